From an optimization exercise on the open Yosys and OpenROAD flow, aimed at small area, a short achievable clock period and few clock cycles; shortcuts taken in it are not production practice. In this exercise RTL edits were held to simulation tests only and were not proved equivalent to the original. Runs are listed by start time; runs that overlapped did not see each other's results, and the first one shown may already differ from the original design. The series may have gaps, and a smaller design here may also do less where the tests do not look.

[flow/config.mk]
export PLATFORM = sky130hd
export DESIGN_NAME = ring_buffer_fifo
export DESIGN_NICKNAME = ring_buffer_fifo
export VERILOG_FILES = /design/flow/design.v
export SDC_FILE = /design/flow/constraint.sdc
export NUM_CORES = 4
export LEC_CHECK = 0
export CAP_MARGIN = 20
export CORE_MARGIN = 2
export CORE_UTILIZATION = 40
export SLEW_MARGIN = 20
export SYNTH_MEMORY_MAX_BITS = 16384
[flow/constraint.sdc]
create_clock -name core_clock -period 10.0 [get_ports {clk}]
set_input_delay 2.0000 -clock core_clock [delete_from_list [all_inputs] [get_ports {clk}]]
set_output_delay 2.0000 -clock core_clock [all_outputs]
set_load 0.01 [all_outputs]
[flow/design.v]
module ring_buffer_fifo #(
    parameter MAX_STORAGE = 512
) (
    input  wire        clk,
    input  wire        rst,
    input  wire        cmd_valid,
    output wire        cmd_ready,
    input  wire [31:0] cmd_word,
    input  wire        din_valid,
    output wire        din_ready,
    input  wire [7:0]  din_data,
    output wire        dout_valid,
    input  wire        dout_ready,
    output wire [7:0]  dout_data,
    output wire        rsp_valid,
    input  wire        rsp_ready,
    output wire [1:0]  rsp_status,
    output wire [31:0] rsp_value,
    output wire        ev_trunc
);
    localparam IDX_W = (MAX_STORAGE > 1) ? $clog2(MAX_STORAGE) : 1;
    localparam CAP_W = $clog2(MAX_STORAGE + 1);
    localparam [7:0] OP_CONFIGURE = 8'h10;
    localparam [7:0] OP_RESET     = 8'h11;
    localparam [7:0] OP_PUSH      = 8'h12;
    localparam [7:0] OP_POP       = 8'h13;
    localparam [7:0] OP_CHECKSUM  = 8'h20;
    localparam [7:0] OP_RDREG     = 8'h30;
    localparam [1:0] ST_OK      = 2'd0;
    localparam [1:0] ST_PARTIAL = 2'd1;
    localparam [1:0] ST_INVCAP  = 2'd2;
    localparam [1:0] ST_ILLEGAL = 2'd3;
    localparam [2:0] S_IDLE = 3'd0;
    localparam [2:0] S_EXEC = 3'd1;
    localparam [2:0] S_PUSH = 3'd2;
    localparam [2:0] S_POP  = 3'd3;
    localparam [2:0] S_CRC  = 3'd4;
    localparam [2:0] S_RESP = 3'd5;
    reg [2:0]  state;
    reg [7:0]  op;
    reg [23:0] arg;
    reg [7:0]       storage [0:MAX_STORAGE-1];
    reg [CAP_W-1:0] capacity;
    reg [IDX_W-1:0] head;
    reg [IDX_W-1:0] tail;
    reg [31:0]      total_pushed;
    reg [31:0]      total_popped;
    reg        ready;
    reg [15:0] crc;
    reg [23:0] count;       
    reg [23:0] remaining;   
    reg [1:0]  status_r;
    reg [31:0] value_r;
    reg        trunc_r;
    wire [CAP_W-1:0] head_plus1 = head + 1'b1;
    wire [CAP_W-1:0] tail_plus1 = tail + 1'b1;
    wire [IDX_W-1:0] head_next  = (head_plus1 == capacity) ? {IDX_W{1'b0}} : head_plus1[IDX_W-1:0];
    wire [IDX_W-1:0] tail_next  = (tail_plus1 == capacity) ? {IDX_W{1'b0}} : tail_plus1[IDX_W-1:0];
    wire rb_empty = (head == tail);
    wire rb_full  = (head_next == tail);
    wire [CAP_W-1:0] occupancy = (head >= tail) ? (head - tail)
                                                : (capacity - tail + head);
    wire [7:0] crc_idx = crc[15:8] ^ din_data;
    reg  [15:0] tbl_val;
    integer b;
    always @(*) begin
        tbl_val = {crc_idx, 8'h00};
        for (b = 0; b < 8; b = b + 1) begin
            if (tbl_val[15])
                tbl_val = {tbl_val[14:0], 1'b0} ^ 16'h1021;
            else
                tbl_val = {tbl_val[14:0], 1'b0};
        end
    end
    wire [15:0] crc_next = {crc[7:0], 8'h00} ^ tbl_val;
    reg [31:0] rdreg_val;
    always @(*) begin
        case (arg[3:0])
            4'd0:    rdreg_val = {{(32-CAP_W){1'b0}}, capacity};
            4'd1:    rdreg_val = {{(32-IDX_W){1'b0}}, head};
            4'd2:    rdreg_val = {{(32-IDX_W){1'b0}}, tail};
            4'd3:    rdreg_val = {30'd0, rb_full, rb_empty};
            4'd4:    rdreg_val = {{(32-CAP_W){1'b0}}, occupancy};
            4'd5:    rdreg_val = total_pushed;
            4'd6:    rdreg_val = total_popped;
            4'd7:    rdreg_val = {31'd0, ready};
            4'd8:    rdreg_val = MAX_STORAGE;
            default: rdreg_val = 32'd0;
        endcase
    end
    assign cmd_ready  = (state == S_IDLE);
    assign din_ready  = ((state == S_PUSH) || (state == S_CRC)) && (remaining != 24'd0);
    assign dout_valid = (state == S_POP) && (count != arg) && !rb_empty;
    assign dout_data  = storage[tail];
    assign rsp_valid  = (state == S_RESP);
    assign rsp_status = status_r;
    assign rsp_value  = value_r;
    assign ev_trunc   = (state == S_RESP) && trunc_r;
    wire cmd_fire  = cmd_valid && cmd_ready;
    wire din_fire  = din_valid && din_ready;
    wire dout_fire = dout_valid && dout_ready;
    wire rsp_fire  = rsp_valid && rsp_ready;
    always @(posedge clk) begin
        if (state == S_PUSH && din_fire && !rb_full)
            storage[head] <= din_data;
    end
    always @(posedge clk) begin
        if (rst) begin
            state        <= S_IDLE;
            op           <= 8'd0;
            arg          <= 24'd0;
            capacity     <= MAX_STORAGE;
            head         <= {IDX_W{1'b0}};
            tail         <= {IDX_W{1'b0}};
            total_pushed <= 32'd0;
            total_popped <= 32'd0;
            ready        <= 1'b0;
            crc          <= 16'hFFFF;
            count        <= 24'd0;
            remaining    <= 24'd0;
            status_r     <= ST_OK;
            value_r      <= 32'd0;
            trunc_r      <= 1'b0;
        end else begin
            case (state)
                S_IDLE: begin
                    if (cmd_fire) begin
                        op    <= cmd_word[31:24];
                        arg   <= cmd_word[23:0];
                        state <= S_EXEC;
                    end
                end
                S_EXEC: begin
                    trunc_r <= 1'b0;
                    count   <= 24'd0;
                    case (op)
                        OP_CONFIGURE: begin
                            if (arg == 24'd0 || arg > MAX_STORAGE) begin
                                status_r <= ST_INVCAP;
                                value_r  <= 32'd0;
                            end else begin
                                capacity <= arg[CAP_W-1:0];
                                head     <= {IDX_W{1'b0}};
                                tail     <= {IDX_W{1'b0}};
                                status_r <= ST_OK;
                                value_r  <= 32'd1;
                            end
                            state <= S_RESP;
                        end
                        OP_RESET: begin
                            if (arg != 24'd0) begin
                                status_r <= ST_ILLEGAL;
                            end else begin
                                head         <= {IDX_W{1'b0}};
                                tail         <= {IDX_W{1'b0}};
                                total_pushed <= 32'd0;
                                total_popped <= 32'd0;
                                status_r     <= ST_OK;
                            end
                            value_r <= 32'd0;
                            state   <= S_RESP;
                        end
                        OP_PUSH: begin
                            remaining <= arg;
                            state     <= S_PUSH;
                        end
                        OP_POP: begin
                            state <= S_POP;
                        end
                        OP_CHECKSUM: begin
                            ready     <= 1'b1;
                            crc       <= 16'hFFFF;
                            remaining <= arg;
                            state     <= S_CRC;
                        end
                        OP_RDREG: begin
                            if (arg > 24'd8) begin
                                status_r <= ST_ILLEGAL;
                                value_r  <= 32'd0;
                            end else begin
                                status_r <= ST_OK;
                                value_r  <= rdreg_val;
                            end
                            state <= S_RESP;
                        end
                        default: begin
                            status_r <= ST_ILLEGAL;
                            value_r  <= 32'd0;
                            state    <= S_RESP;
                        end
                    endcase
                end
                S_PUSH: begin
                    if (remaining == 24'd0) begin
                        total_pushed <= total_pushed + {8'd0, count};
                        status_r     <= (count == arg) ? ST_OK : ST_PARTIAL;
                        value_r      <= {8'd0, count};
                        trunc_r      <= (count != arg);
                        state        <= S_RESP;
                    end else if (din_fire) begin
                        if (!rb_full) begin
                            head  <= head_next;
                            count <= count + 1'b1;
                        end
                        remaining <= remaining - 1'b1;
                    end
                end
                S_POP: begin
                    if (count == arg || rb_empty) begin
                        total_popped <= total_popped + {8'd0, count};
                        status_r     <= (count == arg) ? ST_OK : ST_PARTIAL;
                        value_r      <= {8'd0, count};
                        state        <= S_RESP;
                    end else if (dout_fire) begin
                        tail  <= tail_next;
                        count <= count + 1'b1;
                    end
                end
                S_CRC: begin
                    if (remaining == 24'd0) begin
                        status_r <= ST_OK;
                        value_r  <= {16'd0, crc};
                        state    <= S_RESP;
                    end else if (din_fire) begin
                        crc       <= crc_next;
                        remaining <= remaining - 1'b1;
                    end
                end
                S_RESP: begin
                    if (rsp_fire)
                        state <= S_IDLE;
                end
                default: state <= S_IDLE;
            endcase
        end
    end
endmodule
[flow/run.sh]
#!/bin/bash
# synth_recipe.tcl (not shown) runs the flow's synth.tcl, then flattens the netlist and writes it again
# the make line also repeats each setting of config.mk as NAME=value (left out here)
make -C /OpenROAD-flow-scripts/flow DESIGN_CONFIG=/design/flow/config.mk WORK_HOME=/design/flow/orfs CLKGATE_MAP_FILE= SYNTH_SCRIPT=/design/flow/synth_recipe.tcl finish
==> metrics.cfg, run 1 <==
[yosys]
yosysWarnings=1
synth.distinct_cells=83
synth-compound-area-share=0.0200
ys.flop_type=edfxtp_1
synth_seq_cells=4332
ys_seq_area_frac=0.738
synth_top_area_share=0.711
yosys.area_share.adder=0.00667
async_flop_share=0
synthTopCellsByArea=edfxtp_1 71%, mux4_2 18%, dfxtp_1 2.7%
synth_edf_count=4096
synth_comb_area_leader=multiplexers
yosys.area_share.simple=0.0353
syn-instance-count=8454
avgSynthCellArea_um2=20.5
synth-xor-area-share=0.00811
synth_area_um2=173000
synth_mux_area_frac=0.178
yosys.area.top_type=edfxtp_1

[timing]
worst_pin_slew_ns=1.25
clock.fmax_ghz=0.122
min_period_over_period=0.820
hold_violations=0
rsz0062_at_grt=no
skew_ns=0.0963
hold-worst-slack_ns=0.457
max-slew-margin-rel=0.164
setup_tns_ns=0
drv_slew=0
setup_violations=0
min_period_ns=8.20

[cts]
insertion_delay_ns=1.02
clk_pin_slew_ns=0.06
cts_tree=done
cts.repair.resized=0
hold_buffers=0
cts_sinks=4332
cts_setup_buffers=0
cts-root-buf=clkbuf_16
cts-htree-levels=5
clockBufferDepth=4
numCtsBuffers=437

[floorplan]
num_rows=241
io_pins=93
die_w_um=662
die_area_um2=438000
initial_utilization=0.402
die_h_um=662
coreArea_um2=431000

[layout]
area_growth_pct=12.6
final-seq-area_um2=128000
stdcell_count=14723
multi_input_area_um2=43200
drive_gt1_frac=0.249
layout.nets=8775
fill_cells=35763

[drt]
detail-route-antenna-nets=0
drc=0
wire_per_inst_um=29.8
drt-total-wl_mm=439
dr.pass1.iters=6
drt_iter0_drc=9733
viasPerCell=5.79
num_vias=85301

[critical_path]
critPathArrivalTime_ns=6.20
r2r-start=head[6]
worst_setup_path_end_kind=output port
reg2reg_depth=12
r2r-end=storage[120][4]
crit_type=flop to output port
start_kind=flop
cp_max_fo=34
cp.required_ns=8.00
reg2reg_slack_ns=3.42

[global_routing]
grt_overflow=0
grt_use_total=0.198
antenna_found_initial=27
grt_max_degree=210
grt_pass1_wl_mm=630
grt_pass1_vias=86506

[place]
gp_congestion=0.847
hpwl_mm=270
port_buffers=92
place_inst=13910

[flow_run]
drv_cap=0

[status]
outcome=complete, no violations

[worst_hold_path]
holdPathStages=2
hold_path.class=flop to flop
hold_start=op[3]
holdPathEnd=op[3]

-- final cells by class --
type                            instances  area share
Antenna cell                            6   0.0000770
Clock buffer                          549      0.0591
Clock inverter                        253      0.0117
Inverter                               69     0.00133
Multi-Input combinational cell       3536       0.221
Sequential cell                      4332       0.655
Tap cell                             5710      0.0367
Timing Repair Buffer                  268      0.0141
-- cell usage in the layout, fill, tap and decap left out, types with 103 or more instances in the layout --
master,n
clkinv_1,103
dfxtp_1,230
nand2_1,277
nand3_1,116
clkbuf_16,442
a21oi_1,191
edfxtp_1,4096
mux4_2,1360
nor2_1,638
buf_4,136
-- registers in the layout (all words and copies together), names as in the netlist, named ones only --
register,count
count,24
tail,9
value_r,32
status_r,2
total_popped,32
arg,24
storage,4096
total_pushed,32
capacity,10
op,8
crc,16
trunc_r,1
state,3
remaining,24
head,9
ready,1
-- critical path: stages, from the launching register on --
cell and delay, ns:
dfxtp_4 0.98, buf_4 0.61, buf_4 0.49, mux4_2 0.57, mux4_2 0.53, mux4_2 0.58
mux4_2 0.51, mux2_2 0.38, clkdlybuf4s50_1 0.51
-- how the worst max path moves through the flow --
stage | start | to | cells past startpoint
final | flop | dout_data[4] | 8
after detailed placement | flop | dout_data[0] | 8
after floorplan | flop | dout_data[0] | 8
after CTS | flop | dout_data[0] | 8
after global routing | flop | dout_data[0] | 8
after global placement | flop | dout_data[4] | 8
-- synthesized netlist by cell type, drive strengths merged, types with 22 or more instances --
| cell type | n |
|---|---|
| o21ai | 112 |
| mux4 | 1360 |
| xnor2 | 91 |
| edfxtp | 4096 |
| nor2 | 662 |
| nand3 | 121 |
| xor2 | 58 |
| or3 | 22 |
| clkbuf | 308 |
| a22oi | 33 |
| a21o | 31 |
| inv | 67 |
| nand4 | 29 |
| nand2b | 43 |
| ha | 73 |
| dfxtp | 236 |
| nand2 | 288 |
| a21oi | 195 |
| nor3 | 98 |
| and3 | 27 |
| buf | 209 |
-- kinds of logic (layout without fill, tap and decap cells) --
family / count (synthesis) / in the layout
AOI/OAI and AO/OA: 542 / 542
xor gates and xnor gates: 153 / 153
adders and majority gates: 85 / 85
buffers and inverters: 586 / 1139
DFF: 4332 / 4332
muxes: 1376 / 1376
other: 0 / 6
and+or+nand+nor: 1380 / 1380
-- per-layer routing --
layer / global-route usage / vias up / wire length (um)
li1: - / 35372 / -
met3: 0.0389 / 710 / 34700
met1: 0.273 / 45709 / 178000
met5: 0 / - / 80
met4: 0.0602 / 12 / 14200
met2: 0.322 / 3498 / 212000
-- metrics by stage --
| stage | worst slack [ns] | util | instance area [um2] |
|---|---|---|---|
| 4_1_cts | 1.63 | 0.452 | 195000 |
| 5_1_grt | 1.50 | 0.452 | 195000 |
| 3_3_place_gp | 2.71 | 0.420 | 181000 |
| 2_1_floorplan | 4.59 | - | 173000 |
| 3_5_place_dp | 2.66 | 0.420 | 181000 |
| 6_report | 1.80 | 0.452 | 195000 |
Testbench counts, summed over its fixed seeds: cycles 62,289.
Power of run 1 is not shown: the default activity estimate is doubtful for this run.
==> inputs of run 2 (changes only) <==
==> flow/design.v (replaced) <==
module ring_buffer_fifo #(
    parameter MAX_STORAGE = 512
) (
    input  wire        clk,
    input  wire        rst,
    input  wire        cmd_valid,
    output wire        cmd_ready,
    input  wire [31:0] cmd_word,
    input  wire        din_valid,
    output wire        din_ready,
    input  wire [7:0]  din_data,
    output wire        dout_valid,
    input  wire        dout_ready,
    output wire [7:0]  dout_data,
    output wire        rsp_valid,
    input  wire        rsp_ready,
    output wire [1:0]  rsp_status,
    output wire [31:0] rsp_value,
    output wire        ev_trunc
);
    localparam IDX_W = (MAX_STORAGE > 1) ? $clog2(MAX_STORAGE) : 1;
    localparam CAP_W = $clog2(MAX_STORAGE + 1);
    localparam [7:0] OP_CONFIGURE = 8'h10;
    localparam [7:0] OP_RESET     = 8'h11;
    localparam [7:0] OP_PUSH      = 8'h12;
    localparam [7:0] OP_POP       = 8'h13;
    localparam [7:0] OP_CHECKSUM  = 8'h20;
    localparam [7:0] OP_RDREG     = 8'h30;
    localparam [1:0] ST_OK      = 2'd0;
    localparam [1:0] ST_PARTIAL = 2'd1;
    localparam [1:0] ST_INVCAP  = 2'd2;
    localparam [1:0] ST_ILLEGAL = 2'd3;
    reg        idle;         
    reg        din_rdy;      
    reg        dout_v;       
    reg        rsp_v;        
    reg        ev_r;         
    reg [1:0]  st_r;         
    reg [31:0] val_r;        
    reg        m_crc;        
    reg [23:0] rem;          
    reg        rem_is1;      
    reg [CAP_W-1:0] plen;    
    reg        plen_is1;     
    reg [IDX_W-1:0] cnt;     
    reg        drop;         
    reg [CAP_W-1:0] capacity;
    reg [CAP_W-1:0] cap_m1;      
    reg [IDX_W-1:0] head;
    reg [IDX_W-1:0] tail;
    reg [IDX_W-1:0] occ;         
    reg [31:0] total_pushed;
    reg [31:0] total_popped;
    reg        ready;
    reg [7:0]       storage [0:MAX_STORAGE-1];
    reg [IDX_W-1:0] wp;          
    reg [IDX_W-1:0] ra;          
    reg [7:0]       ob;          
    reg             obv;         
    reg [7:0]       din_r;       
    reg             wv_r;        
    reg             pv_r;        
    assign cmd_ready  = idle;
    assign din_ready  = din_rdy;
    assign dout_valid = dout_v;
    assign dout_data  = ob;
    assign rsp_valid  = rsp_v;
    assign rsp_status = st_r;
    assign rsp_value  = val_r;
    assign ev_trunc   = ev_r;
    wire cmd_fire  = cmd_valid & idle;
    wire din_fire  = din_valid & din_rdy;
    wire dout_fire = dout_ready & dout_v;
    wire rsp_fire  = rsp_ready & rsp_v;
    wire rb_empty = (occ == {IDX_W{1'b0}});
    wire rb_full  = ({1'b0, occ} == cap_m1);
    wire occ_is1  = (occ == {{(IDX_W-1){1'b0}}, 1'b1});
    wire [IDX_W-1:0] head_next = ({1'b0, head} == cap_m1) ? {IDX_W{1'b0}} : head + 1'b1;
    wire [IDX_W-1:0] tail_next = ({1'b0, tail} == cap_m1) ? {IDX_W{1'b0}} : tail + 1'b1;
    wire [IDX_W-1:0] cnt_p1    = cnt + 1'b1;
    wire             acc       = ~rb_full;
    wire [7:0]  c_op  = cmd_word[31:24];
    wire [23:0] c_arg = cmd_word[23:0];
    wire c_arg0  = (c_arg == 24'd0);
    wire c_arg1  = (c_arg == 24'd1);
    wire c_is_cfg  = (c_op == OP_CONFIGURE);
    wire c_is_rst  = (c_op == OP_RESET);
    wire c_is_push = (c_op == OP_PUSH);
    wire c_is_pop  = (c_op == OP_POP);
    wire c_is_crc  = (c_op == OP_CHECKSUM);
    wire c_is_rd   = (c_op == OP_RDREG);
    wire c_cfg_ok  = !c_arg0 && (c_arg <= MAX_STORAGE);
    wire c_rd_ok   = (c_arg <= 24'd8);
    reg [31:0] rdreg_val;
    always @(*) begin
        case (c_arg[3:0])
            4'd0:    rdreg_val = {{(32-CAP_W){1'b0}}, capacity};
            4'd1:    rdreg_val = {{(32-IDX_W){1'b0}}, head};
            4'd2:    rdreg_val = {{(32-IDX_W){1'b0}}, tail};
            4'd3:    rdreg_val = {30'd0, rb_full, rb_empty};
            4'd4:    rdreg_val = {{(32-IDX_W){1'b0}}, occ};
            4'd5:    rdreg_val = total_pushed;
            4'd6:    rdreg_val = total_popped;
            4'd7:    rdreg_val = {31'd0, ready};
            default: rdreg_val = MAX_STORAGE;
        endcase
    end
    reg [1:0]  c_st;
    reg [31:0] c_val;
    reg        c_now;        
    always @(*) begin
        c_now = 1'b1;
        c_st  = ST_ILLEGAL;
        c_val = 32'd0;
        if (c_is_cfg) begin
            c_st  = c_cfg_ok ? ST_OK : ST_INVCAP;
            c_val = {31'd0, c_cfg_ok};
        end else if (c_is_rst) begin
            c_st  = c_arg0 ? ST_OK : ST_ILLEGAL;
        end else if (c_is_push) begin
            c_st  = ST_OK;
            c_now = c_arg0;
        end else if (c_is_pop) begin
            c_st  = c_arg0 ? ST_OK : ST_PARTIAL;
            c_now = c_arg0 | rb_empty;
        end else if (c_is_crc) begin
            c_st  = ST_OK;
            c_val = 32'h0000FFFF;
            c_now = c_arg0;
        end else if (c_is_rd) begin
            c_st  = c_rd_ok ? ST_OK : ST_ILLEGAL;
            c_val = c_rd_ok ? rdreg_val : 32'd0;
        end
    end
    wire [15:0] crc = val_r[15:0];
    wire [7:0]  cx  = crc[15:8] ^ din_data;
    reg  [15:0] tbl_val;
    integer b;
    always @(*) begin
        tbl_val = {cx, 8'h00};
        for (b = 0; b < 8; b = b + 1) begin
            if (tbl_val[15])
                tbl_val = {tbl_val[14:0], 1'b0} ^ 16'h1021;
            else
                tbl_val = {tbl_val[14:0], 1'b0};
        end
    end
    wire [15:0] crc_next = {crc[7:0], 8'h00} ^ tbl_val;
    always @(posedge clk) begin
        if (wv_r)
            storage[wp] <= din_r;
    end
    wire [7:0] rd_byte = storage[ra];
    always @(posedge clk) begin
        din_r <= din_data;
    end
    wire flush = cmd_fire && ((c_is_cfg && c_cfg_ok) || (c_is_rst && c_arg0));
    wire push_acc = din_fire && !m_crc && acc;
    always @(posedge clk) begin
        if (rst) begin
            idle         <= 1'b1;
            din_rdy      <= 1'b0;
            dout_v       <= 1'b0;
            rsp_v        <= 1'b0;
            ev_r         <= 1'b0;
            m_crc        <= 1'b0;
            capacity     <= MAX_STORAGE;
            cap_m1       <= MAX_STORAGE - 1;
            head         <= {IDX_W{1'b0}};
            tail         <= {IDX_W{1'b0}};
            occ          <= {IDX_W{1'b0}};
            total_pushed <= 32'd0;
            total_popped <= 32'd0;
            ready        <= 1'b0;
            wp           <= {IDX_W{1'b0}};
            ra           <= {{(IDX_W-1){1'b0}}, 1'b1};
            obv          <= 1'b0;
            wv_r         <= 1'b0;
            pv_r         <= 1'b0;
        end else begin
            cap_m1 <= capacity - 1'b1;
            wv_r   <= push_acc;
            pv_r   <= dout_fire;
            if (wv_r)
                total_pushed <= total_pushed + 1'b1;
            if (pv_r)
                total_popped <= total_popped + 1'b1;
            if (cmd_fire) begin
                idle  <= 1'b0;
                rsp_v <= c_now;
                ev_r  <= 1'b0;
                m_crc <= c_is_crc;
                din_rdy <= (c_is_push | c_is_crc) & !c_arg0;
                dout_v  <= c_is_pop & !c_arg0 & !rb_empty;
                if (c_is_crc)
                    ready <= 1'b1;
                if (flush) begin
                    head <= {IDX_W{1'b0}};
                    tail <= {IDX_W{1'b0}};
                    occ  <= {IDX_W{1'b0}};
                    obv  <= 1'b0;
                    ra   <= wp + 1'b1;
                end
                if (c_is_cfg && c_cfg_ok)
                    capacity <= c_arg[CAP_W-1:0];
                if (c_is_rst && c_arg0) begin
                    total_pushed <= 32'd0;
                    total_popped <= 32'd0;
                end
            end
            if (din_fire) begin
                if (rem_is1) begin
                    din_rdy <= 1'b0;
                    rsp_v   <= 1'b1;
                    ev_r    <= !m_crc && (drop || !acc);
                end
                if (push_acc) begin
                    head <= head_next;
                    occ  <= occ + 1'b1;
                end
            end
            if (dout_fire) begin
                tail <= tail_next;
                occ  <= occ - 1'b1;
                ra   <= ra + 1'b1;
                if (plen_is1 || occ_is1) begin
                    dout_v <= 1'b0;
                    rsp_v  <= 1'b1;
                end
            end
            if (dout_fire) begin
                if (occ_is1)
                    obv <= 1'b0;
            end else if (wv_r && !obv) begin
                obv <= 1'b1;
            end
            if (rsp_fire) begin
                rsp_v <= 1'b0;
                ev_r  <= 1'b0;
                idle  <= 1'b1;
            end
            if (wv_r)
                wp <= wp + 1'b1;
        end
    end
    always @(posedge clk) begin
        if (dout_fire)
            ob <= rd_byte;
        else if (wv_r && !obv)
            ob <= din_r;
    end
    always @(posedge clk) begin
        if (cmd_fire) begin
            st_r     <= c_st;
            val_r    <= c_val;
            rem      <= c_arg;
            rem_is1  <= c_arg1;
            plen     <= (c_arg[23:CAP_W] != 0) ? {CAP_W{1'b1}} : c_arg[CAP_W-1:0];
            plen_is1 <= c_arg1;
            cnt      <= {IDX_W{1'b0}};
            drop     <= 1'b0;
        end else if (din_rdy) begin
            if (din_fire) begin
                rem     <= rem - 1'b1;
                rem_is1 <= (rem == 24'd2);
                if (m_crc) begin
                    val_r[15:0] <= crc_next;
                end else begin
                    cnt   <= acc ? cnt_p1 : cnt;
                    drop  <= drop | !acc;
                    val_r <= {{(32-IDX_W){1'b0}}, acc ? cnt_p1 : cnt};
                    st_r  <= (drop || !acc) ? ST_PARTIAL : ST_OK;
                end
            end
        end else if (dout_v) begin
            if (dout_fire) begin
                plen     <= plen - 1'b1;
                plen_is1 <= (plen == 2);
                cnt      <= cnt_p1;
                val_r    <= {{(32-IDX_W){1'b0}}, cnt_p1};
                st_r     <= plen_is1 ? ST_OK : ST_PARTIAL;
            end
        end
    end
endmodule
==> run 2 against run 1 <==
Against the previous run: critical endpoint is now ob[1]; final area decreased by 1.2%; area after synthesis decreased by 0.80%; routed wire length increased by 14%; largest cell class unchanged; now fails the layout checks on max-capacitance violations, max-slew violations; core utilization decreased by 0.15 points; clock skew increased by 0.0055 ns.
==> metrics.cfg, run 2 <==
[yosys]
yosys.area.top_type=edfxtp_1
synth_edf_count=4174  ; +1.9%
ys_seq_area_frac=0.750  ; +0.0115
synthTopCellsByArea=edfxtp_1 73%, mux4_2 12%, dfxtp_1 1.9%
synth_most_common_cell=edfxtp_1
yosysWarnings=1  ; unchanged
async_flop_share=0  ; unchanged
synth_area_um2=172000  ; -0.80%
syn-instance-count=8886  ; +5.1%
synth_top_area_share=0.730  ; +0.0194
synth.distinct_cells=87  ; +4.8%
synth_seq_cells=4340  ; +0.18%
synth_commonest_cells=4174 x edfxtp_1, 946 x mux4_2, 805 x nor2_1
ys.flop_type=edfxtp_1
avgSynthCellArea_um2=19.3  ; -5.6%

[timing]
drv_slew=3  ; +3
worst_pin_slew_ns=1.56  ; +0.304 ns
max-slew-margin-rel=-0.0520  ; -0.217
min_period_over_period=0.553  ; -0.267
setup_violations=0  ; unchanged
setup_tns_ns=0  ; unchanged
hold_violations=0  ; unchanged
clock.fmax_ghz=0.181  ; +48%
min_period_ns=5.53  ; -2.67 ns
skew_ns=0.102  ; +0.00548 ns
rsz0062_at_grt=no

[critical_path]
start_kind=flop
worst_setup_path_end_kind=flop
max_stage_delay_ns=1.18  ; +0.20 ns
crit_type=flop to flop
cp_max_fo=72  ; +110%
cp_cell_sequence=buf_4 > buf_12 > nand2b_1 > buf_4 > o22ai_1 > nor3_1 > nor3_1 > a2111oi_0 > buf_4 > o211ai_1 > o311ai_1
cp_common_cell=buf_4
cp.required_ns=10.72  ; +2.72 ns
critPathArrivalTime_ns=6.25  ; +0.05 ns
slowest_stage=nor3_1

[layout]
area_growth_pct=12.2
layout_commonest_cell=edfxtp_1
drive_gt1_frac=0.199  ; -0.0500
layout.nets=9139  ; +4.1%
fill_cells=35756  ; -0.020%
layout_common_cells=4174 x edfxtp_1, 946 x mux4_2, 799 x nor2_1
largest_reg_flops=4096  ; unchanged
largest_register=storage

[drt]
wire_per_inst_um=33.1  ; +11%
num_vias=91730  ; +7.5%
detail-route-antenna-nets=0  ; unchanged
drt_iter0_drc=13364  ; +37%
drt-total-wl_mm=501  ; +14%
drc=0  ; unchanged
dr.pass1.iters=8  ; +2
viasPerCell=6.06  ; +4.5%

[global_routing]
grt_overflow=0  ; unchanged
grt_use_total=0.226  ; +0.0278
antenna_found_initial=27  ; unchanged
grt_max_degree=216  ; +2.9%
grt_pass1_wl_mm=701  ; +11%
grt_pass1_vias=89834  ; +3.8%

[flow_run]
drv_cap=1  ; +1

[cts]
cts-htree-levels=5  ; unchanged
cts_setup_buffers=0  ; unchanged
clockBufferDepth=4  ; unchanged
cts_tree=done
hold_buffers=0  ; unchanged
clk_pin_slew_ns=0.06  ; about the same
cts_sinks=4340  ; +0.18%
numCtsBuffers=430  ; -1.6%
insertion_delay_ns=1.01  ; about the same
cts.repair.resized=0  ; unchanged
cts-root-buf=clkbuf_16

[place]
hpwl_mm=308  ; +14%
port_buffers=92  ; unchanged
gp_congestion=0.882  ; +4.2%

[floorplan]
coreArea_um2=427000  ; -0.83%
io_pins=93  ; unchanged
die_h_um=659  ; -0.40%
die_area_um2=434000  ; -0.80%
die_w_um=659  ; -0.40%
initial_utilization=0.402  ; about the same
num_rows=240  ; -0.41%

[status]
outcome=finished with violations
violations=max-capacitance violations, max-slew violations

[worst_hold_path]
hold_path.class=flop to flop

## run 2: per-layer routing
| layer | wire (um) | GRT usage | vias up |
|---|---|---|---|
| met5 | 64 | 0 | - |
| met4 | 21800 | 0.0881 | 10 |
| met3 | 51900 | 0.0503 | 890 |
| met2 | 231000 | 0.351 | 5270 |
| met1 | 196000 | 0.313 | 48826 |
| li1 | - | - | 36734 |
## run 2: final timing paths
check / startpoint / end / cells past startpoint / slack (ns)
max: flop / ob[1] / 11 / 4.47
min: capacity[0] / cap_m1[0] / 1 / 0.46
max reg2reg: flop / ob[1] / 11 / 4.47
min reg2reg: capacity[0] / cap_m1[0] / 1 / 0.46
## run 2: stage by stage
step                hold WS [ns]  cell area (um2)  cells  setup WS [ns]   util
floorplan                  0.401           172000   8886           1.94      -
global placement           0.454           179000  14324           4.21  0.418
detailed placement         0.454           179000  14325           4.27  0.418
CTS                        0.476           192000  15123           4.32  0.450
global route               0.484           193000  15128           4.43  0.451
finish                     0.465           193000  15144           4.47  0.451
## run 2: cell families (layout without fill, tap and decap cells)
family | after synthesis | after routing | share of synthesized area
adders and majority gates | 19 | 19 | 0.00138
DFF | 4340 | 4340 | 0.750
xor gates and xnor gates | 173 | 173 | 0.00883
other | 0 | 17 | 0
muxes | 1225 | 1225 | 0.142
and+or+nand+nor | 1686 | 1686 | 0.0442
buffers and inverters | 581 | 1135 | 0.0199
AOI/OAI and AO/OA | 862 | 862 | 0.0342
## run 2: final cells by class
type                       count  area, um2  area share
multi-input combinational   3965      40000       0.207
clock buffer                 527      11200      0.0582
tap                         5687       7120      0.0369
sequential                  4340     129000       0.668
antenna                       17       42.5    0.000221
inverter                      31        125    0.000650
clock inverter               271       2610      0.0135
timing repair buffer         306       2820      0.0147
## run 2: worst max-delay path: cells and delay by family (launching register included)
kind / cells / cell delay [ns]
buffers and inverters: 4 / 1.94
flip-flops: 1 / 0.57
AO/OA/AOI/OAI: 4 / 0.81
AND/OR/NAND/NOR: 3 / 1.78
Testbench counts for the RTL of run 2, summed over its fixed seeds: cycles 53,767.
Power of run 2 is not shown: the default activity estimate is doubtful for this run.
==> inputs of run 3 (changes only) <==
--- a/flow/design.v
+++ b/flow/design.v
@@ -53,7 +53,7 @@
     reg [31:0] total_popped;
     reg        ready;
-    reg [7:0]       storage [0:MAX_STORAGE-1];
-    reg [IDX_W-1:0] wp;          
-    reg [IDX_W-1:0] ra;          
+    localparam NST = MAX_STORAGE - 1;
+    reg [7:0]       storage [0:NST-1];
+    reg [IDX_W-1:0] sa;          
     reg [7:0]       ob;          
     reg             obv;         
@@ -147,9 +147,55 @@
     end
     wire [15:0] crc_next = {crc[7:0], 8'h00} ^ tbl_val;
+    localparam SBLK   = 16;
+    localparam SBLK_W = 4;
+    localparam NBLK   = (NST + SBLK - 1) / SBLK;
+    reg  [NBLK-1:0] sh_en;
+    integer si;
     always @(posedge clk) begin
-        if (wv_r)
-            storage[wp] <= din_r;
+        if (sh_en[0])
+            storage[0] <= din_r;
+        for (si = 1; si < NST; si = si + 1)
+            if (sh_en[si / SBLK])
+                storage[si] <= storage[si-1];
     end
-    wire [7:0] rd_byte = storage[ra];
+    localparam NGRP  = 8;
+    localparam GRP_W = 3;
+    localparam OFF_W = IDX_W - GRP_W;
+    reg [IDX_W-1:0] ga;          
+    localparam NLEAF = 1 << OFF_W;               
+    wire [7:0] lvl0 [0:NGRP*NLEAF-1];
+    wire [7:0] lvl1 [0:NGRP*NLEAF/4-1];
+    wire [7:0] lvl2 [0:NGRP*NLEAF/16-1];
+    wire [8*NGRP-1:0] slice;
+    genvar gm;
+    generate
+        for (gm = 0; gm < NGRP*NLEAF; gm = gm + 1) begin : g_l0
+            if (gm < NST) begin : g_st
+                assign lvl0[gm] = storage[gm];
+            end else begin : g_pad
+                assign lvl0[gm] = 8'd0;
+            end
+        end
+        for (gm = 0; gm < NGRP*NLEAF/4; gm = gm + 1) begin : g_m1
+            rbf_mux4 u_m (.s(sa[1:0]), .a(lvl0[4*gm]), .b(lvl0[4*gm+1]),
+                          .c(lvl0[4*gm+2]), .d(lvl0[4*gm+3]), .y(lvl1[gm]));
+        end
+        for (gm = 0; gm < NGRP*NLEAF/16; gm = gm + 1) begin : g_m2
+            rbf_mux4 u_m (.s(sa[3:2]), .a(lvl1[4*gm]), .b(lvl1[4*gm+1]),
+                          .c(lvl1[4*gm+2]), .d(lvl1[4*gm+3]), .y(lvl2[gm]));
+        end
+        for (gm = 0; gm < NGRP; gm = gm + 1) begin : g_m3
+            rbf_mux4 u_m (.s(sa[5:4]), .a(lvl2[4*gm]), .b(lvl2[4*gm+1]),
+                          .c(lvl2[4*gm+2]), .d(lvl2[4*gm+3]), .y(slice[8*gm +: 8]));
+        end
+    endgenerate
+    reg [8*NGRP-1:0] grp;
+    always @(posedge clk) begin
+        if (!dout_v || dout_ready) begin
+            grp <= slice;
+            ga  <= sa;
+        end
+    end
+    wire [7:0] rd_byte = grp[8*ga[IDX_W-1:OFF_W] +: 8];
     always @(posedge clk) begin
         din_r <= din_data;
@@ -157,4 +203,9 @@
     wire flush = cmd_fire && ((c_is_cfg && c_cfg_ok) || (c_is_rst && c_arg0));
     wire push_acc = din_fire && !m_crc && acc;
+    integer bi;
+    always @(posedge clk) begin
+        for (bi = 0; bi < NBLK; bi = bi + 1)
+            sh_en[bi] <= push_acc && (occ[IDX_W-1:SBLK_W] >= bi);
+    end
     always @(posedge clk) begin
         if (rst) begin
@@ -173,6 +224,5 @@
             total_popped <= 32'd0;
             ready        <= 1'b0;
-            wp           <= {IDX_W{1'b0}};
-            ra           <= {{(IDX_W-1){1'b0}}, 1'b1};
+            sa           <= {IDX_W{1'b1}} - 1'b1;
             obv          <= 1'b0;
             wv_r         <= 1'b0;
@@ -193,4 +243,6 @@
                 din_rdy <= (c_is_push | c_is_crc) & !c_arg0;
                 dout_v  <= c_is_pop & !c_arg0 & !rb_empty;
+                if (c_is_pop & !c_arg0 & !rb_empty)
+                    sa <= sa - 1'b1;
                 if (c_is_crc)
                     ready <= 1'b1;
@@ -200,5 +252,5 @@
                     occ  <= {IDX_W{1'b0}};
                     obv  <= 1'b0;
-                    ra   <= wp + 1'b1;
+                    sa   <= {IDX_W{1'b1}} - 1'b1;
                 end
                 if (c_is_cfg && c_cfg_ok)
@@ -218,4 +270,5 @@
                     head <= head_next;
                     occ  <= occ + 1'b1;
+                    sa   <= sa + 1'b1;
                 end
             end
@@ -223,5 +276,6 @@
                 tail <= tail_next;
                 occ  <= occ - 1'b1;
-                ra   <= ra + 1'b1;
+                if (!(plen_is1 || occ_is1))
+                    sa <= sa - 1'b1;
                 if (plen_is1 || occ_is1) begin
                     dout_v <= 1'b0;
@@ -240,6 +294,4 @@
                 idle  <= 1'b1;
             end
-            if (wv_r)
-                wp <= wp + 1'b1;
         end
     end
@@ -284,2 +336,12 @@
     end
 endmodule
+module rbf_mux4 (
+    input  wire [1:0] s,
+    input  wire [7:0] a,
+    input  wire [7:0] b,
+    input  wire [7:0] c,
+    input  wire [7:0] d,
+    output wire [7:0] y
+);
+    assign y = s[1] ? (s[0] ? d : c) : (s[0] ? b : a);
+endmodule
==> flow/flow/run.sh (new file) <==
#!/bin/bash
# The standard layout (standard.sh), with repair_timing aiming at a
# tighter clock than the 10 ns constraint (more setup margin) so that the
# achieved period is as short as the design allows. Constraints, synthesis
# and every other step are standard.sh's own.
cp standard.sh standard_sh.txt
bash standard.sh SETUP_SLACK_MARGIN=6.5 > standard.log 2>&1
==> flow/standard.sh (new file) <==
#!/bin/bash
# synth_recipe.tcl (not shown) runs the flow's synth.tcl, then flattens the netlist and writes it again
# the make line also repeats each setting of config.mk as NAME=value (left out here)
make -C /OpenROAD-flow-scripts/flow DESIGN_CONFIG=/design/flow/config.mk WORK_HOME=/design/flow/orfs CLKGATE_MAP_FILE= SYNTH_SCRIPT=/design/flow/synth_recipe.tcl "${@:-finish}"
--- a/flow/config.mk
+++ b/flow/config.mk
@@ -6,7 +6,11 @@
 export NUM_CORES = 4
 export LEC_CHECK = 0
-export CAP_MARGIN = 20
+export CAP_MARGIN = 30
 export CORE_MARGIN = 2
-export CORE_UTILIZATION = 40
-export SLEW_MARGIN = 20
+export CORE_UTILIZATION = 50
+export CTS_CLUSTER_DIAMETER = 80
+export CTS_CLUSTER_SIZE = 30
+export SLEW_MARGIN = 30
+export SYNTH_HIERARCHICAL = 1
 export SYNTH_MEMORY_MAX_BITS = 16384
+export SYNTH_MINIMUM_KEEP_SIZE = 0
removed: flow/run.sh
==> run 3 against run 2 <==
Against the previous run: now clean on timing, DRC and antenna; clock skew down 0.053 ns; final area fell by 4.3%; die area fell by 20%; worst setup slack improved by 1.9 ns; fmax up 54%; routed wire length down 36%; core utilization is 8.8 points higher.
==> metrics.cfg, run 3 <==
[place]
port_buffers=92  ; unchanged
gp_congestion=0.840  ; -4.8%
hpwl_mm=177  ; -43%

[cts]
cts-htree-levels=4  ; -1
numCtsBuffers=189  ; -56%
cts_tree=done
clk_pin_slew_ns=0.11  ; +0.05 ns
clockBufferDepth=4  ; unchanged
insertion_delay_ns=0.90  ; -0.11 ns
cts-root-buf=clkbuf_16
cts_sinks=4413  ; +1.7%

[drt]
num_vias=74306  ; -19%
drt_iter0_drc=7718  ; -42%
wl_met2_mm=146  ; -37%
wl_met1_mm=149  ; -24%
viasPerCell=6.13  ; +1.3%
wire_per_inst_um=26.3  ; -20%
detail-route-antenna-nets=0  ; unchanged
highest_layer=met4
drc=0  ; unchanged
drt-total-wl_mm=319  ; -36%
dr.pass1.iters=6  ; -2
wl_met3_mm=18.5  ; -64%

[timing]
rsz0062_at_grt=yes
min_period_over_period=0.360  ; -0.193
setup_tns_ns=0  ; unchanged
hold_violations=0  ; unchanged
skew_ns=0.0483  ; -0.0534 ns
min_period_ns=3.60  ; -1.93 ns
drv_slew=0  ; -3
max-slew-margin-rel=0.330  ; +0.382
worst_pin_slew_ns=1.01  ; -0.552 ns
clock.fmax_ghz=0.278  ; +54%
setup_violations=0  ; unchanged

[critical_path]
worst_setup_path_end_kind=flop
cpLargestDelayFamily=simple AND/OR/NAND/NOR gates
crit_type=input pin to flop
cp_max_fo=42  ; -42%
cp_cell_sequence=clkdlybuf4s50_1 > and2_4 > buf_6 > o2111ai_2 > o2111a_1 > or4_1
critPathArrivalTime_ns=4.38  ; -1.87 ns
path_buf_inv=2  ; -2
start_kind=input pin
slowest_stage=clkdlybuf4s50_1
cp.required_ns=10.78  ; +0.06 ns
max_stage_delay_ns=0.52  ; -0.66 ns

[yosys]
yosys.area.top_type=edfxtp_1
synth_top_area_share=0.740  ; +0.00960
synth_edf_count=4233  ; +1.4%
synth-xor-area-share=0.00856  ; -0.000263
synth_comb_area_leader=multiplexers
yosysWarnings=9  ; +8
yosys.area_share.adder=0.00117  ; -0.000220
synth_seq_cells=4413  ; +1.7%
synth_commonest_cells=4233 x edfxtp_1, 1365 x mux4_2, 180 x dfxtp_1
synth.distinct_cells=78  ; -10%
ys_seq_area_frac=0.761  ; +0.0112
avgSynthCellArea_um2=23.3  ; +20%
synth_mux_area_frac=0.180  ; +0.0383
synth-compound-area-share=0.0123  ; -0.0219
synth_area_um2=172000  ; about the same
async_flop_share=0  ; unchanged
ys.flop_type=edfxtp_1
yosys.area_share.simple=0.0180  ; -0.0262
synth_most_common_cell=edfxtp_1
syn-instance-count=7390  ; -17%
synthTopCellsByArea=edfxtp_1 74%, mux4_2 18%, dfxtp_1 2.1%

[layout]
largest_register=storage
drive_gt1_frac=0.266  ; +0.0667
area_growth_pct=7.32
layout.nets=7499  ; -18%
layout_common_cells=4233 x edfxtp_1, 1365 x mux4_2, 193 x clkbuf_16
top_regs=storage (4088), grp (64)
layout_commonest_cell=edfxtp_1
largest_reg_flops=4088  ; -0.20%

[floorplan]
die_area_um2=348000  ; -20%
coreArea_um2=342000  ; -20%
num_rows=215  ; -10%
io_pins=93  ; unchanged
die_h_um=590  ; -10%
initial_utilization=0.502  ; +0.100
die_w_um=590  ; -10%

[global_routing]
grt_max_degree=97  ; -55%
antenna_found_initial=16  ; -41%
grt_overflow=0  ; unchanged
grt_pass1_wl_mm=490  ; -30%
grt_use_total=0.181  ; -0.0449
grt_pass1_vias=76381  ; -15%

[status]
outcome=complete, no violations

[worst_hold_path]
hold_path.class=flop to flop

[flow_run]
drv_cap=0  ; -1

[run 3: changes by cell type in the layout (fill, tap and decap cells not counted), moves of 86 or more]
cell	change
a22oi_1	-180
buf_4	-86
clkbuf_16	-240
clkinv_1	-105
mux2i_1	-222
mux4_2	+419
nand2_1	-188
nor2_1	-635
o22ai_1	-110
[run 3: worst register-to-register path, delay by kind of cell, from the launching register on]
family	cells	cell delay [ns]
buffers and inverters	3	1.12
flip-flops	1	0.38
multiplexers	3	1.62
[run 3: area by class of cell]
type                       instances  area [um2]
timing repair buffer             283        3340
tap                             4557        5700
antenna                            2        5.00
sequential                      4413      131000
clock buffer                     210        4890
multi-input combinational       2517       38300
clock inverter                    97        1140
inverter                          33         124
fill                           25412      158000
[run 3: cell families after synthesis]
| kind of cell | Yosys count |
|---|---|
| mux | 1388 |
| xor+xnor | 168 |
| compound gates | 328 |
| fa+ha+maj | 16 |
| buf+inv | 467 |
| flops | 4413 |
| other cells | 1 |
| simple gates | 609 |
[run 3: per-stage QoR]
| stage | instances | util | worst slack [ns] | hold WS, ns | area (um2) |
|---|---|---|---|---|---|
| 2_1_floorplan | 7397 | - | 6.03 | 0.389 | 172000 |
| 3_3_place_gp | 11714 | 0.516 | 4.52 | 0.421 | 177000 |
| 3_5_place_dp | 11716 | 0.516 | 4.79 | 0.425 | 177000 |
| 4_1_cts | 12096 | 0.537 | 6.31 | 0.411 | 184000 |
| 5_1_grt | 12111 | 0.538 | 6.34 | 0.419 | 184000 |
| 6_report | 12112 | 0.538 | 6.40 | 0.412 | 184000 |
[run 3: timing repair]
item                                    4_1_cts  5_1_grt
endpoints found under the setup margin      275      137
cloned                                       15        1
resized for setup                           318       60
setup buffers                                58       12
hold buffers                                  0        0
hold endpoints to repair                      0        0
pin swaps                                    17       13
[run 3: metal layers]
layer	vias up	track usage
li1	31351	-
met1	40615	0.289
met2	2021	0.271
met3	319	0.0269
met4	0	0.0326
met5	-	0
[run 3: final timing paths]
path / from / cells after the start / end / slack [ns]
worst min-delay path: storage[171][0] / 0 / storage[172][0] / 0.41
worst min register to register: storage[171][0] / 0 / storage[172][0] / 0.41
worst max register to register: sa[0] / 6 / grp[51] / 6.61
worst max-delay path: cmd_valid / 6 / sa[2] / 6.40
[run 3: modules after synthesis (local to each module, per instance)]
module | times used | cells inside | cell area, um2 | flops+latches
rbf_mux4 | 168 | 10 | 196 | 0
ring_buffer_fifo | 1 | 5710 | 139000 | 4413
Testbench counts for the RTL of run 3, summed over its fixed seeds: cycles 53,767.
Power of run 3 is not shown: the default activity estimate is doubtful for this run.
==> inputs of run 4 (changes only) <==
--- a/flow/design.v
+++ b/flow/design.v
@@ -64,8 +64,8 @@
     assign din_ready  = din_rdy;
     assign dout_valid = dout_v;
-    assign dout_data  = ob;
+    assign dout_data  = ob_o;
     assign rsp_valid  = rsp_v;
-    assign rsp_status = st_r;
-    assign rsp_value  = val_r;
+    assign rsp_status = st_o;
+    assign rsp_value  = val_o;
     assign ev_trunc   = ev_r;
     wire cmd_fire  = cmd_valid & idle;
@@ -296,14 +296,49 @@
         end
     end
+    reg [1:0]  st_nx;
+    reg [31:0] val_nx;
+    always @(*) begin
+        st_nx  = st_r;
+        val_nx = val_r;
+        if (cmd_fire) begin
+            st_nx  = c_st;
+            val_nx = c_val;
+        end else if (din_rdy) begin
+            if (din_fire) begin
+                if (m_crc) begin
+                    val_nx[15:0] = crc_next;
+                end else begin
+                    val_nx = {{(32-IDX_W){1'b0}}, acc ? cnt_p1 : cnt};
+                    st_nx  = (drop || !acc) ? ST_PARTIAL : ST_OK;
+                end
+            end
+        end else if (dout_v) begin
+            if (dout_fire) begin
+                val_nx = {{(32-IDX_W){1'b0}}, cnt_p1};
+                st_nx  = plen_is1 ? ST_OK : ST_PARTIAL;
+            end
+        end
+    end
+    wire [7:0] ob_nx = dout_fire ? rd_byte : (wv_r && !obv) ? din_r : ob;
+    wire pop_last  = plen_is1 || occ_is1;
+    wire rsp_v_nx  = !rst && ((cmd_fire && c_now) || (din_fire && rem_is1) ||
+                              (dout_fire && pop_last) || (rsp_v && !rsp_fire));
+    wire dout_v_nx = !rst && (cmd_fire ? (c_is_pop && !c_arg0 && !rb_empty)
+                                       : (dout_v && !(dout_fire && pop_last)));
+    reg [1:0]  st_o;
+    reg [31:0] val_o;
+    reg [7:0]  ob_o;
     always @(posedge clk) begin
-        if (dout_fire)
-            ob <= rd_byte;
-        else if (wv_r && !obv)
-            ob <= din_r;
+        st_o  <= rsp_v_nx  ? st_nx  : 2'd0;
+        val_o <= rsp_v_nx  ? val_nx : 32'd0;
+        ob_o  <= dout_v_nx ? ob_nx  : 8'd0;
+    end
+    always @(posedge clk) begin
+        st_r  <= st_nx;
+        val_r <= val_nx;
+        ob    <= ob_nx;
     end
     always @(posedge clk) begin
         if (cmd_fire) begin
-            st_r     <= c_st;
-            val_r    <= c_val;
             rem      <= c_arg;
             rem_is1  <= c_arg1;
@@ -316,11 +351,7 @@
                 rem     <= rem - 1'b1;
                 rem_is1 <= (rem == 24'd2);
-                if (m_crc) begin
-                    val_r[15:0] <= crc_next;
-                end else begin
+                if (!m_crc) begin
                     cnt   <= acc ? cnt_p1 : cnt;
                     drop  <= drop | !acc;
-                    val_r <= {{(32-IDX_W){1'b0}}, acc ? cnt_p1 : cnt};
-                    st_r  <= (drop || !acc) ? ST_PARTIAL : ST_OK;
                 end
             end
@@ -330,6 +361,4 @@
                 plen_is1 <= (plen == 2);
                 cnt      <= cnt_p1;
-                val_r    <= {{(32-IDX_W){1'b0}}, cnt_p1};
-                st_r     <= plen_is1 ? ST_OK : ST_PARTIAL;
             end
         end
==> run 4 against run 3 <==
Against the previous run: still clean on timing, DRC and antenna; die area up 0.56%; final area grew 0.56%; routed wire length grew 3.0%; register-to-register slack worse by 0.02 ns.
==> metrics.cfg, run 4 <==
[yosys]
synth_commonest_cells=4191 x edfxtp_1, 1360 x mux4_2, 264 x dfxtp_1
synth.distinct_cells=85  ; +9.0%
async_flop_share=0  ; unchanged
synth_top_area_share=0.728  ; -0.0115
synth_edf_count=4191  ; -0.99%
syn-instance-count=7541  ; +2.0%
yosysWarnings=9  ; unchanged
synth_seq_cells=4455  ; +0.95%
ys_seq_area_frac=0.759  ; -0.00186
synthTopCellsByArea=edfxtp_1 73%, mux4_2 18%, dfxtp_1 3.1%
ys.flop_type=edfxtp_1
synth_area_um2=173000  ; +0.57%
synth_most_common_cell=edfxtp_1
yosys.area.top_type=edfxtp_1
avgSynthCellArea_um2=22.9  ; -1.4%

[timing]
skew_ns=0.0650  ; +0.0166 ns
drv_slew=0  ; unchanged
min_period_over_period=0.350  ; -0.00988
min_period_ns=3.50  ; -0.0988 ns
setup_tns_ns=0  ; unchanged
rsz0062_at_grt=yes
worst_pin_slew_ns=1.03  ; +0.0215 ns
setup_violations=0  ; unchanged
hold_violations=0  ; unchanged
max-slew-margin-rel=0.316  ; -0.0143
clock.fmax_ghz=0.285  ; +2.8%

[global_routing]
grt_use_total=0.186  ; +0.00471
grt_overflow=0  ; unchanged
grt_pass1_wl_mm=502  ; +2.4%
antenna_found_initial=14  ; -2
grt_max_degree=122  ; +26%
grt_pass1_vias=77392  ; +1.3%

[layout]
largest_reg_flops=4088  ; unchanged
layout_common_cells=4191 x edfxtp_1, 1360 x mux4_2, 201 x clkbuf_16
layout.nets=7615  ; +1.5%
fill_cells=25556  ; +0.57%
top_regs=storage (4088), grp (64)
layout_commonest_cell=edfxtp_1
area_growth_pct=7.31  ; about the same
largest_register=storage
stdcell_count=12238  ; +1.0%
drive_gt1_frac=0.261  ; -0.00507

[drt]
drt_iter0_drc=8442  ; +9.4%
wire_per_inst_um=26.8  ; +1.9%
dr.pass1.iters=6  ; unchanged
num_vias=75711  ; +1.9%
detail-route-antenna-nets=0  ; unchanged
drt-total-wl_mm=329  ; +3.0%
drc=0  ; unchanged
viasPerCell=6.19  ; +0.84%

[cts]
cts_tree=done
cts_sinks=4455  ; +0.95%
clockBufferDepth=4  ; unchanged
cts-htree-levels=4  ; unchanged
numCtsBuffers=190  ; +0.53%
clk_pin_slew_ns=0.11  ; about the same
insertion_delay_ns=0.95  ; +0.05 ns
cts-root-buf=clkbuf_16

[critical_path]
cp_max_fo=13  ; -69%
max_stage_delay_ns=0.60  ; +0.08 ns
slowest_stage=clkdlybuf4s50_1
crit_type=input pin to flop
cp_cell_sequence=clkdlybuf4s50_1 > and3b_1 > a21oi_2 > a221oi_1 > o31a_1 > o22ai_1 > or2_2
worst_setup_path_end_kind=flop
start_kind=input pin
critPathArrivalTime_ns=4.33  ; -0.05 ns
cp.required_ns=10.83  ; +0.05 ns

[floorplan]
coreArea_um2=344000  ; +0.31%
die_area_um2=350000  ; +0.56%
die_w_um=592  ; +0.28%
initial_utilization=0.503  ; +0.00127
num_rows=215  ; unchanged
die_h_um=592  ; +0.28%
io_pins=93  ; unchanged

[place]
gp_congestion=0.825  ; -1.8%
hpwl_mm=184  ; +3.7%
place_inst=11849  ; +1.1%
port_buffers=92  ; unchanged

[flow_run]
drv_cap=0  ; unchanged

[worst_hold_path]
hold_path.class=flop to flop

[status]
outcome=complete, no violations

run 4: cell count changes after synthesis, moves of 11 or more:
cell and delta:
nand2_1 -20, a31oi_1 +11, clkbuf_1 +23, and2_1 +35, dfxtp_1 +84, a22oi_1 +11
edfxtp_1 -42, nor2_1 +11, a211oi_1 +19
run 4: repair_timing:
| item | 4_1_cts | 5_1_grt |
|---|---|---|
| hold buffers | 0 | 0 |
| pin swaps | 15 | 16 |
| endpoints found under the setup margin | 323 | 154 |
| setup buffers | 39 | 6 |
| gates cloned | 15 | 7 |
| gates resized for setup | 352 | 51 |
run 4: critical path: cells and delay by family:
| kind | cells | cell delay [ns] |
|---|---|---|
| simple gates | 2 | 0.77 |
| compound gates | 4 | 0.95 |
| buf+inv | 1 | 0.60 |
run 4: path summary, 6_finish.rpt:
kind,from,end,slack [ns],cells after the start
worst max register to register,sa[1],grp[47],6.59,5
worst max-delay path,dout_ready,val_r[2],6.50,7
worst min-delay path,storage[156][3],storage[157][3],0.41,0
worst min register to register,storage[156][3],storage[157][3],0.41,0
run 4: modules after synthesis, one instance, submodules excluded:
module	cells inside	cell area, um2	times used
rbf_mux4	10	196	168
ring_buffer_fifo	5861	140000	1
run 4: area by class of cell:
cell class | instances | area [um2] | share of cell area
antenna | 4 | 10.0 | 0.0000540
clock buffer | 226 | 5010 | 0.0270
clock inverter | 90 | 1140 | 0.00615
inverter | 30 | 118 | 0.000634
multi-input combinational | 2619 | 38800 | 0.209
sequential | 4455 | 131000 | 0.708
tap | 4557 | 5700 | 0.0307
timing repair buffer | 257 | 3270 | 0.0177
run 4: per-layer routing:
| metal | wire length, um | track usage | vias up | share of wire |
|---|---|---|---|---|
| met4 | 5470 | 0.0332 | 0 | 0.017 |
| met5 | 0 | 0 | - | 0 |
| met3 | 17700 | 0.0232 | 333 | 0.054 |
| li1 | - | - | 31808 | - |
| met1 | 151000 | 0.294 | 41433 | 0.46 |
| met2 | 154000 | 0.284 | 2137 | 0.47 |
run 4: per-stage QoR:
stage	utilization	hold slack [ns]	setup slack [ns]	cell area (um2)
finish	0.540	0.410	6.50	185000
global route	0.540	0.420	6.46	185000
CTS	0.538	0.389	6.46	185000
detailed placement	0.517	0.428	4.37	178000
global placement	0.517	0.422	4.38	178000
floorplan	-	0.403	5.94	173000
run 4: kinds of logic after synthesis:
logic type      count (synthesis)  synth area share
xor+xnor                      160           0.00819
flops                        4455             0.759
other cells                     1         0.0000217
compound gates                373            0.0138
fa+ha+maj                      16           0.00116
mux                          1392             0.179
buf+inv                       476            0.0189
simple gates                  668            0.0199
Testbench counts for the RTL of run 4, summed over its fixed seeds: cycles 53,767.
Power of run 4 is not shown: the default activity estimate is doubtful for this run.
==> inputs of run 5 (changes only) <==
==> flow/flow/run.sh (replaced) <==
#!/bin/bash
# The standard layout (standard.sh), with repair_timing aiming at a
# tighter clock than the 10 ns constraint (more setup margin), and the port
# buffers inserted as plain buf_4 cells instead of the default delay-cell
# buffers. Constraints, synthesis and every other step are standard.sh's own.
cp standard.sh standard_sh.txt
bash standard.sh SETUP_SLACK_MARGIN=6.5 "BUFFER_PORTS_ARGS=-buffer_cell sky130_fd_sc_hd__buf_4" > standard.log 2>&1
==> run 5 against run 4 <==
Against the previous run: fmax down 0.48%; critical path type unchanged; sequential cell count is the same; sequential share of layout area grew 0.23 points.
==> metrics.cfg, run 5 <==
[status]
outcome=complete, no violations

[yosys]
yosys.area.top_type=edfxtp_1
ys.flop_type=edfxtp_1
synth_commonest_cells=4191 x edfxtp_1, 1360 x mux4_2, 264 x dfxtp_1
yosysWarnings=9  ; unchanged
synth_seq_cells=4455  ; unchanged
synth_most_common_cell=edfxtp_1
syn-instance-count=7541  ; unchanged
synth_edf_count=4191  ; unchanged
ys_seq_area_frac=0.759  ; unchanged
synth_top_area_share=0.728  ; unchanged
synth_area_um2=173000  ; unchanged
synthTopCellsByArea=edfxtp_1 73%, mux4_2 18%, dfxtp_1 3.1%
synth.distinct_cells=85  ; unchanged
async_flop_share=0  ; unchanged
avgSynthCellArea_um2=22.9  ; unchanged

[drt]
wire_per_inst_um=26.9  ; about the same
drc=0  ; unchanged
dr.pass1.iters=6  ; unchanged
num_vias=75568  ; -0.19%
detail-route-antenna-nets=0  ; unchanged
drt_iter0_drc=8020  ; -5.0%
viasPerCell=6.19  ; about the same
drt-total-wl_mm=328  ; -0.20%

[flow_run]
drv_cap=0  ; unchanged

[cts]
hold_buffers=0  ; unchanged
clk_pin_slew_ns=0.11  ; about the same
cts_sinks=4455  ; unchanged
cts-root-buf=clkbuf_16
numCtsBuffers=190  ; unchanged
cts_tree=done
insertion_delay_ns=0.92  ; -0.03 ns
cts-htree-levels=4  ; unchanged
clockBufferDepth=4  ; unchanged

[floorplan]
io_pins=93  ; unchanged
coreArea_um2=344000  ; unchanged
die_area_um2=350000  ; unchanged
die_w_um=592  ; unchanged
num_rows=215  ; unchanged
initial_utilization=0.503  ; unchanged
die_h_um=592  ; unchanged

[layout]
layout_common_cells=4191 x edfxtp_1, 1360 x mux4_2, 205 x dfxtp_1
top_regs=storage (4088), grp (64)
drive_gt1_frac=0.261  ; +0.000465
fill_cells=25557  ; +0.0039%
layout_commonest_cell=edfxtp_1
largest_register=storage
area_growth_pct=6.94
largest_reg_flops=4088  ; unchanged
layout.nets=7598  ; -0.22%

[critical_path]
worst_setup_path_end_kind=flop
reg2reg_depth=5  ; unchanged
cp.required_ns=10.79  ; -0.04 ns
cp_max_fo=32  ; +19
max_stage_delay_ns=0.75  ; +0.15 ns
critPathArrivalTime_ns=4.31  ; -0.02 ns
start_kind=input pin
slowest_stage=a41o_2
cp_cell_sequence=buf_4 > nor4_2 > nand4b_1 > nor2_4 > a41o_2 > nor2_1
crit_type=input pin to flop

[timing]
setup_ws_ns=6.48  ; -0.0168 ns
drv_slew=0  ; unchanged
skew_ns=0.0765  ; +0.0116 ns
min_period_ns=3.52  ; +0.0168 ns
setup_violations=0  ; unchanged
rsz0062_at_grt=yes
max-slew-margin-rel=0.348  ; +0.0325
clock.fmax_ghz=0.284  ; -0.48%
hold_violations=0  ; unchanged
min_period_over_period=0.352  ; +0.00168
worst_pin_slew_ns=0.978  ; -0.0487 ns
setup_tns_ns=0  ; unchanged

[place]
gp_congestion=0.821  ; -0.51%
port_buffers=92  ; unchanged
hpwl_mm=184  ; about the same
pre_cts_ws_ns=4.94  ; +0.570 ns

[global_routing]
grt_max_degree=107  ; -12%
grt_use_total=0.186  ; +0.000405
grt_pass1_vias=77275  ; -0.15%
grt_pass1_wl_mm=503  ; +0.32%
antenna_found_initial=17  ; +3
grt_overflow=0  ; unchanged

[worst_hold_path]
holdPathStages=0  ; unchanged
hold_path.class=flop to flop

## run 5: Yosys stat by module (local to each module, per instance)
| module | cells inside | cell area [um2] |
|---|---|---|
| ring_buffer_fifo | 5861 | 140000 |
| rbf_mux4 | 10 | 196 |
## run 5: path summary, 6_finish.rpt
path / to / slack [ns] / from
max: total_popped[0] / 6.48 / cmd_word[0]
max reg2reg: grp[17] / 6.60 / sa[0]
min: storage[196][4] / 0.41 / storage[195][4]
min reg2reg: storage[196][4] / 0.41 / storage[195][4]
## run 5: timing repair
item | 4_1_cts | 5_1_grt
pin swaps | 3 | 3
endpoints found under the setup margin | 191 | 141
cloned | 13 | 3
gates resized for setup | 85 | 13
setup buffers | 27 | 5
## run 5: layout make-up
cell class | count | area [um2] | area share
Clock buffer | 222 | 5040 | 0.0273
Tap cell | 4557 | 5700 | 0.0309
Multi-Input combinational cell | 2619 | 38700 | 0.210
Clock inverter | 82 | 1010 | 0.00546
Inverter | 30 | 113 | 0.000609
Antenna cell | 5 | 12.5 | 0.0000677
Sequential cell | 4455 | 131000 | 0.711
Timing Repair Buffer | 240 | 2870 | 0.0155
## run 5: worst max-delay path: cells and delay by family
family	cells	cell delay, ns
AOI/OAI and AO/OA	1	0.75
buffers and inverters	1	0.21
and+or+nand+nor	4	1.32
## run 5: logic make-up (layout without fill, tap and decap cells)
group,count (synthesis),after routing,share of synthesized area
compound gates,373,375,0.0138
xor+xnor,160,160,0.00819
fa+ha+maj,16,16,0.00116
buf+inv,476,574,0.0189
flops,4455,4455,0.759
mux,1392,1392,0.179
other cells,1,13,0.0000217
simple gates,668,668,0.0199
## run 5: through the flow
stage                     hold slack, ns  instance area (um2)   util  std cells
after floorplan                    0.403               173000      -       7548
after global placement             0.423               177000  0.516      11850
after detailed placement           0.427               177000  0.516      11851
after CTS                          0.411               185000  0.537      12195
after global routing               0.416               185000  0.538      12206
final                              0.414               185000  0.538      12210
## run 5: metal layers
| metal | global-route usage | wire length (um) | up-vias |
|---|---|---|---|
| met3 | 0.0210 | 17300 | 325 |
| met5 | 0 | 13 | - |
| met4 | 0.0351 | 5630 | 2 |
| met2 | 0.284 | 153000 | 2135 |
| met1 | 0.296 | 152000 | 41337 |
| li1 | - | - | 31769 |
Power of run 5 is not shown: the default activity estimate is doubtful for this run.
==> inputs of run 6 (changes only) <==
--- a/flow/design.v
+++ b/flow/design.v
@@ -305,17 +305,14 @@
             val_nx = c_val;
         end else if (din_rdy) begin
-            if (din_fire) begin
-                if (m_crc) begin
+            if (m_crc) begin
+                if (din_fire)
                     val_nx[15:0] = crc_next;
-                end else begin
-                    val_nx = {{(32-IDX_W){1'b0}}, acc ? cnt_p1 : cnt};
-                    st_nx  = (drop || !acc) ? ST_PARTIAL : ST_OK;
-                end
+            end else begin
+                val_nx = {{(32-IDX_W){1'b0}}, acc ? cnt_p1 : cnt};
+                st_nx  = (drop || !acc) ? ST_PARTIAL : ST_OK;
             end
         end else if (dout_v) begin
-            if (dout_fire) begin
-                val_nx = {{(32-IDX_W){1'b0}}, cnt_p1};
-                st_nx  = plen_is1 ? ST_OK : ST_PARTIAL;
-            end
+            val_nx = {{(32-IDX_W){1'b0}}, cnt_p1};
+            st_nx  = plen_is1 ? ST_OK : ST_PARTIAL;
         end
     end
==> flow/flow/run.sh (replaced) <==
#!/bin/bash
# The standard layout (standard.sh), with repair_timing aiming at a
# tighter clock than the 10 ns constraint (more setup margin) so that the
# achieved period is as short as the design allows. Constraints, synthesis
# and every other step are standard.sh's own.
cp standard.sh standard_sh.txt
bash standard.sh SETUP_SLACK_MARGIN=6.5 > standard.log 2>&1
==> run 6 against run 5 <==
Against the previous run: still clean on timing, DRC and antenna; register-to-register slack got worse by 0.05 ns; hold slack improved by 0.0040 ns; critical path depth increased by 5; critical path type unchanged; highest routed layer unchanged.
==> metrics.cfg, run 6 <==
[drt]
num_vias=75438  ; -0.17%
drc=0  ; unchanged
detail-route-antenna-nets=0  ; unchanged
viasPerCell=6.14  ; -0.84%
dr.pass1.iters=8  ; +2
wire_per_inst_um=26.8  ; about the same
drt_iter0_drc=7623  ; -5.0%
drt-total-wl_mm=330  ; +0.62%

[critical_path]
worst_setup_path_end_kind=flop
r2r-end=grp[27]
critPathArrivalTime_ns=4.34  ; +0.03 ns
cp_max_fo=8  ; -75%
crit_type=input pin to flop
cp.required_ns=10.83  ; +0.04 ns
max_stage_delay_ns=0.47  ; -0.28 ns
start_kind=input pin
reg2reg_depth=6  ; +1
slowest_stage=clkdlybuf4s50_1
cp_cell_sequence=clkdlybuf4s50_1 > nor4_4 > nand4_1 > buf_4 > buf_12 > nor4_4 > buf_4 > nor3_4 > buf_12 > a21o_1 > a32o_1
crit_start=cmd_word[11]
reg2reg_slack_ns=6.55  ; -0.05 ns
r2r-start=sa[0]

[yosys]
synth_commonest_cells=4191 x edfxtp_1, 1360 x mux4_2, 264 x dfxtp_1
ys_seq_area_frac=0.759  ; about the same
synth_comb_area_leader=multiplexers
yosys.area.top_type=edfxtp_1
synth_top_area_share=0.728  ; about the same
synth_mux_area_frac=0.178  ; -0.00112
synth-compound-area-share=0.0144  ; +0.000537
async_flop_share=0  ; unchanged
synth-xor-area-share=0.00871  ; +0.000525
yosys.area_share.simple=0.0204  ; +0.000491
avgSynthCellArea_um2=22.8  ; -0.30%
synth_seq_cells=4455  ; unchanged
synth.distinct_cells=82  ; -3.5%
yosysWarnings=9  ; unchanged
synth_area_um2=173000  ; about the same
syn-instance-count=7567  ; +0.34%
synth_most_common_cell=edfxtp_1
synth_edf_count=4191  ; unchanged
yosys.area_share.adder=0.00116  ; about the same
synthTopCellsByArea=edfxtp_1 73%, mux4_2 18%, dfxtp_1 3.1%
ys.flop_type=edfxtp_1

[global_routing]
grt_use_total=0.187  ; +0.000988
use_met3=0.0212  ; +0.000183
antenna_found_initial=11  ; -6
use_met1=0.295  ; -0.00131
grt_overflow=0  ; unchanged
grt_max_degree=120  ; +12%
met2_usage=0.288  ; +0.00397
grt_pass1_wl_mm=504  ; about the same
grt_busiest_layer=met1
grt_pass1_vias=77561  ; +0.37%

[timing]
clock.fmax_ghz=0.285  ; +0.26%
setup_tns_ns=0  ; unchanged
max-slew-margin-rel=0.350  ; +0.00172
rsz0062_at_grt=yes
drv_slew=0  ; unchanged
setup_violations=0  ; unchanged
hold-worst-slack_ns=0.418  ; +0.00403 ns
hold_violations=0  ; unchanged
min_period_over_period=0.351  ; -0.000902
worst_pin_slew_ns=0.975  ; -0.00257 ns
skew_ns=0.0645  ; -0.0121 ns
min_period_ns=3.51  ; -0.00902 ns

[layout]
largest_reg_flops=4088  ; unchanged
area_growth_pct=7.48
largest_register=storage
fill_cells=25422  ; -0.53%
final-seq-area_um2=131000  ; about the same
layout_commonest_cell=edfxtp_1
layout.nets=7667  ; +0.91%
top_regs=storage (4088), grp (64)
layout_common_cells=4191 x edfxtp_1, 1360 x mux4_2, 197 x clkbuf_16
final_area_um2=186000  ; +0.55%
drive_gt1_frac=0.261  ; +0.000267
multi_input_area_um2=38800  ; +0.32%

[place]
port_buffers=92  ; unchanged
placed_cell_area_um2=178000  ; +0.15%
gp_congestion=0.868  ; +5.7%
hpwl_mm=184  ; +0.12%

[floorplan]
initial_utilization=0.503  ; about the same
num_rows=215  ; unchanged
die_w_um=592  ; about the same
io_pins=93  ; unchanged
coreArea_um2=344000  ; unchanged
die_area_um2=350000  ; about the same
die_h_um=592  ; about the same

[cts]
numCtsBuffers=191  ; +0.53%
clockBufferDepth=4  ; unchanged
cts-root-buf=clkbuf_16
clk_pin_slew_ns=0.11  ; about the same
cts_tree=done
cts_sinks=4455  ; unchanged
hold_buffers=0  ; unchanged
insertion_delay_ns=0.95  ; +0.03 ns
cts-htree-levels=4  ; unchanged

[worst_hold_path]
holdPathEnd=storage[244][2]
hold_start=storage[243][2]
hold_path.class=flop to flop
holdPathStages=0  ; unchanged

[status]
outcome=complete, no violations

[flow_run]
drv_cap=0  ; unchanged

run 6: cell types whose count changed in the layout (fill, tap and decap cells not counted), sizes merged, moves of 8 or more:
cell	change
buf	-11
a222oi	+10
bufbuf	+8
nand2	+45
dlymetal6s2s	+9
nand3	+10
o21ai	-9
o211ai	+9
nand3b	-9
clkdlybuf4s50	+25
xnor2	+8
a311oi	+8
or3	-16
mux2i	-18
run 6: layout make-up:
| type | instances | share of cell area |
|---|---|---|
| diodes | 3 | 0.0000404 |
| clock buffers | 223 | 0.0269 |
| multi-input cells | 2653 | 0.209 |
| inverters | 28 | 0.000593 |
| flip-flops and latches | 4455 | 0.707 |
| well taps | 4557 | 0.0307 |
| clock inverters | 97 | 0.00626 |
| repair buffers | 276 | 0.0195 |
run 6: cell families after synthesis:
| logic type | after synthesis |
|---|---|
| buffers and inverters | 467 |
| AND/OR/NAND/NOR | 701 |
| other | 1 |
| multiplexers | 1374 |
| XOR/XNOR | 172 |
| AO/OA/AOI/OAI | 381 |
| flip-flops | 4455 |
| adder cells (fa/ha/maj) | 16 |
run 6: stage by stage:
| step | worst slack, ns | util | cells |
|---|---|---|---|
| 2_1_floorplan | 5.92 | - | 7574 |
| 6_report | 6.49 | 0.541 | 12292 |
| 3_5_place_dp | 4.39 | 0.517 | 11888 |
| 5_1_grt | 6.45 | 0.541 | 12291 |
| 3_3_place_gp | 4.55 | 0.517 | 11885 |
| 4_1_cts | 6.44 | 0.539 | 12265 |
run 6: per-layer routing:
metal / vias up / wire length, um
met5: - / 13
met4: 2 / 6350
met3: 322 / 16300
li1: 31946 / -
met2: 1999 / 155000
met1: 41169 / 152000
run 6: worst max-delay path by stage:
stage	end	slack, ns	depth (start not counted)
6_report	head[5]	6.49	11
5_1_grt	grp[27]	6.45	6
4_1_cts	dout_valid	6.44	1
3_5_place_dp	val_o[22]	4.39	7
3_3_place_gp	val_o[23]	4.55	7
2_1_floorplan	sa[5]	5.92	6
run 6: critical path, delay by kind of cell:
kind / cells / cell delay, ns
compound gates: 2 / 0.40
buf+inv: 5 / 1.15
simple gates: 4 / 0.78
run 6: repair_timing:
action                                  4_1_cts  5_1_grt
endpoints found under the setup margin      320      228
gates cloned                                 22        2
resized for setup                           382       49
pin swaps                                    14       12
setup buffers                                35       19
run 6: modules after synthesis (local to each module, per instance):
module | cell area (um2) | flip-flops and latches
rbf_mux4 | 196 | 0
ring_buffer_fifo | 140000 | 4455
Testbench counts for the RTL of run 6, summed over its fixed seeds: cycles 53,767.
Power of run 6 is not shown: the default activity estimate is doubtful for this run.
==> inputs of run 7 (changes only) <==
--- a/flow/config.mk
+++ b/flow/config.mk
@@ -8,5 +8,5 @@
 export CAP_MARGIN = 30
 export CORE_MARGIN = 2
-export CORE_UTILIZATION = 50
+export CORE_UTILIZATION = 60
 export CTS_CLUSTER_DIAMETER = 80
 export CTS_CLUSTER_SIZE = 30
==> run 7 against run 6 <==
Against the previous run: global-route usage increased by 3.2 points; count of clock-buffer cells in the layout decreased by 2; critical path depth decreased by 4; critical endpoint is now sa[1]; largest cell class unchanged.
==> metrics.cfg, run 7 <==
[timing]
rsz0062_at_grt=yes
min_period_ns=3.52  ; +0.0113 ns
clock.fmax_ghz=0.284  ; -0.32%
setup_violations=0  ; unchanged
max-slew-margin-rel=0.312  ; -0.0374
hold-worst-slack_ns=0.423  ; +0.00483 ns
skew_ns=0.0343  ; -0.0302 ns
hold_violations=0  ; unchanged
min_period_over_period=0.352  ; +0.00113
setup_tns_ns=0  ; unchanged
drv_slew=0  ; unchanged
worst_pin_slew_ns=1.03  ; +0.0560 ns

[yosys]
syn-instance-count=7567  ; unchanged
synth_seq_cells=4455  ; unchanged
synth_edf_count=4191  ; unchanged
synth_comb_area_leader=multiplexers
synth_commonest_cells=4191 x edfxtp_1, 1360 x mux4_2, 264 x dfxtp_1
avgSynthCellArea_um2=22.8  ; unchanged
ys_seq_area_frac=0.759  ; unchanged
synth-xor-area-share=0.00871  ; unchanged
ys.flop_type=edfxtp_1
synthTopCellsByArea=edfxtp_1 73%, mux4_2 18%, dfxtp_1 3.1%
yosys.area_share.adder=0.00116  ; unchanged
async_flop_share=0  ; unchanged
synth-compound-area-share=0.0144  ; unchanged
synth_mux_area_frac=0.178  ; unchanged
yosys.area.top_type=edfxtp_1
synth_top_area_share=0.728  ; unchanged
synth_area_um2=173000  ; unchanged
synth.distinct_cells=82  ; unchanged
yosys.area_share.simple=0.0204  ; unchanged
yosysWarnings=9  ; unchanged
synth_most_common_cell=edfxtp_1

[worst_hold_path]
hold_path.class=flop to flop
holdPathStages=0  ; unchanged
holdPathEnd=storage[281][3]
hold_start=storage[280][3]

[layout]
layout_common_cells=4191 x edfxtp_1, 1360 x mux4_2, 197 x dfxtp_1, 197 x clkbuf_16, 178 x nor2_1
fill_cells=18961  ; -25%
final_area_um2=184000  ; -0.97%
largest_register=storage
layout.nets=7652  ; -0.20%
largest_reg_flops=4088  ; unchanged
area_growth_pct=6.44
drive_gt1_frac=0.260  ; -0.00133
layout_commonest_cell=edfxtp_1
top_regs=storage (4088), grp (64)

[floorplan]
die_w_um=541  ; -8.7%
num_rows=197  ; -8.4%
die_area_um2=292000  ; -17%
coreArea_um2=287000  ; -16%
io_pins=93  ; unchanged
die_h_um=541  ; -8.7%
initial_utilization=0.602  ; +0.0983

[cts]
clockBufferDepth=4  ; unchanged
cts-htree-levels=4  ; unchanged
numCtsBuffers=191  ; unchanged
insertion_delay_ns=0.92  ; -0.03 ns
cts_sinks=4455  ; unchanged
cts_tree=done
cts-root-buf=clkbuf_16
clk_pin_slew_ns=0.11  ; about the same

[place]
gp_congestion=0.843  ; -2.8%
port_buffers=92  ; unchanged
hpwl_mm=181  ; -1.4%
placed_cell_area_um2=177000  ; -0.62%

[critical_path]
critPathArrivalTime_ns=4.32  ; -0.02 ns
r2r-end=grp[29]
start_kind=input pin
worst_setup_path_end_kind=flop
cpLargestDelayFamily=simple AND/OR/NAND/NOR gates
r2r-start=sa[1]
reg2reg_slack_ns=6.55  ; about the same
cp_max_fo=6  ; -2
max_stage_delay_ns=0.59  ; +0.12 ns
reg2reg_depth=6  ; unchanged
cp_cell_sequence=clkdlybuf4s50_1 > nor2b_1 > nand3_2 > or4_4 > a31oi_4 > o21ai_0 > a32oi_1
crit_type=input pin to flop
cp.required_ns=10.80  ; -0.03 ns
slowest_stage=clkdlybuf4s50_1
path_buf_inv=1  ; -4

[drt]
wire_per_inst_um=27.9  ; +3.8%
num_vias=75431  ; -0.0093%
detail-route-antenna-nets=0  ; unchanged
dr.pass1.iters=6  ; -2
drc=0  ; unchanged
drt-total-wl_mm=320  ; -2.9%
drt_iter0_drc=8770  ; +15%
viasPerCell=6.56  ; +6.9%

[status]
outcome=complete, no violations

[global_routing]
grt_use_total=0.220  ; +0.0322
grt_overflow=0  ; unchanged
antenna_found_initial=21  ; +10
grt_pass1_wl_mm=491  ; -2.5%
grt_max_degree=121  ; +0.83%
grt_pass1_vias=77190  ; -0.48%

[flow_run]
drv_cap=0  ; unchanged

run 7: changes by cell type in the layout (fill, tap and decap cells not counted), sizes merged:
cell / delta
nor3: +1
clkinvlp: -1
dlygate4sd2: +3
inv: +2
clkdlybuf4s50: +5
buf: -16
dlymetal6s2s: -8
clkdlybuf4s15: +5
bufinv: -5
clkinv: +3
bufbuf: -5
clkbuf: -3
a21o: +1
diode: +1
run 7: repair_timing:
item                                    CTS  global route
cloned                                   13             2
setup buffers                            37             9
hold buffers                              0             0
gates resized for setup                 347            44
endpoints found under the setup margin  324           176
pin swaps                                15            10
run 7: per-layer routing:
metal,vias up,wire [um],part of all wire,GRT usage
met5,-,35,0.00011,0
met4,4,6170,0.019,0.0468
met3,339,21700,0.068,0.0348
met2,2389,146000,0.46,0.322
met1,40798,147000,0.46,0.356
li1,31901,-,-,-
run 7: Yosys stat by module (local to each module, per instance):
module | cells inside | cell area, um2 | times used | flip-flops and latches
rbf_mux4 | 10 | 196 | 168 | 0
ring_buffer_fifo | 5887 | 140000 | 1 | 4455
run 7: worst max path at each step:
stage / start / endpoint / slack, ns / cells after the start
finish: cmd_word[28] / sa[1] / 6.48 / 7
global route: dout_v / dout_valid / 6.45 / 2
CTS: dout_v / dout_valid / 6.42 / 2
detailed placement: cmd_word[0] / val_o[18] / 4.46 / 7
global placement: din_valid / occ[2] / 4.42 / 9
floorplan: cmd_word[5] / sa[5] / 5.92 / 6
run 7: kinds of logic (layout without fill, tap and decap cells):
group | count (synthesis) | in the layout
compound gates | 381 | 383
xor+xnor | 172 | 172
mux | 1374 | 1374
flops | 4455 | 4455
fa+ha+maj | 16 | 16
simple gates | 701 | 702
buf+inv | 467 | 604
other cells | 1 | 12
run 7: worst register-to-register path, stage by stage, from the launching register on:
cell and delay (ns):
dfxtp_4 0.44, buf_12 0.17, buf_16 0.35, bufbuf_16 0.65
mux4_2 0.39, mux4_2 0.50, mux4_2 0.65
run 7: metrics by stage:
step,utilization,setup slack [ns],cells
2_1_floorplan,-,5.92,7574
3_3_place_gp,0.614,4.42,11116
3_5_place_dp,0.614,4.46,11116
4_1_cts,0.639,6.42,11483
5_1_grt,0.640,6.45,11496
6_report,0.640,6.48,11499
run 7: final cells by class:
| cell class | count | area (um2) | share of cell area |
|---|---|---|---|
| Sequential cell | 4455 | 131000 | 0.714 |
| Multi-Input combinational cell | 2655 | 38900 | 0.211 |
| Clock buffer | 221 | 5000 | 0.0272 |
| Tap cell | 3781 | 4730 | 0.0257 |
| Timing Repair Buffer | 259 | 3020 | 0.0164 |
| Clock inverter | 96 | 958 | 0.00521 |
| Inverter | 28 | 111 | 0.000605 |
| Antenna cell | 4 | 10.0 | 0.0000544 |
Power of run 7 is not shown: the default activity estimate is doubtful for this run.
==> inputs of run 8 (changes only) <==
--- a/flow/design.v
+++ b/flow/design.v
@@ -201,4 +201,5 @@
         din_r <= din_data;
     end
+    reg  flush_r, clr_r;
     wire flush = cmd_fire && ((c_is_cfg && c_cfg_ok) || (c_is_rst && c_arg0));
     wire push_acc = din_fire && !m_crc && acc;
@@ -228,4 +229,6 @@
             wv_r         <= 1'b0;
             pv_r         <= 1'b0;
+            flush_r      <= 1'b0;
+            clr_r        <= 1'b0;
         end else begin
             cap_m1 <= capacity - 1'b1;
@@ -247,17 +250,19 @@
                 if (c_is_crc)
                     ready <= 1'b1;
-                if (flush) begin
-                    head <= {IDX_W{1'b0}};
-                    tail <= {IDX_W{1'b0}};
-                    occ  <= {IDX_W{1'b0}};
-                    obv  <= 1'b0;
-                    sa   <= {IDX_W{1'b1}} - 1'b1;
-                end
                 if (c_is_cfg && c_cfg_ok)
                     capacity <= c_arg[CAP_W-1:0];
-                if (c_is_rst && c_arg0) begin
-                    total_pushed <= 32'd0;
-                    total_popped <= 32'd0;
-                end
+            end
+            flush_r <= flush;
+            clr_r   <= cmd_fire && c_is_rst && c_arg0;
+            if (flush_r) begin
+                head <= {IDX_W{1'b0}};
+                tail <= {IDX_W{1'b0}};
+                occ  <= {IDX_W{1'b0}};
+                obv  <= 1'b0;
+                sa   <= {IDX_W{1'b1}} - 1'b1;
+            end
+            if (clr_r) begin
+                total_pushed <= 32'd0;
+                total_popped <= 32'd0;
             end
             if (din_fire) begin
--- a/flow/config.mk
+++ b/flow/config.mk
@@ -8,5 +8,5 @@
 export CAP_MARGIN = 30
 export CORE_MARGIN = 2
-export CORE_UTILIZATION = 60
+export CORE_UTILIZATION = 50
 export CTS_CLUSTER_DIAMETER = 80
 export CTS_CLUSTER_SIZE = 30
==> run 8 against run 7 <==
Against the previous run: still clean; critical path depth grew 1; routed wire length rose by 1.2%; cell count increased by 6.7%; clock skew up 0.042 ns; area after synthesis is 0.14% lower.
==> metrics.cfg, run 8 <==
[place]
port_buffers=92  ; unchanged
placed_cell_area_um2=177000  ; +0.46%
pre_cts_ws_ns=4.52  ; +0.0576 ns
hpwl_mm=182  ; +0.41%
gp_congestion=0.830  ; -1.6%

[critical_path]
cp_max_fo=61  ; +55
reg2reg_depth=5  ; -1
critPathArrivalTime_ns=4.38  ; +0.06 ns
slowest_stage=a21oi_1
crit_start=cmd_valid
cp.required_ns=10.85  ; +0.05 ns
start_kind=input pin
crit_type=input pin to flop
reg2reg_slack_ns=6.51  ; -0.04 ns
worst_setup_path_end_kind=flop
max_stage_delay_ns=0.68  ; +0.09 ns
r2r-end=grp[31]
endpoint=val_o[20]
r2r-start=sa[1]
cp_cell_sequence=clkdlybuf4s50_1 > nand2_2 > buf_4 > a21oi_1 > nand3b_4 > buf_6 > o21ai_0 > and2_1

[cts]
cts-root-buf=clkbuf_16
cts_sinks=4457  ; +0.045%
cts_tree=done
clockBufferDepth=4  ; unchanged
numCtsBuffers=195  ; +2.1%
clk_pin_slew_ns=0.10  ; about the same
insertion_delay_ns=0.92  ; about the same
cts-htree-levels=4  ; unchanged

[timing]
clock.fmax_ghz=0.283  ; -0.18%
setup_tns_ns=0  ; unchanged
rsz0062_at_grt=yes
drv_slew=0  ; unchanged
skew_ns=0.0758  ; +0.0416 ns
min_period_over_period=0.353  ; +0.000634
hold_violations=0  ; unchanged
hold-worst-slack_ns=0.401  ; -0.0215 ns
setup_ws_ns=6.47  ; -0.00634 ns
min_period_ns=3.53  ; +0.00634 ns
worst_pin_slew_ns=0.971  ; -0.0607 ns
setup_violations=0  ; unchanged
max-slew-margin-rel=0.353  ; +0.0404

[drt]
viasPerCell=6.11  ; -6.8%
drt_iter0_drc=7623  ; -13%
drc=0  ; unchanged
drt-total-wl_mm=324  ; +1.2%
detail-route-antenna-nets=0  ; unchanged
wire_per_inst_um=26.4  ; -5.1%
dr.pass1.iters=8  ; +2
num_vias=75004  ; -0.57%

[floorplan]
io_pins=93  ; unchanged
num_rows=215  ; +9.1%
die_h_um=592  ; +9.4%
die_area_um2=350000  ; +20%
coreArea_um2=343000  ; +19%
initial_utilization=0.503  ; -0.0986
die_w_um=592  ; +9.4%

[yosys]
synth_edf_count=4191  ; unchanged
synth_comb_area_leader=multiplexers
yosys.area_share.simple=0.0192  ; -0.00120
synth_top_area_share=0.729  ; +0.00102
synth_area_um2=173000  ; -0.14%
ys_seq_area_frac=0.760  ; +0.00129
ys.flop_type=edfxtp_1
synth_most_common_cell=edfxtp_1
synthTopCellsByArea=edfxtp_1 73%, mux4_2 18%, dfxtp_1 3.1%
avgSynthCellArea_um2=22.9  ; +0.38%
yosysWarnings=9  ; unchanged
synth_commonest_cells=4191 x edfxtp_1, 1363 x mux4_2, 266 x dfxtp_1
syn-instance-count=7528  ; -0.52%
async_flop_share=0  ; unchanged
yosys.area_share.adder=0.00116  ; +0.00000162
synth.distinct_cells=76  ; -7.3%
synth_seq_cells=4457  ; +0.045%
synth-compound-area-share=0.0131  ; -0.00128
yosys.area.top_type=edfxtp_1
synth_mux_area_frac=0.180  ; +0.00179
synth-xor-area-share=0.00812  ; -0.000597

[status]
outcome=complete, no violations

[layout]
drive_gt1_frac=0.263  ; +0.00333
layout.nets=7616  ; -0.47%
layout_commonest_cell=edfxtp_1
largest_register=storage
largest_reg_flops=4088  ; unchanged
area_growth_pct=7.41
layout_common_cells=4191 x edfxtp_1, 1363 x mux4_2, 222 x nor2_1
top_regs=storage (4088), grp (64)
final_area_um2=185000  ; +0.77%

[global_routing]
grt_use_total=0.184  ; -0.0352
antenna_found_initial=13  ; -38%
grt_overflow=0  ; unchanged
grt_pass1_vias=77092  ; -0.13%
grt_max_degree=139  ; +15%
grt_pass1_wl_mm=498  ; +1.4%

[worst_hold_path]
hold_path.class=flop to flop

[flow_run]
drv_cap=0  ; unchanged

## run 8: cell families after synthesis
group / after synthesis
flip-flops: 4457
buffers and inverters: 469
AND/OR/NAND/NOR: 679
other: 1
XOR/XNOR: 160
adder cells (fa/ha/maj): 16
AO/OA/AOI/OAI: 349
multiplexers: 1397
## run 8: worst min path at each step
stage | end | startpoint | slack [ns] | depth (start not counted)
5_1_grt | storage[176][1] | storage[175][1] | 0.40 | 0
2_1_floorplan | cap_m1[0] | capacity[0] | 0.38 | 1
3_5_place_dp | cap_m1[0] | capacity[0] | 0.41 | 1
3_3_place_gp | cap_m1[0] | capacity[0] | 0.41 | 1
4_1_cts | storage[176][1] | storage[175][1] | 0.39 | 0
6_report | storage[176][1] | storage[175][1] | 0.40 | 0
## run 8: worst max-delay path: cells and delay by family
family	cells	cell delay [ns]
buf+inv	3	1.00
simple gates	3	0.45
compound gates	2	0.85
## run 8: area by class of cell
cell class	instances	area, um2
antenna	11	27.5
inverter	30	119
multi-input combinational	2609	38500
timing repair buffer	261	3230
fill	25610	158000
clock inverter	105	1250
sequential	4457	131000
tap	4557	5700
clock buffer	238	5200
## run 8: metal layers
metal,global-route usage,vias up,share of wire
met3,0.0238,356,0.052
met2,0.281,2019,0.47
met4,0.0335,2,0.018
met5,0,-,0.000040
met1,0.291,40888,0.46
li1,-,31739,-
## run 8: what timing repair did
action	in CTS	in global routing
setup buffers	35	3
hold buffers	0	0
pin swaps	14	13
gates cloned	18	2
endpoints found under the setup margin	243	78
gates resized for setup	359	47
## run 8: Yosys stat by module (local to each module, per instance)
| module | flops+latches | times used | area (um2) |
|---|---|---|---|
| ring_buffer_fifo | 4457 | 1 | 140000 |
| rbf_mux4 | 0 | 168 | 196 |
## run 8: per-stage QoR
stage | utilization | std cells
after global placement | 0.517 | 11851
after floorplan | - | 7535
after detailed placement | 0.517 | 11853
after CTS | 0.539 | 12249
final | 0.540 | 12268
after global routing | 0.540 | 12266
Testbench counts for the RTL of run 8, summed over its fixed seeds: cycles 53,767.
Power of run 8 is not shown: the default activity estimate is doubtful for this run.
==> inputs of run 9 (changes only) <==
--- a/flow/config.mk
+++ b/flow/config.mk
@@ -9,6 +9,6 @@
 export CORE_MARGIN = 2
 export CORE_UTILIZATION = 50
-export CTS_CLUSTER_DIAMETER = 80
-export CTS_CLUSTER_SIZE = 30
+export CTS_CLUSTER_DIAMETER = 70
+export CTS_CLUSTER_SIZE = 25
 export SLEW_MARGIN = 30
 export SYNTH_HIERARCHICAL = 1
==> run 9 against run 8 <==
Against the previous run: still clean; register-to-register slack hardly changed; global-route usage hardly changed; worst setup slack worse by 0.065 ns; routed wire length is 0.17% higher; critical endpoint is now val_o[25]; largest cell class unchanged.
==> metrics.cfg, run 9 <==
[floorplan]
initial_utilization=0.503  ; unchanged
die_h_um=592  ; unchanged
die_w_um=592  ; unchanged
num_rows=215  ; unchanged
coreArea_um2=343000  ; unchanged
io_pins=93  ; unchanged
die_area_um2=350000  ; unchanged

[yosys]
synth.distinct_cells=76  ; unchanged
synth_commonest_cells=4191 x edfxtp_1, 1363 x mux4_2, 266 x dfxtp_1
synth_edf_count=4191  ; unchanged
avgSynthCellArea_um2=22.9  ; unchanged
ys_seq_area_frac=0.760  ; unchanged
synth_top_area_share=0.729  ; unchanged
yosysWarnings=9  ; unchanged
yosys.area.top_type=edfxtp_1
async_flop_share=0  ; unchanged
synthTopCellsByArea=edfxtp_1 73%, mux4_2 18%, dfxtp_1 3.1%
synth_seq_cells=4457  ; unchanged
synth_area_um2=173000  ; unchanged
ys.flop_type=edfxtp_1
syn-instance-count=7528  ; unchanged
synth_most_common_cell=edfxtp_1

[timing]
hold-worst-slack_ns=0.425  ; +0.0240 ns
setup_tns_ns=0  ; unchanged
setup_violations=0  ; unchanged
min_period_ns=3.59  ; +0.0651 ns
skew_ns=0.0387  ; -0.0371 ns
max-slew-margin-rel=0.330  ; -0.0232
worst_pin_slew_ns=1.01  ; +0.0348 ns
min_period_over_period=0.359  ; +0.00651
clock.fmax_ghz=0.278  ; -1.8%
drv_slew=0  ; unchanged
hold_violations=0  ; unchanged
rsz0062_at_grt=yes

[drt]
dr.pass1.iters=7  ; -1
detail-route-antenna-nets=0  ; unchanged
wire_per_inst_um=26.4  ; about the same
viasPerCell=6.14  ; +0.44%
drt_iter0_drc=7468  ; -2.0%
drt-total-wl_mm=325  ; +0.17%
drc=0  ; unchanged
num_vias=75420  ; +0.55%

[place]
gp_congestion=0.830  ; unchanged
place_inst=11853  ; unchanged
port_buffers=92  ; unchanged
hpwl_mm=182  ; unchanged

[layout]
layout_common_cells=4191 x edfxtp_1, 1363 x mux4_2, 226 x clkbuf_16
largest_reg_flops=4088  ; unchanged
top_regs=storage (4088), grp (64)
layout.nets=7643  ; +0.35%
largest_register=storage
drive_gt1_frac=0.264  ; +0.000654
stdcell_count=12282  ; +0.11%
layout_commonest_cell=edfxtp_1
area_growth_pct=7.62

[critical_path]
worst_setup_path_end_kind=flop
crit_type=input pin to flop
cp.required_ns=10.86  ; about the same
reg2reg_slack_ns=6.51  ; about the same
r2r-start=sa[1]
cp_max_fo=6  ; -90%
critPathArrivalTime_ns=4.45  ; +0.07 ns
start_kind=input pin
crit_start=cmd_word[5]
r2r-end=grp[2]
reg2reg_depth=5  ; unchanged

[worst_hold_path]
holdPathEnd=storage[165][2]
hold_start=storage[164][2]
holdPathStages=0  ; unchanged
hold_path.class=flop to flop

[global_routing]
antenna_found_initial=13  ; unchanged
grt_pass1_wl_mm=499  ; about the same
grt_overflow=0  ; unchanged
grt_pass1_vias=77352  ; +0.34%
grt_max_degree=139  ; unchanged
grt_use_total=0.184  ; about the same

[cts]
insertion_delay_ns=0.91  ; about the same
cts_sinks=4457  ; unchanged
clockBufferDepth=4  ; unchanged
numCtsBuffers=219  ; +12%
cts-htree-levels=4  ; unchanged
cts-root-buf=clkbuf_16
cts_tree=done
clk_pin_slew_ns=0.09  ; about the same

[status]
outcome=complete, no violations

[flow_run]
drv_cap=0  ; unchanged

==> run 9: changes by cell type in the layout (fill, tap and decap cells not counted), sizes merged, moves of 3 or more <==
cell	change
clkbuf	+35
inv	-21
dlygate4sd2	-4
clkdlybuf4s15	+3
dlymetal6s2s	+3
==> run 9: metal layers <==
metal	part of all wire	global-route usage
met4	0.021	0.0366
met1	0.46	0.291
met3	0.053	0.0240
met5	0.000083	0
met2	0.47	0.280
==> run 9: worst max-delay path: stages <==
cell and delay, ns:
buf_4 0.13, or4_4 0.56, or3_4 0.42, or4_4 0.58, nand3b_4 0.24, buf_12 0.21
o21ai_4 0.15, and2_1 0.15
==> run 9: area by class of cell <==
class	count	area (um2)
timing repair buffer	263	3320
inverter	30	119
multi-input combinational	2610	38600
tap	4557	5700
clock buffer	272	5750
sequential	4457	131000
clock inverter	83	898
fill	25549	157000
antenna	10	25.0
==> run 9: through the flow <==
step / util / area [um2] / setup WS, ns
global route: 0.541 / 186000 / 6.41
detailed placement: 0.517 / 177000 / 4.52
global placement: 0.517 / 177000 / 4.55
finish: 0.541 / 186000 / 6.41
floorplan: - / 173000 / 5.88
CTS: 0.540 / 185000 / 6.39
==> run 9: timing repair <==
action	in CTS	in global routing
hold buffers	0	0
pin swaps	13	27
setup buffers	32	8
setup endpoints to repair	243	77
gates cloned	17	4
resized for setup	363	65
==> run 9: Yosys stat by module, one instance, submodules excluded <==
module	cells inside	area, um2	copies in the design	flip-flops and latches
rbf_mux4	10	196	168	0
ring_buffer_fifo	5848	140000	1	4457
==> run 9: worst max-delay path by stage <==
| stage | depth (start not counted) | endpoint | slack (ns) |
|---|---|---|---|
| floorplan | 8 | val_o[21] | 5.88 |
| global placement | 8 | sa[6] | 4.55 |
| detailed placement | 8 | sa[8] | 4.52 |
| CTS | 2 | din_ready | 6.39 |
| global route | 2 | din_ready | 6.41 |
| finish | 8 | val_o[25] | 6.41 |
==> run 9: cells by family after synthesis <==
| kind of cell | Yosys count | synth area share |
|---|---|---|
| adder cells (fa/ha/maj) | 16 | 0.00116 |
| flip-flops | 4457 | 0.760 |
| buffers and inverters | 469 | 0.0188 |
| multiplexers | 1397 | 0.180 |
| AO/OA/AOI/OAI | 349 | 0.0131 |
| other | 1 | 0.0000217 |
| AND/OR/NAND/NOR | 679 | 0.0192 |
| XOR/XNOR | 160 | 0.00812 |
Power of run 9 is not shown: the default activity estimate is doubtful for this run.

-- afterwards: timing with drivers on the ports --
How much do the figures lean on ideal ports? The routed layouts below were timed once more, with nothing changed but the port constraints. Step 1 sets driving cells, clkbuf_16 on the clock port and buf_2 on the other inputs (assumed; they add their load-dependent delay and slew). Step 2 times the ports against the registers' clock, not the clock port: input delays grow and output delays shrink by t, the midpoint of the rising clock arrivals with the driver on. Three values: ideal, step 1, step 2; two values: the first two.
run	t (ns)	setup slack, ns	clock arrival spread, ns	cell pins on the clock port's net
run 1	1.050	1.801 / 1.698 / 2.749	0.136 / 0.135	1
run 2	1.066	4.468 / 4.468 / 4.136	0.106 / 0.106	1
run 3	1.005	6.398 / 6.300 / 5.379	0.074 / 0.074	1
run 4	1.015	6.497 / 6.430 / 5.500	0.070 / 0.070	1
run 5	0.992	6.480 / 6.403 / 5.551	0.096 / 0.095	1
run 6	1.015	6.489 / 6.404 / 5.541	0.075 / 0.076	1
run 7	0.986	6.478 / 6.411 / 5.531	0.045 / 0.045	1
run 8	0.980	6.472 / 6.396 / 5.543	0.086 / 0.086	1
run 9	0.990	6.406 / 6.388 / 5.463	0.058 / 0.057	1
For run 3, which loses most, drivers alone change the setup slack by -0.098 ns; drivers and shift together by -1.019 ns.
